From an optimization exercise on the open Yosys and OpenROAD flow, aimed at small area; shortcuts taken in it are not production practice. At most, simulation tests tie the RTL to the original design; equivalence was not proved. Runs are listed by start time; runs that overlapped did not see each other's results, and the first one shown may already differ from the original design. The series may have gaps, and a smaller design here may also do less where the tests do not look. For runs 1 and 2, only the layout was checked, not whether the RTL still works. No driver is modelled on the clock port, so clocking that relies on it looks cheaper here than on a real chip. Power figures rest on the tool's default switching activity, not on a simulated workload.

==> flow/design.v <==
module irsony_decoder (
    input  wire        clk,
    input  wire        rst,             
    input  wire        edge_valid,
    input  wire        edge_level,      
    input  wire [31:0] edge_ts,         
    input  wire        op_valid,
    input  wire [35:0] op_word,
    input  wire        line_ok,         
    output reg         resp_valid,
    output reg  [49:0] resp,
    output reg         edge_done,
    output reg  [2:0]  edge_outcome
);
    localparam        IR_ON   = 1'b0;
    localparam [7:0]  GAP     = 8'hFF;
    localparam [15:0] MAX_REPEAT_GAP = 16'd586;
    localparam [2:0] OUT_IGNORED   = 3'd0;
    localparam [2:0] OUT_CONTINUE  = 3'd1;
    localparam [2:0] OUT_SOFTERROR = 3'd2;
    localparam [2:0] OUT_HARDERROR = 3'd3;
    localparam [2:0] OUT_COMMITTED = 3'd4;
    localparam [2:0] OP_EDGE   = 3'd0;
    localparam [2:0] OP_TRYPOP = 3'd1;
    localparam [2:0] OP_INIT   = 3'd2;
    localparam [2:0] OP_START  = 3'd3;
    localparam [2:0] OP_STOP   = 3'd4;
    localparam [2:0] OP_ERRIDX = 3'd5;
    reg [7:0]  last_level_index;
    reg [31:0] last_half_bit_time;
    reg [31:0] last_flip_time;
    reg [7:0]  last_error_index;
    reg        request_tiny;
    reg [31:0] last_msg_time;
    reg [31:0] recv_msg_time;
    reg [1:0]  cursor;
    reg [63:0] slot_gap;
    reg [63:0] slot_len;
    reg [31:0] slot_cmd;
    reg [31:0] slot_adr;
    reg        enabled;
    reg [7:0]  watch_line;
    reg [7:0]  e_level_index;
    reg [31:0] e_half_bit_time;
    reg [31:0] e_flip_time;
    reg [7:0]  e_error_index;
    reg        e_tiny;
    reg [31:0] e_msg_time;
    reg [31:0] e_recv_time;
    reg [1:0]  e_cursor;
    reg [63:0] e_slot_gap;
    reg [63:0] e_slot_len;
    reg [31:0] e_slot_cmd;
    reg [31:0] e_slot_adr;
    reg [2:0]  e_outcome;
    integer    i, j, k;
    wire [31:0] flip_dif = edge_ts - last_flip_time;
    wire [31:0] bit_dif  = edge_ts - last_half_bit_time;
    wire [31:0] msg_dif  = edge_ts - last_msg_time;
    wire [31:0] len_dif  = edge_ts - recv_msg_time;
    wire [24:0] gap_units = msg_dif[31:7];
    wire [15:0] gap_sat   = (gap_units > 25'h000FFFF) ? 16'hFFFF : gap_units[15:0];
    wire expected_level = (last_level_index == GAP || last_level_index[0]) ? IR_ON : ~IR_ON;
    wire [7:0] bit_index = (last_level_index >> 1) - 8'd1;
    wire       bit_value = (bit_dif >= 32'd900);
    always @* begin
        e_level_index   = last_level_index;
        e_half_bit_time = last_half_bit_time;
        e_flip_time     = last_flip_time;
        e_error_index   = last_error_index;
        e_tiny          = request_tiny;
        e_msg_time      = last_msg_time;
        e_recv_time     = recv_msg_time;
        e_cursor        = cursor;
        e_slot_gap      = slot_gap;
        e_slot_len      = slot_len;
        e_slot_cmd      = slot_cmd;
        e_slot_adr      = slot_adr;
        e_outcome       = OUT_IGNORED;
        if (edge_valid && enabled) begin
            if (last_level_index == GAP && edge_level != IR_ON) begin
                e_outcome = OUT_IGNORED;                  
            end else if (edge_level != expected_level) begin
                if (flip_dif < 32'd300 && !request_tiny)   
                    e_outcome = OUT_SOFTERROR;
                else
                    e_outcome = OUT_HARDERROR;
            end else if (last_level_index == GAP) begin
                e_outcome = OUT_CONTINUE;                 
            end else if (last_level_index == 8'd0) begin  
                if (bit_dif < 32'd1800)      e_outcome = OUT_SOFTERROR;
                else if (bit_dif > 32'd3000) e_outcome = OUT_HARDERROR;
                else                         e_outcome = OUT_CONTINUE;
            end else if (last_level_index[0]) begin       
                if (bit_dif < 32'd300)       e_outcome = OUT_SOFTERROR;
                else if (bit_dif > 32'd900)  e_outcome = OUT_HARDERROR;
                else                         e_outcome = OUT_CONTINUE;
            end else begin                                
                if (bit_dif < 32'd300)       e_outcome = OUT_SOFTERROR;
                else if (bit_dif > 32'd1500) e_outcome = OUT_HARDERROR;
                else if (last_level_index == 8'd24) e_outcome = OUT_COMMITTED;
                else                         e_outcome = OUT_CONTINUE;
            end
            case (e_outcome)
                OUT_SOFTERROR: begin
                    e_tiny      = 1'b1;
                    e_flip_time = edge_ts;
                end
                OUT_HARDERROR: begin
                    if (edge_level == expected_level)
                        e_tiny = 1'b0;
                    e_error_index = last_level_index;
                    e_level_index = GAP;
                    e_flip_time   = edge_ts;
                end
                OUT_CONTINUE, OUT_COMMITTED: begin
                    e_tiny          = 1'b0;
                    e_half_bit_time = edge_ts;
                    e_flip_time     = edge_ts;
                    if (last_level_index == GAP) begin
                        for (i = 0; i < 4; i = i + 1) begin
                            if (cursor == i) begin
                                e_slot_gap[16*i +: 16] = gap_sat;
                                e_slot_len[16*i +: 16] = 16'd0;
                                e_slot_cmd[8*i +: 8]   = 8'd0;
                                e_slot_adr[8*i +: 8]   = 8'd0;
                            end
                        end
                        e_recv_time   = edge_ts;
                        e_level_index = 8'd0;
                    end else begin
                        if (last_level_index != 8'd0 && !last_level_index[0]) begin
                            for (i = 0; i < 4; i = i + 1) begin
                                if (cursor == i) begin
                                    if (bit_index < 8'd7)
                                        e_slot_cmd[8*i +: 8] = slot_cmd[8*i +: 8]
                                                             | ({7'd0, bit_value} << bit_index);
                                    else
                                        e_slot_adr[8*i +: 8] = slot_adr[8*i +: 8]
                                                             | ({7'd0, bit_value} << (bit_index - 8'd7));
                                end
                            end
                        end
                        if (e_outcome == OUT_COMMITTED) begin
                            for (i = 0; i < 4; i = i + 1)
                                if (cursor == i)
                                    e_slot_len[16*i +: 16] = len_dif[15:0];
                            e_msg_time    = edge_ts;
                            e_cursor      = cursor + 2'd1;
                            e_level_index = GAP;
                        end else begin
                            e_level_index = last_level_index + 8'd1;
                        end
                    end
                end
                default: ;
            endcase
        end
    end
    wire [2:0] op = op_word[35:33];
    wire n_zero = (op_word[32:0] == 33'd0);
    wire l_zero = (op_word[32:8] == 25'd0);
    wire is_trypop = op_valid && op == OP_TRYPOP && n_zero;
    wire is_init   = op_valid && op == OP_INIT   && n_zero;
    wire is_start  = op_valid && op == OP_START  && l_zero;
    wire is_stop   = op_valid && op == OP_STOP   && l_zero;
    wire is_erridx = op_valid && op == OP_ERRIDX && n_zero;
    wire is_illegal = op_valid && !(is_trypop || is_init || is_start || is_stop || is_erridx);
    wire [1:0]  cur_slot  = e_cursor - 2'd1;
    wire [1:0]  prev_slot = e_cursor - 2'd2;
    reg  [15:0] cur_gap, cur_len;
    reg  [7:0]  cur_cmd, cur_adr, prev_cmd, prev_adr;
    always @* begin
        cur_gap = 16'd0; cur_len = 16'd0; cur_cmd = 8'd0; cur_adr = 8'd0;
        prev_cmd = 8'd0; prev_adr = 8'd0;
        for (j = 0; j < 4; j = j + 1) begin
            if (cur_slot == j) begin
                cur_gap = e_slot_gap[16*j +: 16];
                cur_len = e_slot_len[16*j +: 16];
                cur_cmd = e_slot_cmd[8*j +: 8];
                cur_adr = e_slot_adr[8*j +: 8];
            end
            if (prev_slot == j) begin
                prev_cmd = e_slot_cmd[8*j +: 8];
                prev_adr = e_slot_adr[8*j +: 8];
            end
        end
    end
    wire deliver = (cur_len != 16'd0) && (cur_gap <= MAX_REPEAT_GAP)
                && (cur_cmd == prev_cmd) && (cur_adr == prev_adr);
    reg [63:0] n_slot_len;
    reg [49:0] n_resp;
    always @* begin
        n_slot_len = e_slot_len;
        n_resp     = 50'd0;
        if (is_trypop && deliver) begin
            for (k = 0; k < 4; k = k + 1)
                if (cur_slot == k)
                    n_slot_len[16*k +: 16] = 16'd0;
            n_resp = {1'b0, 1'b1, cur_gap, cur_len, cur_cmd, cur_adr};
        end
        if (is_start || is_stop)
            n_resp[0] = line_ok;
        if (is_erridx)
            n_resp[7:0] = e_error_index;
        if (is_illegal)
            n_resp[49] = 1'b1;
    end
    always @(posedge clk) begin
        if (rst || is_init) begin
            last_level_index   <= GAP;
            last_half_bit_time <= 32'd0;
            last_flip_time     <= 32'd0;
            last_error_index   <= 8'd0;
            request_tiny       <= 1'b0;
            last_msg_time      <= 32'd0;
            recv_msg_time      <= 32'd0;
            cursor             <= 2'd0;
            slot_gap           <= 64'd0;
            slot_len           <= 64'd0;
            slot_cmd           <= 32'd0;
            slot_adr           <= 32'd0;
        end else begin
            last_level_index   <= e_level_index;
            last_half_bit_time <= e_half_bit_time;
            last_flip_time     <= e_flip_time;
            last_error_index   <= e_error_index;
            request_tiny       <= e_tiny;
            last_msg_time      <= e_msg_time;
            recv_msg_time      <= e_recv_time;
            cursor             <= e_cursor;
            slot_gap           <= e_slot_gap;
            slot_len           <= n_slot_len;
            slot_cmd           <= e_slot_cmd;
            slot_adr           <= e_slot_adr;
        end
        if (rst) begin
            enabled    <= 1'b0;
            watch_line <= 8'd0;
        end else if (is_start && line_ok) begin
            enabled    <= 1'b1;
            watch_line <= op_word[7:0];
        end else if (is_stop && line_ok) begin
            enabled    <= 1'b0;
        end
        if (rst) begin
            resp_valid   <= 1'b0;
            resp         <= 50'd0;
            edge_done    <= 1'b0;
            edge_outcome <= 3'd0;
        end else begin
            resp_valid   <= op_valid;
            resp         <= n_resp;
            edge_done    <= edge_valid;
            edge_outcome <= e_outcome;
        end
    end
endmodule
==> flow/run.sh <==
#!/bin/bash
# synth_recipe.tcl (not shown) runs the flow's synth.tcl, then flattens the netlist and writes it again
# the make line also repeats each setting of config.mk as NAME=value (left out here)
make -C /OpenROAD-flow-scripts/flow DESIGN_CONFIG=/design/flow/config.mk WORK_HOME=/design/flow/orfs CLKGATE_MAP_FILE= SYNTH_SCRIPT=/design/flow/synth_recipe.tcl finish
==> flow/config.mk <==
export PLATFORM = sky130hd
export DESIGN_NAME = irsony_decoder
export DESIGN_NICKNAME = irsony_decoder
export VERILOG_FILES = /design/flow/design.v
export SDC_FILE = /design/flow/constraint.sdc
export NUM_CORES = 4
export LEC_CHECK = 0
export CAP_MARGIN = 20
export CORE_MARGIN = 2
export CORE_UTILIZATION = 40
export SLEW_MARGIN = 20
==> flow/constraint.sdc <==
create_clock -name core_clock -period 15.0 [get_ports {clk}]
set_input_delay 3.0000 -clock core_clock [delete_from_list [all_inputs] [get_ports {clk}]]
set_output_delay 3.0000 -clock core_clock [all_outputs]
set_load 0.01 [all_outputs]
==> results of run 1 <==
## layer usage
layer | routed length, um | vias up | part of all wire (%)
met1 | 40300 | 12168 | 44
li1 | - | 12326 | -
met5 | 0 | - | 0
met2 | 40670 | 1047 | 44
met3 | 7289 | 237 | 7.9
met4 | 4133 | 0 | 4.5
## worst min path at each step
stage                 startpoint                 to  slack [ns]  depth (start not counted)
3_3_place_gp    last_msg_time[0]   last_msg_time[0]        0.43                          2
3_5_place_dp   last_msg_time[29]  last_msg_time[29]        0.44                          2
4_1_cts        last_msg_time[12]  last_msg_time[12]        0.45                          2
2_1_floorplan   last_msg_time[0]   last_msg_time[0]        0.43                          2
5_1_grt        last_msg_time[29]  last_msg_time[29]        0.47                          2
6_report       last_msg_time[29]  last_msg_time[29]        0.45                          2
## power by group through the flow
stage                     clock, mW  sequential, mW  combinational (mW)
after floorplan                   0            1.03               0.159
after global placement            0            1.03               0.256
after detailed placement          0            1.03               0.255
after CTS                      1.17            1.01               0.256
after global routing           1.21            1.01               0.284
final                          1.15            1.01               0.260
## cell families after synthesis
| kind of cell | count (synthesis) | share of synthesized area, % |
|---|---|---|
| AO/OA/AOI/OAI | 955 | 24.96 |
| XOR/XNOR | 108 | 3.737 |
| adder cells (fa/ha/maj) | 116 | 5.794 |
| buffers and inverters | 343 | 5.334 |
| flip-flops | 379 | 29.98 |
| multiplexers | 98 | 3.960 |
| other | 1 | 0.01482 |
| AND/OR/NAND/NOR | 1412 | 26.22 |
## metrics by stage
| stage | instances | utilization (%) |
|---|---|---|
| after detailed placement | 4243 | 43.56 |
| after global routing | 4325 | 46.07 |
| after floorplan | 3417 | - |
| after CTS | 4323 | 46.01 |
| final | 4325 | 46.07 |
| after global placement | 4243 | 43.56 |
## flip-flops by register name (all words and copies together) (netlist names), 2 cells and up
| name | count |
|---|---|
| last_half_bit_time | 32 |
| cursor | 2 |
| resp | 50 |
| last_level_index | 8 |
| slot_adr | 32 |
| last_flip_time | 32 |
| last_error_index | 8 |
| recv_msg_time | 16 |
| last_msg_time | 32 |
| slot_len | 64 |
| slot_cmd | 32 |
| edge_outcome | 3 |
| slot_gap | 64 |
## cell usage in the layout, fill, tap and decap left out, types with 62 or more instances in the layout
| cell | count |
|---|---|
| dfxtp_1 | 379 |
| and2_1 | 63 |
| mux2i_1 | 77 |
| xnor2_1 | 62 |
| ha_1 | 114 |
| nand3_1 | 90 |
| nor3_1 | 94 |
| inv_1 | 142 |
| clkdlybuf4s50_1 | 128 |
| o21ai_0 | 144 |
| a21oi_1 | 313 |
| a211oi_1 | 62 |
| nand2_1 | 555 |
| nor2_1 | 344 |
## cell type report
cell class,count,area [sq um]
multi-input cells,2695,16540
flip-flops and latches,379,7587
clock inverters,24,310.3
clock buffers,56,1227
inverters,142,533.0
well taps,846,1059
fillers,6474,33890
repair buffers,183,1704
## worst reg2reg max path: stages (launching register included)
cell and delay (ns):
dfxtp_1 0.31, ha_1 0.20, fa_1 0.41, nand2b_1 0.21
a21boi_1 0.33, nor4_1 0.09, nor4bb_1 0.78, nor2b_1 0.22
a31oi_1 0.57, nand4_1 0.26, nor3_2 0.18, buf_4 0.32
mux2i_4 0.27, buf_4 0.61, nor2_2 0.06, buf_4 0.25
a2111oi_0 0.57, nand4_1 0.16, nor4_1 0.24, nand4_1 0.20
or3_4 0.40, nor4_4 1.00, a211oi_1 0.12
==> results.txt, run 1 <==
* Crit end category: flop
* Rel. slew slack at 17.36%
* Max Clock Skew at 0.05289 ns
* CTS tree: done
* Bufs and invs on worst path at 5
* Final slew viol count at 0
* Die area at 65300 sq um
* Share of the synthesized area in the top cell type at around 30%
* Gr ovfl total at 0
* Number of global-route vias before repair at 24367
* Max H-tree Level at 2
* Ant. Diodes at 0
* Die width at 255.5 um
* Worst slew pin tran at 1.230 ns
* Worst Setup Start Kind: input pin
* Routability cong. at 0.9850
* Tmin final at 10.85 ns
* Post-synth ARST share at 0%
* Worst EP required at approximately 15 ns
* Clock power frac at 47.6%
* Longest Clk Path Bufs at 3
* DRT Pass-1 Iters at 6
* CP top delay family: simple AND/OR/NAND/NOR gates
* Post-synthesis sequential area ratio at 29.98%
* WP data arrival at ~11 ns
* Worst Hold Class: reg -> reg
* Effective utilization at floorplan at 40.27%
* Area growth, synth to finish at 14.40%
* Worst Setup SP: edge_ts[1]
* Clock sinks at between 300 and 400
* Setup TNS at 0 ns
* Layout Nets at around 3600
* Synthesized instance count at 3412
* Final Setup Violations at 0
* Initial antenna violation count at 0
* DRC Markers at 0
* Synthesized cell area at 25310 sq um
* CP Depth at 23
* Max incr delay on CP at 1.00 ns
* GR Util All Layers at between 20% and 30%
* PortBufs at 128
* Share of cells above drive strength 1 at 6.927%
* First-pass GRT wire length at between 100000 and 150000 um
* Ys Warns at 1
* Worst slack, placed at 3.735 ns
* Setup Fix Bufs, Post-CTS at 0
* M3 GR Usage at 4.783%
* Count leader, synth: nand2_1
* Critical path capture point: slot_len[45]
* Min Hold Slack at 0.4509 ns
* Routed length per instance at 21.36 um
* FF+latch count, synth at 379
* Reg2reg setup slack at approximately 7.0 ns
* RSZ-0062 raised after global routing: false
* Number of CTS-inserted buffers at 45
* Peak supply drop at 0.08462 mV
* Ys flop type: dfxtp_1
* Pint at 1.773 mW
* Sequential share of power at 41.7%
* Syn_area_per_cell at 7.418 sq um
* Worst-path fanout max at 56
* EDFF count, synth at 0
* Status: complete, no violations
* Top post-synthesis cells by area: dfxtp_1, nand2_1, a21oi_1, ha_1, nor2_1
* Post_cts resized at 0
* Switching share of power at 26.64%
* Aggregate routed wire length at around 92000 um
* Maxcap violations at 0
* Finished Cell Area at 28960 sq um
* Via density at 5.960
* Root Buffer Master: clkbuf_16
* CP max stage cell: nor4_4
* Final Cycle Share at 72.33%
* R2r endpoint: slot_len[45]
* DP Area at 27380 sq um
* Largest net degree at the start of global routing at a little under 90
* Most frequent cells after synthesis: nand2_1, dfxtp_1, nor2_1
* CP Class: in -> reg
* Final WS setup at 4.151 ns
* GR Util met2 at a little over two fifths
* Post-synth cell types at 100
* Reg2reg path depth at 22
* Dpl hpwl at 66720 um
* Final Hold Fails at 0
* Post-CTS Hold Fix Bufs at 0
* Core box area at 62850 sq um
* Clock Latency Late Sink at 0.62 ns
* Yosys top cell by area: dfxtp_1
* Routed Antenna Nets at 0
* Lkg Pwr at 10.10 nW
* CP cell instances: clkdlybuf4s50_1 -> inv_1 -> fa_1 -> nand2b_1 -> a21boi_1 -> nor4_1 -> nor4bb_1 -> nor2b_1 -> a31oi_1 -> nand4_1 -> nor3_2 -> buf_4 -> mux2i_4 -> buf_4 -> nor2_2 -> buf_4 -> a2111oi_0 -> nand4_1 -> nor4_1 -> nand4_1 -> or3_4 -> nor4_4 -> a211oi_1
* Io pins at 129
* Die height at 255.5 um
* Comb power frac at 10.7%
* Via count at 25778
* Pwr dens at around 83 nW/um^2
* Initial DRC count at 2679
* Max Fclk at between 90 and 100 MHz
* Routing usage on met1 at 36.67%
* Clock transition at path regs at around 0.06 ns
* Tot Pwr at 2.417 mW
* P_sw at 0.6438 mW
* Num rows at 92
* Worst R2R Start: last_half_bit_time[0]
* Global routing's busiest layer: met2
==> run 2, diff against run 1 <==
==> flow/design.v (replaced) <==
module irsony_decoder (
    input  wire        clk,
    input  wire        rst,             
    input  wire        edge_valid,
    input  wire        edge_level,      
    input  wire [31:0] edge_ts,         
    input  wire        op_valid,
    input  wire [35:0] op_word,
    input  wire        line_ok,         
    output reg         resp_valid,
    output wire [49:0] resp,
    output reg         edge_done,
    output reg  [2:0]  edge_outcome
);
    localparam [4:0] GAP = 5'd25;
    reg [4:0]  idx;           
    reg        tiny;
    reg [31:0] half_time;     
    reg [31:0] msg_time;      
    reg [4:0]  err_idx;       
    reg        enabled;
    reg [14:0] rx_begin;      
    reg [9:0]  rx_gap;
    reg        rx_gap_ok;
    reg [11:0] rx_bits;       
    reg        cur_ok;        
    reg [9:0]  cur_gap;
    reg [14:0] cur_len;
    reg [11:0] cur_bits;      
    reg        r_ill, r_del, r_err, r_line;
    wire in_gap = (idx == GAP);
    wire odd    = idx[0];             
    wire at0    = (idx == 5'd0);
    wire at24   = (idx == 5'd24);
    wire ev     = edge_valid & enabled;
    wire [31:0] base = in_gap ? msg_time : half_time;
    wire [16:0] d;
    wire [17:0] bc;
    assign bc[0] = 1'b1;
    genvar gi;
    generate for (gi = 0; gi < 17; gi = gi + 1) begin : g_sub
        assign d[gi]      = edge_ts[gi] ^ ~base[gi] ^ bc[gi];
        assign bc[gi + 1] = (edge_ts[gi] & ~base[gi]) | (bc[gi] & (edge_ts[gi] | ~base[gi]));
    end endgenerate
    wire [14:0] hp = edge_ts[31:17] ^ ~base[31:17];
    wire [14:0] hg = edge_ts[31:17] | ~base[31:17];
    wire hz17 = (hp[0] == bc[17]) & (hp[14:1] == hg[13:0]);
    wire hz12 = hz17 & (d[16:12] == 5'd0);
    wire [11:0] dl = d[11:0];
    wire lt300  = hz12 & (dl < 12'd300);
    wire gt900  = ~(hz12 & (dl <= 12'd900));
    wire ge900  = ~(hz12 & (dl < 12'd900));
    wire gt1500 = ~(hz12 & (dl <= 12'd1500));
    wire lt1800 = hz12 & (dl < 12'd1800);
    wire gt3000 = ~(hz12 & (dl <= 12'd3000));
    wire gap_ok = hz17 & (d[16:7] < 10'd587);
    wire level_ok = (edge_level == ~odd);
    reg [2:0] oc;
    always @* begin
        oc = 3'd0;
        if (ev) begin
            if (in_gap) begin
                oc = edge_level ? 3'd0 : 3'd1;
            end else if (!level_ok) begin
                oc = (lt300 & ~tiny) ? 3'd2 : 3'd3;
            end else if (at0) begin
                oc = lt1800 ? 3'd2 : gt3000 ? 3'd3 : 3'd1;
            end else if (odd) begin
                oc = lt300 ? 3'd2 : gt900 ? 3'd3 : 3'd1;
            end else begin
                oc = lt300 ? 3'd2 : gt1500 ? 3'd3 : at24 ? 3'd4 : 3'd1;
            end
        end
    end
    wire o_soft   = (oc == 3'd2);
    wire o_hard   = (oc == 3'd3);
    wire o_commit = (oc == 3'd4);
    wire o_adv    = (oc == 3'd1) | o_commit;
    wire o_begin  = o_adv & in_gap;
    wire o_bit    = o_adv & ~in_gap & ~odd & ~at0;
    wire [11:0] new_bits = {ge900, rx_bits[11:1]};
    wire [14:0] len;
    wire [15:0] lc;
    assign lc[0] = 1'b1;
    generate for (gi = 0; gi < 15; gi = gi + 1) begin : g_len
        assign len[gi]    = edge_ts[gi] ^ ~rx_begin[gi] ^ lc[gi];
        assign lc[gi + 1] = (edge_ts[gi] & ~rx_begin[gi]) | (lc[gi] & (edge_ts[gi] | ~rx_begin[gi]));
    end endgenerate
    wire cur_ok_e = o_commit ? (rx_gap_ok & (new_bits == cur_bits)) : cur_ok;
    wire [2:0] op = op_word[35:33];
    wire l_zero = (op_word[32:8] == 25'd0);
    wire n_zero = l_zero & (op_word[7:0] == 8'd0);
    wire is_trypop = op_valid && op == 3'd1 && n_zero;
    wire is_init   = op_valid && op == 3'd2 && n_zero;
    wire is_start  = op_valid && op == 3'd3 && l_zero;
    wire is_stop   = op_valid && op == 3'd4 && l_zero;
    wire is_erridx = op_valid && op == 3'd5 && n_zero;
    wire is_legal  = is_trypop | is_init | is_start | is_stop | is_erridx;
    wire clr = rst | is_init;
    always @(posedge clk) begin
        if (clr) begin
            idx  <= GAP;
            tiny <= 1'b0;
        end else if (o_adv) begin
            idx  <= o_begin ? 5'd0 : idx + 5'd1;
            tiny <= 1'b0;
        end else if (o_hard) begin
            idx  <= GAP;
            if (level_ok) tiny <= 1'b0;
        end else if (o_soft) begin
            tiny <= 1'b1;
        end
        if (clr)
            err_idx <= 5'd0;
        else if (o_hard)
            err_idx <= idx;
        if (o_adv)
            half_time <= edge_ts;
        if (clr)
            msg_time <= 32'd0;
        else if (o_commit)
            msg_time <= edge_ts;
        if (o_begin) begin
            rx_begin  <= edge_ts[14:0];
            rx_gap    <= d[16:7];
            rx_gap_ok <= gap_ok;
        end
        if (o_bit)
            rx_bits <= new_bits;
        if (clr) begin
            cur_ok   <= 1'b0;
            cur_bits <= 12'd0;
        end else begin
            cur_ok <= cur_ok_e & ~is_trypop;
            if (o_commit)
                cur_bits <= new_bits;
        end
        if (o_commit) begin
            cur_gap <= rx_gap;
            cur_len <= len;
        end
        if (rst)
            enabled <= 1'b0;
        else if ((is_start | is_stop) & line_ok)
            enabled <= is_start;
        resp_valid   <= op_valid & ~rst;
        r_ill        <= ~is_legal;
        r_del        <= is_trypop & cur_ok_e;
        r_err        <= is_erridx;
        r_line       <= (is_start | is_stop) & line_ok;
        edge_done    <= edge_valid & ~rst;
        edge_outcome <= oc;
    end
    wire [4:0] low5 = ({5{r_del}} & cur_bits[11:7]) | ({5{r_err}} & err_idx);
    assign resp = {r_ill, r_del,
                   6'd0, {10{r_del}} & cur_gap,
                   1'b0, {15{r_del}} & cur_len,
                   1'b0, {7{r_del}} & cur_bits[6:0],
                   3'd0, low5[4:1], low5[0] | r_line};
endmodule
==> run 2 against run 1 <==
Still clean on timing, DRC and antenna. Fmax is 2.6% lower. Wire length is 82% lower. Via count is 79% lower. Critical path type unchanged.
==> results.txt, run 2 <==
* Final WS setup at 3.860 ns (-0.2909 ns)
* Effective utilization at floorplan at 40.80% (+0.53 points)
* FF+latch count, synth at 160 (-58%)
* Share of cells above drive strength 1 at 6.682% (-0.25 points)
* Finished Cell Area at 9892 sq um (-66%)
* Switching share of power at 22.98% (-3.7 points)
* Via density at 4.793 (-20%)
* Area growth, synth to finish at 24.56%
* Clock sinks at 160 (-58%)
* Hold wc startpoint: rx_gap[6]
* Root Buffer Master: clkbuf_16
* Post-CTS Hold Fix Bufs at 0 (unchanged)
* Post-synth ARST share at 0% (unchanged)
* Adder-Cell Fraction of Synth Area at 10.30% (+4.5 points)
* GR Util All Layers at 16.87% (-11 points)
* Worst slew pin tran at 0.7928 ns (-0.4377 ns)
* Initial antenna violation count at 0 (unchanged)
* Worst R2R Start: idx[0]
* Most frequent cells in the layout: nand2_1, clkdlybuf4s50_1, edfxtp_1
* Max incr delay on CP at 0.63 ns (-0.37 ns)
* Gr ovfl total at 0 (unchanged)
* Multi-input logic area at 3382 sq um (-80%)
* Clock power frac at 43.9% (-3.7 points)
* Worst hold path endpoint: cur_gap[6]
* R2r endpoint: rx_bits[5]
* Most used cell, CP: fa_1
* CP Class: in -> reg
* Dpl hpwl at 11770 um (-82%)
* Routability cong. at 0.8742 (-11%)
* Post-synthesis simple-gate area fraction at 17.47% (-8.7 points)
* Comb power frac at 5.9% (-4.8 points)
* Tot Pwr at 0.9226 mW (-62%)
* Share of the synthesized area in the top cell type at 35.54% (+5.6 points)
* DP Area at 9335 sq um (-66%)
* WP data arrival at 11.21 ns (-0.04 ns)
* WHS Path Cells at 0 (-2)
* Worst EP required at 15.07 ns (-0.33 ns)
* Ys Warns at 1 (unchanged)
* Io pins at 129 (unchanged)
* Synthesized instance count at 743 (-78%)
* Syn_area_per_cell at 10.69 sq um (+44%)
* Pint at 0.7106 mW (-60%)
* CP max stage cell: nor4b_4
* Number of CTS-inserted buffers at 17 (-62%)
* Worst slack, placed at 3.119 ns (-0.6164 ns)
* Status: complete, no violations
* Synthesized cell area at 7941 sq um (-69%)
* EDFF count, synth at 94 (+94)
* Setup Fix Bufs, Post-CTS at 0 (unchanged)
* Most common cell after layout, fill and taps aside: nand2_1
* CTS tree: done
* Die height at 144.9 um (-43%)
* First-pass GRT wire length at 28060 um (-80%)
* Crit end category: flop
* Final slew viol count at 0 (unchanged)
* Post-synth cell types at 63 (-37%)
* Dpl cells at 1101 (-74%)
* Max Clock Skew at 0.008951 ns (-0.04394 ns)
* Max H-tree Level at 4 (+2)
* Routed Antenna Nets at 0 (unchanged)
* Post-synthesis sequential area ratio at 52.18% (+22 points)
* Most frequent cells after synthesis: nand2_1, edfxtp_1, dfxtp_1
* Top post-synthesis cells by area: edfxtp_1, dfxtp_1, nand2_1, fa_1, mux2i_1
* Longest Clk Path Bufs at 2 (-1)
* Ant. Diodes at 0 (unchanged)
* Pwr dens at 93.27 nW/um^2 (+12%)
* Sequential share of power at 50.3% (+8.6 points)
* Routed length per instance at 14.89 um (-30%)
* Maxcap violations at 0 (unchanged)
* Num rows at 51 (-45%)
* Initial DRC count at 294 (-89%)
* Post_cts resized at 0 (unchanged)
* P_sw at 0.2120 mW (-67%)
* Die width at 144.9 um (-43%)
* DRT Pass-1 Iters at 6 (unchanged)
* Via count at 5431 (-79%)
* Worst Hold Class: reg -> reg
* Fillers at 1784 (-72%)
* Aggregate routed wire length at 16870 um (-82%)
* Largest net degree at the start of global routing at 47 (-47%)
* Reg2reg path depth at 36 (+64%)
* Worst Setup Start Kind: input pin
* Register Area at 4145 sq um (-45%)
* Final Hold Fails at 0 (unchanged)
* Non-Filler Instances at 1133 (-74%)
* Ys flop type: edfxtp_1
* PortBufs at 117 (-8.6%)
* Core box area at 19460 sq um (-69%)
* Largest family of logic cells by synthesized area: simple AND/OR/NAND/NOR gates
* Layout Nets at 977 (-73%)
* RSZ-0062 raised after global routing: false
* Min Hold Slack at 0.4199 ns (-0.03104 ns)
* Count leader, synth: nand2_1
* Number of global-route vias before repair at 5451 (-78%)
* Regs by FF count: half_time x32, msg_time x32
* Yosys top cell by area: edfxtp_1
* Lkg Pwr at 3.848 nW (-62%)
* Die area at 21000 sq um (-68%)
* Rel. slew slack at 46.71% (+29 points)
* Worst-path fanout max at 32 (-43%)
* Clock transition at path regs at 0.07 ns (about the same)
* DRC Markers at 0 (unchanged)
* Setup TNS at 0 ns (unchanged)
* Final Setup Violations at 0 (unchanged)
* Final Util at 50.83% (+4.8 points)
* Clock Latency Late Sink at 0.43 ns (-0.19 ns)
* Multiplexer share of the synthesized area at 3.324% (-0.64 points)
* Final Cycle Share at 74.27% (+1.9 points)
* Tmin final at 11.14 ns (+0.2909 ns)
* XOR/XNOR Fraction of Synth Area at 3.624% (-0.11 points)
* Peak supply drop at 0.07943 mV (-6.1%)
* Max Fclk at 89.77 MHz (-2.6%)
* Compound-gate portion of the synthesized area at 7.027% (-18 points)
* Reg2reg setup slack at 5.56 ns (-1.47 ns)
run 2: cell types whose count changed after synthesis, moves of 91 or more:
cell,before,now
edfxtp_1,0,94
dfxtp_1,379,66
ha_1,114,19
nand2_1,556,158
nor2_1,350,24
nor3_1,95,4
o21ai_0,144,10
clkbuf_1,171,23
a21oi_1,314,43
run 2: final cells by class:
cell class                      instances  share of cell area, %
Clock buffer                           19                  4.478
Tap cell                              265                  3.352
Multi-Input combinational cell        485                  34.19
Clock inverter                         13                  1.050
Inverter                               64                  2.429
Timing Repair Buffer                  127                  12.60
Sequential cell                       160                  41.90
run 2: logic make-up (layout without fill, tap and decap cells):
logic type / Yosys count / count (layout)
AOI/OAI and AO/OA: 85 / 85
muxes: 26 / 26
and+or+nand+nor: 283 / 283
xor gates and xnor gates: 32 / 32
buffers and inverters: 108 / 223
other: 1 / 11
adders and majority gates: 48 / 48
DFF: 160 / 160
run 2: layer usage:
metal	up-vias	routed length (um)	GRT usage [%]
li1	2722	-	-
met1	2577	7959	22.40
met2	112	7939	27.62
met4	0	228	5.594
met5	-	0	0
met3	20	740	3.553
run 2: worst max-delay path by stage:
stage / start / to / slack [ns] / cells past startpoint
finish: edge_ts[0] / rx_bits[5] / 3.86 / 34
global route: edge_ts[0] / rx_bits[6] / 3.34 / 34
CTS: edge_ts[0] / rx_bits[6] / 3.57 / 34
detailed placement: edge_ts[0] / rx_bits[5] / 3.12 / 34
global placement: edge_ts[0] / rx_bits[2] / 3.27 / 34
floorplan: edge_ts[0] / cur_gap[0] / 3.44 / 31
run 2: critical path: cells and delay by family:
| kind | cells | cell delay [ns] |
|---|---|---|
| compound gates | 2 | 0.27 |
| simple gates | 5 | 1.99 |
| buf+inv | 10 | 1.13 |
| fa+ha+maj | 17 | 4.81 |
run 2: power groups by stage:
stage	sequential [mW]	combinational (mW)	clock [mW]
after global placement	0.473	0.0541	0
after global routing	0.464	0.0606	0.430
final	0.464	0.0542	0.405
after detailed placement	0.473	0.0543	0
after CTS	0.464	0.0547	0.413
after floorplan	0.474	0.0245	0
==> run 3, diff against run 2 <==
--- a/flow/design.v
+++ b/flow/design.v
@@ -17,6 +17,7 @@
     reg        tiny;
     reg [31:0] half_time;     
     reg [31:0] msg_time;      
+    reg        msg_zero;      
     reg [4:0]  err_idx;       
     reg        enabled;
     reg [14:0] rx_begin;      
@@ -33,7 +34,9 @@
     wire at0    = (idx == 5'd0);
     wire at24   = (idx == 5'd24);
     wire ev     = edge_valid & enabled;
-    wire [31:0] base = in_gap ? msg_time : half_time;
+    wire sel_msg  = in_gap & ~msg_zero;
+    wire sel_half = ~in_gap;
+    wire [31:0] base = ({32{sel_msg}} & msg_time) | ({32{sel_half}} & half_time);
     wire [16:0] d;
     wire [17:0] bc;
     assign bc[0] = 1'b1;
@@ -116,10 +119,12 @@
             err_idx <= idx;
         if (o_adv)
             half_time <= edge_ts;
+        if (o_commit)
+            msg_time <= edge_ts;
         if (clr)
-            msg_time <= 32'd0;
+            msg_zero <= 1'b1;
         else if (o_commit)
-            msg_time <= edge_ts;
+            msg_zero <= 1'b0;
         if (o_begin) begin
             rx_begin  <= edge_ts[14:0];
             rx_gap    <= d[16:7];
==> flow/flow/run.sh (new file) <==
#!/bin/bash
# Standard layout, with the port buffers made of the smallest buffer cell.
set -e
cp standard.sh standard_sh.txt
echo 'export BUFFER_PORTS_ARGS = -buffer_cell sky130_fd_sc_hd__buf_1' >> config.mk
bash standard.sh > standard.log 2>&1
==> flow/standard.sh (new file) <==
#!/bin/bash
# synth_recipe.tcl (not shown) runs the flow's synth.tcl, then flattens the netlist and writes it again
# the make line also repeats each setting of config.mk as NAME=value (left out here)
make -C /OpenROAD-flow-scripts/flow DESIGN_CONFIG=/design/flow/config.mk WORK_HOME=/design/flow/orfs CLKGATE_MAP_FILE= SYNTH_SCRIPT=/design/flow/synth_recipe.tcl "${@:-finish}"
--- a/flow/config.mk
+++ b/flow/config.mk
@@ -7,5 +7,7 @@
 export LEC_CHECK = 0
 export CAP_MARGIN = 20
 export CORE_MARGIN = 2
-export CORE_UTILIZATION = 40
+export CORE_UTILIZATION = 70
+export CTS_BUF_LIST = sky130_fd_sc_hd__clkbuf_8
 export SLEW_MARGIN = 20
+export BUFFER_PORTS_ARGS = -buffer_cell sky130_fd_sc_hd__buf_1
removed: flow/run.sh
==> run 3 against run 2 <==
Fmax down 0.99%. Setup slack worse by 0.11 ns. Register-to-register slack worse by 0.43 ns. Sequential cell count up 1. Worst hold slack better by 0.0064 ns. Wire length down 6.4%. Largest cell class unchanged.
==> results.txt, run 3 <==
* Final Setup Violations at 0 (unchanged)
* Longest Clk Path Bufs at 2 (unchanged)
* Worst EP required at 15.18 ns (+0.11 ns)
* Reg2reg setup slack at 5.13 ns (-0.43 ns)
* Routed Antenna Nets at 0 (unchanged)
* Post-synth cell types at 63 (unchanged)
* Via density at 5.696 (+19%)
* Dpl cells at 905 (-18%)
* M1 WL at 6713 um (-16%)
* Clock Latency Late Sink at 0.46 ns (+0.03 ns)
* Final Util at 80.65% (+30 points)
* Worst slew pin tran at 0.9541 ns (+0.1613 ns)
* Max Clock Skew at 0.01235 ns (+0.003396 ns)
* FF+latch count, synth at 161 (+0.63%)
* Gr ovfl total at 0 (unchanged)
* Syn_area_per_cell at 11.90 sq um (+11%)
* PortBufs at 117 (unchanged)
* CP Class: in -> reg
* Io pins at 129 (unchanged)
* Routability cong. at 0.9070 (+3.8%)
* Setup Fix Bufs, Post-CTS at 0 (unchanged)
* Clock sinks at 161 (+0.63%)
* DRT Pass-1 Iters at 7 (+1)
* Lkg Pwr at 3.166 nW (-18%)
* Crit end category: flop
* Effective utilization at floorplan at 72.45% (+32 points)
* Share of the synthesized area in the top cell type at 47.76% (+12 points)
* Largest net degree at the start of global routing at 58 (+23%)
* WP data arrival at 11.43 ns (+0.22 ns)
* CP Depth at 34 (unchanged)
* GR Util All Layers at 27.46% (+11 points)
* DR top layer: met4
* CTS tree: done
* Top post-synthesis cells by area: edfxtp_1, dfxtp_1, fa_1, nand2_1, inv_1
* Non-Filler Instances at 939 (-17%)
* Count leader, synth: edfxtp_1
* Ys Warns at 1 (unchanged)
* CP top delay family: adder cells
* Die width at 110.4 um (-24%)
* Rel. slew slack at 36.16% (-11 points)
* Area growth, synth to finish at 11.32%
* Via count at 5349 (-1.5%)
* Most frequent cells in the layout: edfxtp_1, buf_1, nand2_1
* Worst-path fanout max at 29 (-9.4%)
* Clock transition at path regs at 0.08 ns (about the same)
* WL met3 at 1033 um (+40%)
* Post-synth ARST share at 0% (unchanged)
* RSZ-0062 raised after global routing: false
* First-pass GRT wire length at 24630 um (-12%)
* Final slew viol count at 0 (unchanged)
* Synthesized cell area at 7923 sq um (-0.24%)
* Dpl hpwl at 10940 um (-7.1%)
* Maxcap violations at 0 (unchanged)
* Most frequent cells after synthesis: edfxtp_1, nand2_1, inv_1
* Pwr dens at 92.73 nW/um^2 (-0.57%)
* Peak supply drop at 0.07672 mV (-3.4%)
* Bufs and invs on worst path at 11 (+1)
* Number of global-route vias before repair at 5116 (-6.1%)
* Num rows at 38 (-25%)
* Post-CTS Hold Fix Bufs at 0 (unchanged)
* R2r endpoint: half_time[28]
* Aggregate routed wire length at 15780 um (-6.4%)
* Post_cts resized at 0 (unchanged)
* Worst Hold Class: reg -> reg
* Reg2reg path depth at 36 (unchanged)
* Synthesized instance count at 666 (-10%)
* Number of CTS-inserted buffers at 17 (unchanged)
* Hold wc startpoint: rx_gap[0]
* DRC Markers at 0 (unchanged)
* Regs by FF count: half_time x32, msg_time x32
* Most common cell after layout, fill and taps aside: edfxtp_1
* Yosys top cell by area: edfxtp_1
* Max Fclk at 88.87 MHz (-0.99%)
* Routed length per instance at 16.81 um (+13%)
* Initial antenna violation count at 2 (+2)
* Setup TNS at 0 ns (unchanged)
* Die area at 12180 sq um (-42%)
* Routed length on met2 at 7575 um (-4.6%)
* Status: complete, no violations
* Ys flop type: edfxtp_1
* Die height at 110.4 um (-24%)
* Worst Setup Start Kind: input pin
* Core box area at 10940 sq um (-44%)
* Max incr delay on CP at 0.64 ns (about the same)
* WHS Path Cells at 0 (unchanged)
* Layout Nets at 906 (-7.3%)
* Final Hold Fails at 0 (unchanged)
* Worst hold path endpoint: cur_gap[0]
* Worst R2R Start: idx[0]
* Initial DRC count at 420 (+43%)
* Root Buffer Master: clkbuf_8
* EDFF count, synth at 126 (+34%)
* Tmin final at 11.25 ns (+0.1117 ns)
* Final Cycle Share at 75.01% (+0.74 points)
* Share of cells above drive strength 1 at 6.775% (+0.093 points)
* Most used cell, CP: fa_1
* CP max stage cell: o41ai_4
* Post-synthesis sequential area ratio at 56.60% (+4.4 points)
* Max H-tree Level at 4 (unchanged)
[run 3: cell count changes in the layout (fill, tap and decap cells not counted), moves of 17 or more]
| cell | before | now |
|---|---|---|
| nand2b_1 | 3 | 29 |
| mux2i_1 | 25 | 7 |
| o21ai_0 | 10 | 32 |
| clkbuf_16 | 17 | 0 |
| nand2_1 | 158 | 71 |
| clkdlybuf4s50_1 | 117 | 0 |
| dfxtp_1 | 65 | 34 |
| edfxtp_1 | 94 | 126 |
| buf_1 | 0 | 117 |
[run 3: cells by family after synthesis]
kind of cell	synth area share (%)
AO/OA/AOI/OAI	7.849
adder cells (fa/ha/maj)	10.33
other	0.04733
multiplexers	1.027
buffers and inverters	5.369
flip-flops	56.60
XOR/XNOR	3.427
AND/OR/NAND/NOR	15.35
[run 3: how the worst max path moves through the flow]
stage,from,to
after floorplan,edge_ts[0],cur_gap[0]
after global placement,edge_ts[0],half_time[28]
after detailed placement,edge_ts[0],half_time[27]
after CTS,edge_ts[0],half_time[19]
after global routing,edge_ts[0],half_time[25]
final,edge_ts[0],half_time[28]
[run 3: cell type report]
type	count	area, sq um
flip-flops and latches	161	4486
multi-input cells	416	3058
fillers	675	2116
repair buffers	123	484.2
inverters	65	244.0
clock buffers	17	234.0
well taps	140	175.2
clock inverters	15	133.9
diodes	2	5.005
[run 3: through the flow]
step	area [sq um]	power, mW	setup WS (ns)	hold slack, ns
detailed placement	8447	0.5297	3.294	0.4045
floorplan	7960	0.5140	1.327	0.4003
global route	8820	0.8406	3.262	0.4345
CTS	8815	0.8211	3.783	0.4290
finish	8820	0.8179	3.748	0.4262
global placement	8446	0.5280	3.463	0.4052
[run 3: routing by layer]
metal / track usage [%] / vias to the layer above
met5: 0 / -
met4: 13.30 / 0
met3: 5.938 / 34
met2: 44.83 / 230
met1: 35.23 / 2544
li1: - / 2541
[run 3: where the power goes]
part / internal, mW / switching [mW]
registers: 0.479 / 0.0000580
clock network: 0.133 / 0.165
logic: 0.0152 / 0.0256
==> run 4, diff against run 3 <==
--- a/flow/config.mk
+++ b/flow/config.mk
@@ -8,6 +8,7 @@
 export CAP_MARGIN = 20
 export CORE_MARGIN = 2
 export CORE_UTILIZATION = 70
-export CTS_BUF_LIST = sky130_fd_sc_hd__clkbuf_8
+export CTS_BUF_LIST = sky130_fd_sc_hd__clkbuf_4 sky130_fd_sc_hd__clkbuf_8
+export CTS_CLUSTER_SIZE = 10
 export SLEW_MARGIN = 20
 export BUFFER_PORTS_ARGS = -buffer_cell sky130_fd_sc_hd__buf_1
==> run 4 against run 3 <==
Synthesized cell count unchanged. Critical endpoint unchanged. Global-route usage about the same. Setup slack got worse by 0.022 ns. Synthesized area unchanged. Die area unchanged. Critical path type unchanged. Via count decreased by 0.60%.
==> results.txt, run 4 <==
* Area growth, synth to finish at 11.37% (about the same)
* Routability cong. at 0.9070 (unchanged)
* Root Buffer Master: clkbuf_8
* Synthesized instance count at 666 (unchanged)
* Via count at 5317 (-0.60%)
* Most frequent cells after synthesis: edfxtp_1, nand2_1, inv_1
* Worst Setup Start Kind: input pin
* Status: complete, no violations
* Aggregate routed wire length at 15730 um (-0.34%)
* Reg2reg setup slack at 5.10 ns (-0.03 ns)
* Share of cells above drive strength 1 at 6.901% (+0.13 points)
* Min Hold Slack at 0.4261 ns (-0.0001100 ns)
* Finished Cell Area at 8823 sq um (about the same)
* Final slew viol count at 0 (unchanged)
* Layout Nets at 906 (unchanged)
* First-pass GRT wire length at 24600 um (-0.11%)
* Ys flop type: edfxtp_1
* Num rows at 38 (unchanged)
* GR Util All Layers at 27.42% (-0.042 points)
* Final Cycle Share at 75.16% (+0.14 points)
* CP max stage cell: o41ai_4
* Gr ovfl total at 0 (unchanged)
* Routed length per instance at 16.75 um (-0.34%)
* Die width at 110.4 um (unchanged)
* Crit end category: flop
* Number of CTS-inserted buffers at 17 (unchanged)
* Regs by FF count: half_time x32, msg_time x32
* Worst slack, placed at 3.294 ns (unchanged)
* Number of global-route vias before repair at 5114 (-0.039%)
* Worst slew pin tran at 0.9523 ns (-0.001799 ns)
* Initial antenna violation count at 2 (unchanged)
* XOR/XNOR Fraction of Synth Area at 3.427% (unchanged)
* Count leader, synth: edfxtp_1
* Tot Pwr at 0.8197 mW (+0.22%)
* Longest Clk Path Bufs at 2 (unchanged)
* Lkg Pwr at 3.165 nW (about the same)
* CTS tree: done
* EDFF count, synth at 126 (unchanged)
* Via density at 5.662 (-0.60%)
* Initial DRC count at 407 (-3.1%)
* Max incr delay on CP at 0.65 ns (about the same)
* Pwr dens at 92.90 nW/um^2 (+0.18%)
* Effective utilization at floorplan at 72.45% (unchanged)
* Most frequent cells in the layout: edfxtp_1, buf_1, nand2_1
* DRT Pass-1 Iters at 6 (-1)
* Clock sinks at 161 (unchanged)
* PortBufs at 117 (unchanged)
* Routed Antenna Nets at 0 (unchanged)
* Largest family of logic cells by synthesized area: simple AND/OR/NAND/NOR gates
* Dpl hpwl at 10940 um (unchanged)
* DP Area at 8447 sq um (unchanged)
* Ys Warns at 1 (unchanged)
* Final Hold Fails at 0 (unchanged)
* Worst-path fanout max at 29 (unchanged)
* Maxcap violations at 0 (unchanged)
* WP data arrival at 11.45 ns (+0.02 ns)
* Clock Latency Late Sink at 0.46 ns (about the same)
* Max Fclk at 88.70 MHz (-0.19%)
* Die height at 110.4 um (unchanged)
* CP top delay family: adder cells
* DRC Markers at 0 (unchanged)
* Post-synth ARST share at 0% (unchanged)
* Worst EP required at 15.18 ns (about the same)
* Yosys top cell by area: edfxtp_1
* Rel. slew slack at 36.28% (+0.12 points)
* Share of the synthesized area in the top cell type at 47.76% (unchanged)
* Top post-synthesis cells by area: edfxtp_1, dfxtp_1, fa_1, nand2_1, inv_1
* Multiplexer share of the synthesized area at 1.027% (unchanged)
* FF+latch count, synth at 161 (unchanged)
* Bufs and invs on worst path at 11 (unchanged)
* Post-synth cell types at 63 (unchanged)
* Largest net degree at the start of global routing at 58 (unchanged)
* RSZ-0062 raised after global routing: false
* Die area at 12180 sq um (unchanged)
* Clock transition at path regs at 0.08 ns (about the same)
* Io pins at 129 (unchanged)
* Post-CTS Hold Fix Bufs at 0 (unchanged)
* Final WS setup at 3.727 ns (-0.02162 ns)
* Peak supply drop at 0.07582 mV (-1.2%)
* Max Clock Skew at 0.01248 ns (+0.0001371 ns)
* Tmin final at 11.27 ns (+0.02162 ns)
* Worst Hold Class: reg -> reg
* Setup Fix Bufs, Post-CTS at 0 (unchanged)
* Post-synthesis sequential area ratio at 56.60% (unchanged)
* CP Class: in -> reg
* Most used cell, CP: fa_1
* Adder-Cell Fraction of Synth Area at 10.33% (unchanged)
* Core box area at 10940 sq um (unchanged)
* Final Setup Violations at 0 (unchanged)
* Post-synthesis simple-gate area fraction at 15.35% (unchanged)
* Syn_area_per_cell at 11.90 sq um (unchanged)
* Most common cell after layout, fill and taps aside: edfxtp_1
* Post_cts resized at 0 (unchanged)
* Setup TNS at 0 ns (unchanged)
* Synthesized cell area at 7923 sq um (unchanged)
* Max H-tree Level at 4 (unchanged)
* Compound-gate portion of the synthesized area at 7.849% (unchanged)
==> run 4: cell counts after synthesis <==
Identical to the previous run, type by type.
==> run 4: path summary, 6_finish.rpt <==
path,from,end,depth (start not counted)
worst max-delay path,edge_ts[0],half_time[28],34
worst max register to register,idx[0],half_time[28],36
worst min-delay path,rx_gap[0],cur_gap[0],0
worst min register to register,rx_gap[0],cur_gap[0],0
==> run 4: area by class of cell <==
cell class                      count  area, sq um
Antenna cell                        2        5.005
Clock buffer                       18        241.5
Clock inverter                     14        130.1
Fill cell                         672         2112
Inverter                           65        244.0
Multi-Input combinational cell    416         3058
Sequential cell                   161         4486
Tap cell                          140        175.2
Timing Repair Buffer              123        484.2
==> run 4: per-stage QoR <==
stage / std cells / utilization (%)
floorplan: 676 / -
global placement: 905 / 77.23
detailed placement: 905 / 77.24
CTS: 937 / 80.64
global route: 939 / 80.69
finish: 939 / 80.69
==> run 4: power breakdown <==
part           internal, mW  switching, mW
clock network         0.135          0.164
logic                0.0152         0.0256
registers             0.479      0.0000580
==> run 4: logic make-up (layout without fill, tap and decap cells) <==
logic type      after synthesis  in the layout
other cells                   1             13
simple gates                223            223
buf+inv                      99            220
xor+xnor                     31             31
compound gates               95             95
mux                           8              8
fa+ha+maj                    48             48
flops                       161            161
==> run 4: per-layer routing <==
| metal | vias up | share of wire (%) | track usage [%] | routed length [um] |
|---|---|---|---|---|
| li1 | 2541 | - | - | - |
| met1 | 2503 | 42 | 35.05 | 6647 |
| met2 | 239 | 48 | 44.87 | 7484 |
| met3 | 34 | 7.2 | 5.938 | 1130 |
| met4 | 0 | 3.0 | 13.30 | 469 |
| met5 | - | 0 | 0 | 0 |
==> run 5, diff against run 4 <==
==> flow/flow/run.sh (replaced) <==
#!/bin/bash
# The standard layout with two changes:
#  - synthesis maps the logic with an area-oriented ABC script (flow/abc_area.script);
#    everything else in synthesis is the standard script (registers unchanged)
#  - the port buffers use the smallest buffer cell
set -euo pipefail
W=$(pwd)
# synthesis script: ORFS synth.tcl with the ABC script replaced
python3 - "$FLOW_HOME/scripts/synth.tcl" "$W/synth_area.tcl" "$W/flow/abc_area.script" <<'PY'
import sys
src, dst, abc = sys.argv[1:4]
t = open(src).read()
anchor = "source $::env(SCRIPTS_DIR)/synth_preamble.tcl"
assert anchor in t
t = t.replace(anchor, anchor + "\nset abc_args [lreplace $abc_args 1 1 " + abc + "]\n", 1)
open(dst, "w").write(t)
PY
sed "s#source \$::env(SCRIPTS_DIR)/synth.tcl#source $W/synth_area.tcl#" synth_recipe.tcl > synth_top.tcl
grep -q "synth_area.tcl" synth_top.tcl
cp config.mk config_own.mk
echo 'export BUFFER_PORTS_ARGS = -buffer_cell sky130_fd_sc_hd__buf_1' >> config_own.mk
sed -e "s#SYNTH_SCRIPT=[^ ]*#SYNTH_SCRIPT=$W/synth_top.tcl#" -e "s#DESIGN_CONFIG=[^ ]*#DESIGN_CONFIG=$W/config_own.mk#" standard.sh > standard_own.sh
grep -q "synth_top.tcl" standard_own.sh
bash standard_own.sh > standard_own.log 2>&1
==> flow/flow/abc_area.script (new file) <==
&get -n
&st
&deepsyn -T 20
&dch -f
&nf -a -R 1000
&put
--- a/flow/config.mk
+++ b/flow/config.mk
@@ -8,7 +8,5 @@
 export CAP_MARGIN = 20
 export CORE_MARGIN = 2
 export CORE_UTILIZATION = 70
-export CTS_BUF_LIST = sky130_fd_sc_hd__clkbuf_4 sky130_fd_sc_hd__clkbuf_8
-export CTS_CLUSTER_SIZE = 10
+export CTS_BUF_LIST = sky130_fd_sc_hd__clkbuf_8
 export SLEW_MARGIN = 20
-export BUFFER_PORTS_ARGS = -buffer_cell sky130_fd_sc_hd__buf_1
==> run 5 against run 4 <==
Still clean on timing, DRC and antenna. Sequential share of layout area rose by 3.3 points. Die area fell by 7.7%. Fmax fell by 3.9%. Via count fell by 11%. Register-to-register slack got worse by 0.80 ns. Highest routed layer unchanged.
==> results.txt, run 5 <==
* Post-synth ARST share at 0% (unchanged)
* Worst EP required at 15.07 ns (-0.11 ns)
* Syn_area_per_cell at 13.58 sq um (+14%)
* Final slew viol count at 0 (unchanged)
* Max incr delay on CP at 0.68 ns (+0.03 ns)
* Routed length per instance at 16.57 um (-1.1%)
* Worst-path fanout max at 11 (-62%)
* Most frequent cells in the layout: edfxtp_1, buf_1, clkinv_1
* Root Buffer Master: clkbuf_8
* Regs by FF count: half_time x32, msg_time x32
* CTS tree: done
* Post-CTS Hold Fix Bufs at 0 (unchanged)
* Num rows at 37 (-2.6%)
* Core box area at 10230 sq um (-6.4%)
* Top post-synthesis cells by area: edfxtp_1, dfxtp_1, fa_1, a22o_1, clkinv_1
* CP top delay family: adder cells
* DRT Pass-1 Iters at 6 (unchanged)
* Effective utilization at floorplan at 71.26% (-1.2 points)
* Min Hold Slack at 0.4157 ns (-0.01042 ns)
* RSZ-0062 raised after global routing: false
* Aggregate routed wire length at 13670 um (-13%)
* Layout Nets at 798 (-12%)
* Lkg Pwr at 2.820 nW (-11%)
* Max Clock Skew at 0.01319 ns (+0.0007098 ns)
* Count leader, synth: edfxtp_1
* Gr ovfl total at 0 (unchanged)
* Routability cong. at 0.8675 (-4.4%)
* Final Setup Violations at 0 (unchanged)
* Setup TNS at 0 ns (unchanged)
* Worst R2R Start: idx[1]
* Number of global-route vias before repair at 4596 (-10%)
* Pwr dens at 97.85 nW/um^2 (+5.3%)
* Clock transition at path regs at 0.08 ns (about the same)
* Peak supply drop at 0.07267 mV (-4.2%)
* Clock sinks at 161 (unchanged)
* Longest Clk Path Bufs at 2 (unchanged)
* Ys flop type: edfxtp_1
* Post_cts resized at 0 (unchanged)
* Status: complete, no violations
* Bufs and invs on worst path at 9 (-2)
* Tmin final at 11.74 ns (+0.4622 ns)
* Rel. slew slack at 32.56% (-3.7 points)
* Most used cell, CP: fa_1
* Synthesized cell area at 7291 sq um (-8.0%)
* Most frequent cells after synthesis: edfxtp_1, clkinv_1, a22o_1
* Dpl hpwl at 9681 um (-12%)
* Final Cycle Share at 78.24% (+3.1 points)
* Routed Antenna Nets at 0 (unchanged)
* Worst Setup SP: edge_ts[0]
* EDFF count, synth at 126 (unchanged)
* Initial antenna violation count at 0 (-2)
* Worst Setup Start Kind: input pin
* First-pass GRT wire length at 22170 um (-9.9%)
* GR Util All Layers at 26.12% (-1.3 points)
* WP data arrival at 11.81 ns (+0.36 ns)
* Io pins at 129 (unchanged)
* Worst Hold Class: reg -> reg
* Hold wc startpoint: rx_gap[2]
* CP Class: in -> reg
* CP max stage cell: nor4b_4
* Setup Fix Bufs, Post-CTS at 0 (unchanged)
* Number of CTS-inserted buffers at 17 (unchanged)
* Via density at 5.747 (+1.5%)
* Largest net degree at the start of global routing at 58 (unchanged)
* Ant. Diodes at 0 (-2)
* Post-synth cell types at 46 (-27%)
* Most common cell after layout, fill and taps aside: edfxtp_1
* Non-Filler Instances at 825 (-12%)
* Via count at 4741 (-11%)
* Die height at 106.1 um (-3.9%)
* Crit end category: flop
* Share of the synthesized area in the top cell type at 51.90% (+4.1 points)
* PortBufs at 117 (unchanged)
* Area growth, synth to finish at 13.71%
* Final Hold Fails at 0 (unchanged)
* Die area at 11250 sq um (-7.7%)
* Worst slew pin tran at 1.010 ns (+0.05799 ns)
* Max H-tree Level at 4 (unchanged)
* Die width at 106.1 um (-3.9%)
* Post-synthesis sequential area ratio at 61.51% (+4.9 points)
* Ys Warns at 1 (unchanged)
* Clock Latency Late Sink at 0.44 ns (-0.02 ns)
* Yosys top cell by area: edfxtp_1
* Maxcap violations at 0 (unchanged)
* DRC Markers at 0 (unchanged)
* FF+latch count, synth at 161 (unchanged)
* Share of cells above drive strength 1 at 5.660% (-1.2 points)
* Final Util at 81.03% (+0.35 points)
* Max Fclk at 85.21 MHz (-3.9%)
* Initial DRC count at 356 (-13%)
* Dpl cells at 793 (-12%)
* Synthesized instance count at 537 (-19%)
run 5: through the flow:
stage                     cell area (sq um)  power [mW]  setup slack (ns)
after global placement                 7906      0.5247             3.129
after detailed placement               7906      0.5269             2.568
after CTS                              8282      0.8151             3.020
final                                  8290      0.8112             3.264
after floorplan                        7328      0.5120             2.809
after global routing                   8290      0.8379             2.790
run 5: metal layers:
metal | track usage (%) | wire, um
met5 | 0 | 0
met4 | 8.553 | 221
met3 | 6.438 | 983
met2 | 43.82 | 6938
met1 | 33.95 | 5524
run 5: final cells by class:
class,count,area (sq um)
fillers,634,1941
clock buffers,21,289.0
multi-input cells,303,2514
well taps,136,170.2
repair buffers,123,484.2
inverters,70,262.8
flip-flops and latches,161,4484
clock inverters,11,86.33
run 5: path summary, 6_finish.rpt:
| kind | endpoint | slack [ns] | cells past startpoint |
|---|---|---|---|
| worst min-delay path | cur_gap[2] | 0.42 | 0 |
| worst min register to register | cur_gap[2] | 0.42 | 0 |
| worst max register to register | rx_bits[10] | 4.30 | 41 |
| worst max-delay path | rx_bits[10] | 3.26 | 36 |
run 5: logic make-up (layout without fill, tap and decap cells):
family                   after synthesis  after routing  share of synthesized area, %
XOR/XNOR                              19             19                         2.282
buffers and inverters                 83            225                         4.942
multiplexers                           1              1                        0.1373
AND/OR/NAND/NOR                      124            124                         9.164
adder cells (fa/ha/maj)               48             48                         11.22
flip-flops                           161            161                         61.51
other                                  1             11                       0.05144
AO/OA/AOI/OAI                        100            100                         10.69
run 5: power by group:
group	internal (mW)	switching, mW
clock network	0.147	0.147
logic	0.0144	0.0238
registers	0.479	0.0000623
==> run 6, diff against run 5 <==
--- a/flow/config.mk
+++ b/flow/config.mk
@@ -9,4 +9,6 @@
 export CORE_MARGIN = 2
 export CORE_UTILIZATION = 70
 export CTS_BUF_LIST = sky130_fd_sc_hd__clkbuf_8
+export CTS_CLUSTER_DIAMETER = 100
+export CTS_CLUSTER_SIZE = 30
 export SLEW_MARGIN = 20
==> run 6 against run 5 <==
Critical path type unchanged. Synthesized cell count is the same. Synthesized area is the same. Fmax is the same. Power is the same. Still clean on timing, DRC and antenna. Register-to-register slack is essentially flat. Combinational power is essentially flat. Sequential share of layout area is the same. Count of clock-buffer cells in the layout is the same. Design area is the same. Clock skew is the same.
==> results.txt, run 6 <==
* Status: complete, no violations
* Share of the synthesized area in the top cell type at 51.90% (unchanged)
* Multi-input logic area at 2514 sq um (unchanged)
* Regs by FF count: half_time x32, msg_time x32
* Clock transition at path regs at 0.08 ns (about the same)
* Root Buffer Master: clkbuf_8
* Most frequent cells in the layout: edfxtp_1, buf_1, clkinv_1
* Longest Clk Path Bufs at 2 (unchanged)
* Initial DRC count at 356 (unchanged)
* Final slew viol count at 0 (unchanged)
* Area growth, synth to finish at 13.71% (unchanged)
* CTS tree: done
* Worst Setup SP: edge_ts[0]
* Crit end category: flop
* Ys Warns at 1 (unchanged)
* Top post-synthesis cells by area: edfxtp_1, dfxtp_1, fa_1, a22o_1, clkinv_1
* Via density at 5.747 (unchanged)
* Max incr delay on CP at 0.68 ns (about the same)
* Yosys top cell by area: edfxtp_1
* Gr ovfl total at 0 (unchanged)
* Worst slew pin tran at 1.010 ns (unchanged)
* Reg2reg path depth at 41 (unchanged)
* Die height at 106.1 um (unchanged)
* DP Area at 7906 sq um (unchanged)
* Ys flop type: edfxtp_1
* Effective utilization at floorplan at 71.26% (unchanged)
* Rel. slew slack at 32.56% (unchanged)
* Core box area at 10230 sq um (unchanged)
* Register Area at 4484 sq um (unchanged)
* Max Fclk at 85.21 MHz (unchanged)
* Post-CTS Hold Fix Bufs at 0 (unchanged)
* Via count at 4741 (unchanged)
* Peak supply drop at 0.07267 mV (unchanged)
* Fillers at 634 (unchanged)
* Worst-path fanout max at 11 (unchanged)
* Routed Antenna Nets at 0 (unchanged)
* Post-synth cell types at 46 (unchanged)
* GR Util All Layers at 26.12% (unchanged)
* DRT Pass-1 Iters at 6 (unchanged)
* Clock Latency Late Sink at 0.44 ns (about the same)
* Routed length per instance at 16.57 um (unchanged)
* Dpl hpwl at 9681 um (unchanged)
* Most common cell after layout, fill and taps aside: edfxtp_1
* Reg2reg setup slack at 4.30 ns (about the same)
* FF+latch count, synth at 161 (unchanged)
* Post-synthesis sequential area ratio at 61.51% (unchanged)
* Finished Cell Area at 8290 sq um (unchanged)
* Aggregate routed wire length at 13670 um (unchanged)
* Clock sinks at 161 (unchanged)
* Final Setup Violations at 0 (unchanged)
* Worst R2R Start: idx[1]
* RSZ-0062 raised after global routing: false
* Number of global-route vias before repair at 4596 (unchanged)
* Most frequent cells after synthesis: edfxtp_1, clkinv_1, a22o_1
* Io pins at 129 (unchanged)
* CP Class: in -> reg
* Lkg Pwr at 2.820 nW (unchanged)
* Count leader, synth: edfxtp_1
* DRC Markers at 0 (unchanged)
* Worst Setup Start Kind: input pin
* Synthesized instance count at 537 (unchanged)
* Post_cts resized at 0 (unchanged)
* Num rows at 37 (unchanged)
* Syn_area_per_cell at 13.58 sq um (unchanged)
* Critical path capture point: rx_bits[10]
* WP data arrival at 11.81 ns (about the same)
* Setup Fix Bufs, Post-CTS at 0 (unchanged)
* Setup TNS at 0 ns (unchanged)
* Tmin final at 11.74 ns (unchanged)
* Number of CTS-inserted buffers at 17 (unchanged)
* First-pass GRT wire length at 22170 um (unchanged)
* Final Util at 81.03% (unchanged)
* CP max stage cell: nor4b_4
* Pwr dens at 97.85 nW/um^2 (unchanged)
* Final Hold Fails at 0 (unchanged)
* Routability cong. at 0.8675 (unchanged)
* Worst EP required at 15.07 ns (about the same)
* R2r endpoint: rx_bits[10]
* Synthesized cell area at 7291 sq um (unchanged)
* Initial antenna violation count at 0 (unchanged)
* Worst Hold Class: reg -> reg
* Post-synth ARST share at 0% (unchanged)
* PortBufs at 117 (unchanged)
* Max Clock Skew at 0.01319 ns (unchanged)
* Share of cells above drive strength 1 at 5.660% (unchanged)
* Die area at 11250 sq um (unchanged)
* Max H-tree Level at 4 (unchanged)
* Most used cell, CP: fa_1
* Die width at 106.1 um (unchanged)
* Final Cycle Share at 78.24% (unchanged)
* Layout Nets at 798 (unchanged)
* Maxcap violations at 0 (unchanged)
* EDFF count, synth at 126 (unchanged)
* Largest net degree at the start of global routing at 58 (unchanged)
* Ant. Diodes at 0 (unchanged)
==> run 6: cell counts after synthesis <==
No cell type changed its count.
==> run 6: how the worst min path moves through the flow <==
stage / from / end / slack [ns] / depth (start not counted)
3_5_place_dp: rx_gap[0] / cur_gap[0] / 0.40 / 0
3_3_place_gp: rx_gap[1] / cur_gap[1] / 0.41 / 0
2_1_floorplan: rx_gap[0] / cur_gap[0] / 0.40 / 0
5_1_grt: rx_gap[1] / cur_gap[1] / 0.43 / 0
6_report: rx_gap[2] / cur_gap[2] / 0.42 / 0
4_1_cts: rx_gap[6] / cur_gap[6] / 0.41 / 0
==> run 6: stage by stage <==
step | total power, mW | setup slack [ns] | cells | hold slack, ns
3_3_place_gp | 0.5247 | 3.129 | 793 | 0.4053
5_1_grt | 0.8379 | 2.790 | 825 | 0.4299
6_report | 0.8112 | 3.264 | 825 | 0.4157
2_1_floorplan | 0.5120 | 2.809 | 547 | 0.4003
3_5_place_dp | 0.5269 | 2.568 | 793 | 0.4045
4_1_cts | 0.8151 | 3.020 | 825 | 0.4143
==> run 6: cell families (layout without fill, tap and decap cells) <==
logic type | count (synthesis) | count (layout) | share of synthesized area [%]
AO/OA/AOI/OAI | 100 | 100 | 10.69
adder cells (fa/ha/maj) | 48 | 48 | 11.22
other | 1 | 11 | 0.05144
multiplexers | 1 | 1 | 0.1373
AND/OR/NAND/NOR | 124 | 124 | 9.164
buffers and inverters | 83 | 225 | 4.942
flip-flops | 161 | 161 | 61.51
XOR/XNOR | 19 | 19 | 2.282
==> run 6: critical path, delay by kind of cell <==
family,cells,cell delay [ns]
adders and majority gates,17,4.97
buffers and inverters,9,0.76
and+or+nand+nor,7,2.57
AOI/OAI and AO/OA,3,0.49
==> run 6: power by group <==
| group | switching (mW) | leakage (nW) | internal (mW) | total, mW |
|---|---|---|---|---|
| Sequential | 0.0000623 | 1.41 | 0.479 | 0.479 |
| Combinational | 0.0238 | 1.22 | 0.0144 | 0.0381 |
| Clock | 0.147 | 0.195 | 0.147 | 0.294 |
| Total | 0.171 | 2.82 | 0.640 | 0.811 |
==> run 6: routing by layer <==
layer	routed length, um	share of wire (%)	vias up	track usage, %
li1	-	-	2216	-
met1	5524	40	2278	33.95
met2	6938	51	222	43.82
met3	983	7.2	25	6.438
met4	221	1.6	0	8.553
met5	0	0	-	0
==> run 6: area by class of cell <==
| class | instances | share of cell area [%] |
|---|---|---|
| multi-input cells | 303 | 30.32 |
| clock inverters | 11 | 1.041 |
| clock buffers | 21 | 3.486 |
| flip-flops and latches | 161 | 54.09 |
| inverters | 70 | 3.169 |
| repair buffers | 123 | 5.841 |
| well taps | 136 | 2.053 |
==> run 7, diff against run 6 <==
--- a/flow/flow/run.sh
+++ b/flow/flow/run.sh
@@ -2,7 +2,8 @@
 # The standard layout with two changes:
 #  - synthesis maps the logic with an area-oriented ABC script (flow/abc_area.script);
 #    everything else in synthesis is the standard script (registers unchanged)
-#  - the port buffers use the smallest buffer cell
+#  - the settings in flow/extra.mk are added to the standard flow's config.mk (port buffers of
+#    the smallest buffer cell; clock tree options)
 set -euo pipefail
 W=$(pwd)
 # synthesis script: ORFS synth.tcl with the ABC script replaced
@@ -18,7 +19,7 @@
 sed "s#source \$::env(SCRIPTS_DIR)/synth.tcl#source $W/synth_area.tcl#" synth_recipe.tcl > synth_top.tcl
 grep -q "synth_area.tcl" synth_top.tcl
 cp config.mk config_own.mk
-echo 'export BUFFER_PORTS_ARGS = -buffer_cell sky130_fd_sc_hd__buf_1' >> config_own.mk
+cat flow/extra.mk >> config_own.mk
 sed -e "s#SYNTH_SCRIPT=[^ ]*#SYNTH_SCRIPT=$W/synth_top.tcl#" -e "s#DESIGN_CONFIG=[^ ]*#DESIGN_CONFIG=$W/config_own.mk#" standard.sh > standard_own.sh
 grep -q "synth_top.tcl" standard_own.sh
 bash standard_own.sh > standard_own.log 2>&1
==> flow/flow/extra.mk (new file) <==
export BUFFER_PORTS_ARGS = -buffer_cell sky130_fd_sc_hd__buf_1
export CTS_ARGS = -sink_clustering_enable -repair_clock_nets -dont_use_dummy_load -buf_list sky130_fd_sc_hd__clkbuf_8
--- a/flow/config.mk
+++ b/flow/config.mk
@@ -8,7 +8,4 @@
 export CAP_MARGIN = 20
 export CORE_MARGIN = 2
 export CORE_UTILIZATION = 70
-export CTS_BUF_LIST = sky130_fd_sc_hd__clkbuf_8
-export CTS_CLUSTER_DIAMETER = 100
-export CTS_CLUSTER_SIZE = 30
 export SLEW_MARGIN = 20
==> run 7 against run 6 <==
Setup slack better by 0.0035 ns. First-iteration DRC count is 5.6% higher. Via count decreased by 1.1%. Design area is 1.7% lower. Core utilization down 1.4 points. Register-to-register slack better by 0.03 ns. Synthesized cell count unchanged. Critical path type unchanged.
==> results.txt, run 7 <==
* R2r endpoint: rx_bits[8]
* Most used cell, CP: fa_1
* Ys flop type: edfxtp_1
* Initial antenna violation count at 0 (unchanged)
* Layout Nets at 798 (unchanged)
* Aggregate routed wire length at 13570 um (-0.73%)
* Gr ovfl total at 0 (unchanged)
* Crit end category: flop
* Area growth, synth to finish at 11.77%
* Status: complete, no violations
* Most frequent cells after synthesis: edfxtp_1, clkinv_1, a22o_1
* DRT Pass-1 Iters at 5 (-1)
* Share of the synthesized area in the top cell type at 51.90% (unchanged)
* Most common cell after layout, fill and taps aside: edfxtp_1
* CP top delay family: adder cells
* Worst slew pin tran at 1.038 ns (+0.02777 ns)
* Worst Hold Class: reg -> reg
* Clock Latency Late Sink at 0.45 ns (about the same)
* Post-synth cell types at 46 (unchanged)
* Routability cong. at 0.8675 (unchanged)
* Final WS setup at 3.268 ns (+0.003460 ns)
* Non-Filler Instances at 810 (-1.8%)
* Hold wc startpoint: rx_gap[6]
* PortBufs at 117 (unchanged)
* Core box area at 10230 sq um (unchanged)
* Reg2reg setup slack at 4.33 ns (+0.03 ns)
* FF+latch count, synth at 161 (unchanged)
* WP data arrival at 11.80 ns (about the same)
* Synthesized cell area at 7291 sq um (unchanged)
* Most frequent cells in the layout: edfxtp_1, buf_1, clkinv_1
* Final Setup Violations at 0 (unchanged)
* DRC Markers at 0 (unchanged)
* Effective utilization at floorplan at 71.26% (unchanged)
* Via density at 5.791 (+0.78%)
* Fillers at 664 (+4.7%)
* Syn_area_per_cell at 13.58 sq um (unchanged)
* Bufs and invs on worst path at 9 (unchanged)
* Die width at 106.1 um (unchanged)
* Setup TNS at 0 ns (unchanged)
* Post-synthesis sequential area ratio at 61.51% (unchanged)
* WHS Path Cells at 0 (unchanged)
* Max Clock Skew at 0.02007 ns (+0.006877 ns)
* Tmin final at 11.73 ns (-0.003460 ns)
* Via count at 4691 (-1.1%)
* CP max stage cell: nor4b_4
* Regs by FF count: half_time x32, msg_time x32
* Dpl cells at 793 (unchanged)
* Synthesized instance count at 537 (unchanged)
* Die height at 106.1 um (unchanged)
* Final Cycle Share at 78.21% (about the same)
* Worst R2R Start: idx[1]
* Share of cells above drive strength 1 at 4.006% (-1.7 points)
* RSZ-0062 raised after global routing: false
* Max H-tree Level at 4 (unchanged)
* Number of global-route vias before repair at 4517 (-1.7%)
* Number of CTS-inserted buffers at 17 (unchanged)
* Rel. slew slack at 30.70% (-1.9 points)
* Worst slack, placed at 2.568 ns (unchanged)
* Dpl hpwl at 9681 um (unchanged)
* EDFF count, synth at 126 (unchanged)
* Final Hold Fails at 0 (unchanged)
* Setup Fix Bufs, Post-CTS at 0 (unchanged)
* Initial DRC count at 376 (+5.6%)
* Lkg Pwr at 2.747 nW (-2.6%)
* Pwr dens at 91.32 nW/um^2 (-6.7%)
* Io pins at 129 (unchanged)
* First-pass GRT wire length at 21530 um (-2.9%)
* Routed Antenna Nets at 0 (unchanged)
* Die area at 11250 sq um (unchanged)
* Count leader, synth: edfxtp_1
* GR Util All Layers at 25.43% (-0.69 points)
* Top post-synthesis cells by area: edfxtp_1, dfxtp_1, fa_1, a22o_1, clkinv_1
* Maxcap violations at 0 (unchanged)
* Worst Setup Start Kind: input pin
* Ant. Diodes at 0 (unchanged)
* Post-synth ARST share at 0% (unchanged)
* CP Class: in -> reg
* Longest Clk Path Bufs at 2 (unchanged)
* Post_cts resized at 0 (unchanged)
* Max incr delay on CP at 0.67 ns (about the same)
* Peak supply drop at 0.06093 mV (-16%)
* Worst hold path endpoint: cur_gap[6]
* Root Buffer Master: clkbuf_8
* Post-CTS Hold Fix Bufs at 0 (unchanged)
* Reg2reg path depth at 41 (unchanged)
* Ys Warns at 1 (unchanged)
* CTS tree: done
* Routed length per instance at 16.75 um (+1.1%)
* Worst-path fanout max at 11 (unchanged)
* Yosys top cell by area: edfxtp_1
* Largest net degree at the start of global routing at 58 (unchanged)
* Worst EP required at 15.07 ns (about the same)
* Clock transition at path regs at 0.07 ns (about the same)
* Num rows at 37 (unchanged)
* Clock sinks at 161 (unchanged)
* Final slew viol count at 0 (unchanged)
* Max Fclk at 85.24 MHz (about the same)
run 7: cell counts after synthesis:
Identical to the previous run, type by type.
run 7: through the flow:
step | hold slack, ns | cell area (sq um) | power (mW) | utilization, %
finish | 0.4022 | 8149 | 0.7441 | 79.65
global route | 0.4191 | 8149 | 0.7680 | 79.65
CTS | 0.3991 | 8140 | 0.7485 | 79.56
detailed placement | 0.4045 | 7906 | 0.5269 | 77.28
global placement | 0.4053 | 7906 | 0.5247 | 77.28
floorplan | 0.4003 | 7328 | 0.5120 | -
run 7: cell families after synthesis:
logic type,synth area share (%)
other,0.05144
adders and majority gates,11.22
and+or+nand+nor,9.164
muxes,0.1373
buffers and inverters,4.942
AOI/OAI and AO/OA,10.69
DFF,61.51
xor gates and xnor gates,2.282
run 7: where the power goes:
part           total [mW]  switching [mW]  internal (mW)
sequential          0.480       0.0000620          0.480
combinational      0.0378          0.0235         0.0142
clock               0.227           0.127         0.0998
total               0.744           0.150          0.594
run 7: per-layer routing:
metal | vias to the layer above | global-route usage, % | wire length [um]
met5 | - | 0 | 0
met4 | 0 | 7.143 | 164
met3 | 18 | 6.744 | 1078
met2 | 241 | 42.72 | 6896
met1 | 2232 | 33.22 | 5428
li1 | 2200 | - | -
run 7: final cells by class:
| class | instances | area [sq um] | share of cell area [%] |
|---|---|---|---|
| Sequential cell | 161 | 4484 | 55.03 |
| Multi-Input combinational cell | 303 | 2514 | 30.85 |
| Timing Repair Buffer | 123 | 484.2 | 5.942 |
| Inverter | 70 | 262.8 | 3.224 |
| Clock buffer | 17 | 234.0 | 2.871 |
| Tap cell | 136 | 170.2 | 2.088 |
run 7: how the worst max path moves through the flow:
| stage | from | to | slack (ns) | depth (start not counted) |
|---|---|---|---|---|
| 5_1_grt | edge_ts[0] | rx_bits[10] | 2.80 | 36 |
| 2_1_floorplan | edge_ts[0] | cur_gap[0] | 2.81 | 32 |
| 6_report | edge_ts[0] | rx_bits[8] | 3.27 | 36 |
| 3_3_place_gp | edge_ts[0] | rx_bits[1] | 3.13 | 36 |
| 3_5_place_dp | edge_ts[0] | rx_bits[1] | 2.57 | 36 |
| 4_1_cts | edge_ts[0] | rx_bits[8] | 3.03 | 36 |
run 7: worst register-to-register path, delay by kind of cell (launching register included):
kind,cells,cell delay [ns]
buf+inv,10,1.28
compound gates,4,0.73
simple gates,9,2.71
flops,1,0.42
fa+ha+maj,18,5.15
==> run 8, diff against run 7 <==
==> flow/flow/extra.mk (replaced) <==
export BUFFER_PORTS_ARGS = -buffer_cell sky130_fd_sc_hd__buf_1
export CTS_ARGS = -sink_clustering_enable -repair_clock_nets -dont_use_dummy_load -buf_list {sky130_fd_sc_hd__clkbuf_4 sky130_fd_sc_hd__clkbuf_8} -root_buf sky130_fd_sc_hd__clkbuf_16
==> run 8 against run 7 <==
Die area unchanged. Critical path type unchanged. Sequential cell count unchanged. Global-route usage increased by 0.26 points. Power increased by 1.0%.
==> results.txt, run 8 <==
* Largest net degree at the start of global routing at 58 (unchanged)
* DRC Markers at 0 (unchanged)
* Post-synthesis sequential area ratio at 61.51% (unchanged)
* Synthesized cell area at 7291 sq um (unchanged)
* Critical path capture point: rx_bits[11]
* Io pins at 129 (unchanged)
* Via count at 4678 (-0.28%)
* Longest Clk Path Bufs at 2 (unchanged)
* WP data arrival at 11.79 ns (about the same)
* EDFF count, synth at 126 (unchanged)
* DRT Pass-1 Iters at 5 (unchanged)
* Rel. slew slack at 31.36% (+0.66 points)
* R2r endpoint: rx_bits[11]
* GR Util All Layers at 25.69% (+0.26 points)
* Core box area at 10230 sq um (unchanged)
* Max incr delay on CP at 0.67 ns (about the same)
* Worst slack, placed at 2.568 ns (unchanged)
* CTS tree: done
* Most frequent cells after synthesis: edfxtp_1, clkinv_1, a22o_1
* Final Cycle Share at 78.61% (+0.40 points)
* RSZ-0062 raised after global routing: false
* Share of the synthesized area in the top cell type at 51.90% (unchanged)
* First-pass GRT wire length at 21670 um (+0.64%)
* Most frequent cells in the layout: edfxtp_1, buf_1, clkinv_1
* Regs by FF count: half_time x32, msg_time x32
* Most common cell after layout, fill and taps aside: edfxtp_1
* Die height at 106.1 um (unchanged)
* Synthesized instance count at 537 (unchanged)
* Final slew viol count at 0 (unchanged)
* Setup Fix Bufs, Post-CTS at 0 (unchanged)
* Worst slew pin tran at 1.028 ns (-0.009929 ns)
* Worst EP required at 15.00 ns (-0.07 ns)
* Post-synth cell types at 46 (unchanged)
* Clock sinks at 161 (unchanged)
* Routed Antenna Nets at 0 (unchanged)
* Final Hold Fails at 0 (unchanged)
* Worst Setup SP: edge_ts[0]
* Worst Hold Class: reg -> reg
* Pwr dens at 92.11 nW/um^2 (+0.87%)
* Ys Warns at 1 (unchanged)
* Most used cell, CP: fa_1
* Routability cong. at 0.8675 (unchanged)
* Reg2reg setup slack at 4.32 ns (about the same)
* Routed length per instance at 16.80 um (+0.32%)
* Setup TNS at 0 ns (unchanged)
* Ys flop type: edfxtp_1
* Die width at 106.1 um (unchanged)
* Max Clock Skew at 0.01996 ns (-0.0001161 ns)
* Number of global-route vias before repair at 4526 (+0.20%)
* Number of CTS-inserted buffers at 17 (unchanged)
* Crit end category: flop
* Area growth, synth to finish at 11.93%
* Aggregate routed wire length at 13610 um (+0.32%)
* Maxcap violations at 0 (unchanged)
* Worst-path fanout max at 11 (unchanged)
* CP max stage cell: nor4b_4
* Post-synth ARST share at 0% (unchanged)
* Clock Latency Late Sink at 0.38 ns (-0.07 ns)
* Die area at 11250 sq um (unchanged)
* Post-CTS Hold Fix Bufs at 0 (unchanged)
* Reg2reg path depth at 41 (unchanged)
* Ant. Diodes at 0 (unchanged)
* CP Class: in -> reg
* Effective utilization at floorplan at 71.26% (unchanged)
* PortBufs at 117 (unchanged)
* Tmin final at 11.79 ns (+0.05961 ns)
* Share of cells above drive strength 1 at 4.006% (unchanged)
* Count leader, synth: edfxtp_1
* Root Buffer Master: clkbuf_16
* Layout Nets at 798 (unchanged)
* Via density at 5.775 (-0.28%)
* Initial DRC count at 397 (+5.6%)
* Clock transition at path regs at 0.07 ns (about the same)
* Syn_area_per_cell at 13.58 sq um (unchanged)
* Worst R2R Start: idx[1]
* Initial antenna violation count at 0 (unchanged)
* Max Fclk at 84.80 MHz (-0.51%)
* FF+latch count, synth at 161 (unchanged)
* Lkg Pwr at 2.753 nW (+0.19%)
* Final WS setup at 3.208 ns (-0.05961 ns)
* Worst Setup Start Kind: input pin
* Dpl hpwl at 9681 um (unchanged)
* Gr ovfl total at 0 (unchanged)
* Num rows at 37 (unchanged)
* Peak supply drop at 0.06212 mV (+2.0%)
* Post_cts resized at 0 (unchanged)
* Final Setup Violations at 0 (unchanged)
* Yosys top cell by area: edfxtp_1
* Top post-synthesis cells by area: edfxtp_1, dfxtp_1, fa_1, a22o_1, clkinv_1
* Max H-tree Level at 4 (unchanged)
* Status: complete, no violations
run 8: changes by cell type in the layout (fill, tap and decap cells not counted):
cell	before	now
clkbuf_16	0	1
clkbuf_8	17	16
run 8: worst min path at each step:
stage	from	endpoint	slack (ns)	cells after the start
final	rx_gap[6]	cur_gap[6]	0.40	0
after floorplan	rx_gap[0]	cur_gap[0]	0.40	0
after global placement	rx_gap[1]	cur_gap[1]	0.41	0
after CTS	rx_gap[6]	cur_gap[6]	0.40	0
after global routing	rx_gap[6]	cur_gap[6]	0.42	0
after detailed placement	rx_gap[0]	cur_gap[0]	0.40	0
run 8: through the flow:
step,std cells,hold WS [ns],total power [mW],cell area (sq um),util (%)
floorplan,547,0.4003,0.5120,7328,-
global placement,793,0.4053,0.5247,7906,77.28
detailed placement,793,0.4045,0.5269,7906,77.28
CTS,810,0.3987,0.7554,8152,79.67
global route,810,0.4187,0.7756,8160,79.76
finish,810,0.4027,0.7516,8160,79.76
run 8: layer usage:
layer / vias up / global-route usage [%] / routed length [um]
li1: 2200 / - / -
met1: 2232 / 33.19 / 5516
met2: 227 / 43.18 / 6909
met3: 19 / 7.174 / 1030
met4: 0 / 7.425 / 154
met5: - / 0 / 0
run 8: critical path, delay by kind of cell:
kind,cells,cell delay (ns)
compound gates,3,0.48
fa+ha+maj,17,4.94
buf+inv,9,0.77
simple gates,7,2.57
run 8: where the power goes:
group | switching [mW] | internal, mW | total (mW)
combinational | 0.0235 | 0.0142 | 0.0377
clock | 0.127 | 0.107 | 0.234
sequential | 0.0000620 | 0.480 | 0.480
total | 0.151 | 0.601 | 0.752
run 8: cell families (layout without fill, tap and decap cells):
| logic type | after synthesis | after routing | share of synthesized area (%) |
|---|---|---|---|
| compound gates | 100 | 100 | 10.69 |
| xor+xnor | 19 | 19 | 2.282 |
| fa+ha+maj | 48 | 48 | 11.22 |
| buf+inv | 83 | 210 | 4.942 |
| flops | 161 | 161 | 61.51 |
| mux | 1 | 1 | 0.1373 |
| other cells | 1 | 11 | 0.05144 |
| simple gates | 124 | 124 | 9.164 |
run 8: final cells by class:
cell class | instances | area (sq um)
timing repair buffer | 123 | 484.2
fill | 662 | 2071
inverter | 70 | 262.8
tap | 136 | 170.2
multi-input combinational | 303 | 2514
clock buffer | 17 | 245.2
sequential | 161 | 4484
==> run 9, diff against run 8 <==
--- a/flow/design.v
+++ b/flow/design.v
@@ -21,14 +21,14 @@
     reg [4:0]  err_idx;       
     reg        enabled;
     reg [14:0] rx_begin;      
-    reg [9:0]  rx_gap;
+    reg [9:0]  rx_gap_n;      
     reg        rx_gap_ok;
     reg [11:0] rx_bits;       
     reg        cur_ok;        
-    reg [9:0]  cur_gap;
-    reg [14:0] cur_len;
+    reg [9:0]  cur_gap_n;     
+    reg [14:0] cur_len_n;     
     reg [11:0] cur_bits;      
-    reg        r_ill, r_del, r_err, r_line;
+    reg        r_ill, r_del_n, r_err, r_line;
     wire in_gap = (idx == GAP);
     wire odd    = idx[0];             
     wire at0    = (idx == 5'd0);
@@ -37,17 +37,19 @@
     wire sel_msg  = in_gap & ~msg_zero;
     wire sel_half = ~in_gap;
     wire [31:0] base = ({32{sel_msg}} & msg_time) | ({32{sel_half}} & half_time);
-    wire [16:0] d;
+    wire [31:0] ets_n = ~edge_ts;
+    wire [16:0] nd;
     wire [17:0] bc;
-    assign bc[0] = 1'b1;
+    assign bc[0] = 1'b0;
     genvar gi;
     generate for (gi = 0; gi < 17; gi = gi + 1) begin : g_sub
-        assign d[gi]      = edge_ts[gi] ^ ~base[gi] ^ bc[gi];
-        assign bc[gi + 1] = (edge_ts[gi] & ~base[gi]) | (bc[gi] & (edge_ts[gi] | ~base[gi]));
+        assign nd[gi]     = base[gi] ^ ets_n[gi] ^ bc[gi];
+        assign bc[gi + 1] = (base[gi] & ets_n[gi]) | (bc[gi] & (base[gi] | ets_n[gi]));
     end endgenerate
-    wire [14:0] hp = edge_ts[31:17] ^ ~base[31:17];
-    wire [14:0] hg = edge_ts[31:17] | ~base[31:17];
-    wire hz17 = (hp[0] == bc[17]) & (hp[14:1] == hg[13:0]);
+    wire [16:0] d = ~nd;
+    wire [14:0] hx = base[31:17] ^ edge_ts[31:17];
+    wire [14:0] ha = base[31:17] & ets_n[31:17];
+    wire hz17 = (hx[0] == bc[17]) & (hx[14:1] == ha[13:0]);
     wire hz12 = hz17 & (d[16:12] == 5'd0);
     wire [11:0] dl = d[11:0];
     wire lt300  = hz12 & (dl < 12'd300);
@@ -82,12 +84,12 @@
     wire o_begin  = o_adv & in_gap;
     wire o_bit    = o_adv & ~in_gap & ~odd & ~at0;
     wire [11:0] new_bits = {ge900, rx_bits[11:1]};
-    wire [14:0] len;
+    wire [14:0] len_n;
     wire [15:0] lc;
-    assign lc[0] = 1'b1;
+    assign lc[0] = 1'b0;
     generate for (gi = 0; gi < 15; gi = gi + 1) begin : g_len
-        assign len[gi]    = edge_ts[gi] ^ ~rx_begin[gi] ^ lc[gi];
-        assign lc[gi + 1] = (edge_ts[gi] & ~rx_begin[gi]) | (lc[gi] & (edge_ts[gi] | ~rx_begin[gi]));
+        assign len_n[gi]  = rx_begin[gi] ^ ets_n[gi] ^ lc[gi];
+        assign lc[gi + 1] = (rx_begin[gi] & ets_n[gi]) | (lc[gi] & (rx_begin[gi] | ets_n[gi]));
     end endgenerate
     wire cur_ok_e = o_commit ? (rx_gap_ok & (new_bits == cur_bits)) : cur_ok;
     wire [2:0] op = op_word[35:33];
@@ -127,7 +129,7 @@
             msg_zero <= 1'b0;
         if (o_begin) begin
             rx_begin  <= edge_ts[14:0];
-            rx_gap    <= d[16:7];
+            rx_gap_n  <= nd[16:7];
             rx_gap_ok <= gap_ok;
         end
         if (o_bit)
@@ -141,8 +143,8 @@
                 cur_bits <= new_bits;
         end
         if (o_commit) begin
-            cur_gap <= rx_gap;
-            cur_len <= len;
+            cur_gap_n <= rx_gap_n;
+            cur_len_n <= len_n;
         end
         if (rst)
             enabled <= 1'b0;
@@ -150,16 +152,17 @@
             enabled <= is_start;
         resp_valid   <= op_valid & ~rst;
         r_ill        <= ~is_legal;
-        r_del        <= is_trypop & cur_ok_e;
+        r_del_n      <= ~(is_trypop & cur_ok_e);
         r_err        <= is_erridx;
         r_line       <= (is_start | is_stop) & line_ok;
         edge_done    <= edge_valid & ~rst;
         edge_outcome <= oc;
     end
+    wire r_del = ~r_del_n;
     wire [4:0] low5 = ({5{r_del}} & cur_bits[11:7]) | ({5{r_err}} & err_idx);
     assign resp = {r_ill, r_del,
-                   6'd0, {10{r_del}} & cur_gap,
-                   1'b0, {15{r_del}} & cur_len,
+                   6'd0, ~({10{r_del_n}} | cur_gap_n),
+                   1'b0, ~({15{r_del_n}} | cur_len_n),
                    1'b0, {7{r_del}} & cur_bits[6:0],
                    3'd0, low5[4:1], low5[0] | r_line};
 endmodule
--- a/flow/flow/run.sh
+++ b/flow/flow/run.sh
@@ -1,6 +1,7 @@
 #!/bin/bash
 # The standard layout with two changes:
-#  - synthesis maps the logic with an area-oriented ABC script (flow/abc_area.script);
+#  - synthesis maps the logic with an area-oriented ABC script (flow/abc_area.script)
+#    and leaves full adders to ABC (ADDER_MAP_FILE empty in flow/extra.mk);
 #    everything else in synthesis is the standard script (registers unchanged)
 #  - the settings in flow/extra.mk are added to the standard flow's config.mk (port buffers of
 #    the smallest buffer cell; clock tree options)
==> flow/flow/extra.mk (replaced) <==
export BUFFER_PORTS_ARGS = -buffer_cell sky130_fd_sc_hd__buf_1
export CTS_ARGS = -sink_clustering_enable -repair_clock_nets -dont_use_dummy_load -buf_list sky130_fd_sc_hd__clkbuf_8
export ADDER_MAP_FILE =
==> run 9 against run 8 <==
Core utilization fell by 0.37 points. Largest power group unchanged. Global-route usage up 1.9 points. Largest cell class unchanged. Critical path depth shrank 8. Clock power fell by 3%. Combinational power increased by 15%. Worst hold slack better by 0.027 ns. Still clean.
==> results.txt, run 9 <==
* Max Clock Skew at 0.01937 ns (-0.0005880 ns)
* Synthesized cell area at 7199 sq um (-1.3%)
* Maxcap violations at 0 (unchanged)
* Effective utilization at floorplan at 71.01% (-0.25 points)
* Final WS setup at 3.521 ns (+0.3131 ns)
* Non-Filler Instances at 881 (+8.8%)
* Setup Fix Bufs, Post-CTS at 0 (unchanged)
* Most frequent cells in the layout: edfxtp_1, buf_1, nor2_1
* Clock sinks at 161 (unchanged)
* Via count at 5175 (+11%)
* Rel. slew slack at 43.24% (+12 points)
* Longest Clk Path Bufs at 2 (unchanged)
* Reg2reg setup slack at 4.53 ns (+0.21 ns)
* Worst EP required at 15.13 ns (+0.13 ns)
* RSZ-0062 raised after global routing: false
* Reg2reg path depth at 33 (-20%)
* R2r endpoint: rx_bits[3]
* Final Util at 79.39% (-0.37 points)
* CP top delay family: adder cells
* Die width at 105.4 um (-0.60%)
* Post-synthesis sequential area ratio at 62.29% (+0.78 points)
* Top post-synthesis cells by area: edfxtp_1, dfxtp_1, xnor2_1, nor2_1, a22o_1
* Initial DRC count at 363 (-8.6%)
* Setup TNS at 0 ns (unchanged)
* Layout Nets at 821 (+2.9%)
* Tmin final at 11.48 ns (-0.3131 ns)
* CTS tree: done
* Max H-tree Level at 4 (unchanged)
* Worst Setup SP: edge_ts[1]
* Clock Latency Late Sink at 0.44 ns (+0.06 ns)
* Syn_area_per_cell at 11.86 sq um (-13%)
* First-pass GRT wire length at 23740 um (+9.6%)
* Status: complete, no violations
* DRT Pass-1 Iters at 6 (+1)
* Peak supply drop at 0.1029 mV (+66%)
* Yosys top cell by area: edfxtp_1
* Finished Cell Area at 8049 sq um (-1.4%)
* CP max stage cell: nor2b_2
* CP Class: in -> reg
* Final Setup Violations at 0 (unchanged)
* Clock transition at path regs at 0.06 ns (about the same)
* DRC Markers at 0 (unchanged)
* FF+latch count, synth at 161 (unchanged)
* PortBufs at 117 (unchanged)
* Ys flop type: edfxtp_1
* Most common cell after layout, fill and taps aside: edfxtp_1
* Crit end category: flop
* EDFF count, synth at 126 (unchanged)
* Worst Hold Class: reg -> reg
* Lkg Pwr at 2.528 nW (-8.2%)
* Ant. Diodes at 0 (unchanged)
* Share of the synthesized area in the top cell type at 52.55% (+0.66 points)
* Final Hold Fails at 0 (unchanged)
* Bufs and invs on worst path at 3 (-6)
* Post_cts resized at 0 (unchanged)
* Io pins at 129 (unchanged)
* Critical path capture point: rx_bits[3]
* DP Area at 7800 sq um (-1.3%)
* Fillers at 670 (+1.2%)
* CP Depth at 28 (-22%)
* Post-CTS Hold Fix Bufs at 0 (unchanged)
* Dpl hpwl at 10320 um (+6.6%)
* Num rows at 37 (unchanged)
* Number of global-route vias before repair at 5135 (+13%)
* Root Buffer Master: clkbuf_8
* Count leader, synth: edfxtp_1
* Number of CTS-inserted buffers at 17 (unchanged)
* Max incr delay on CP at 0.56 ns (-0.11 ns)
* Worst Setup Start Kind: input pin
* Worst slack, placed at 3.090 ns (+0.5214 ns)
* Tot Pwr at 0.7504 mW (-0.17%)
* Worst R2R Start: idx[3]
* Worst-path fanout max at 24 (+13)
* Most frequent cells after synthesis: edfxtp_1, nor2_1, xnor2_1
* Regs by FF count: half_time x32, msg_time x32
* Pwr dens at 93.23 nW/um^2 (+1.2%)
* Gr ovfl total at 0 (unchanged)
* Core box area at 10140 sq um (-0.91%)
* GR Util All Layers at 27.58% (+1.9 points)
* Final Cycle Share at 76.53% (-2.1 points)
* Ys Warns at 1 (unchanged)
* Routed Antenna Nets at 0 (unchanged)
* Post-synth cell types at 46 (unchanged)
* Most used cell, CP: maj3_1
* Largest net degree at the start of global routing at 38 (-34%)
* Max Fclk at 87.12 MHz (+2.7%)
* Final slew viol count at 0 (unchanged)
* WP data arrival at 11.61 ns (-0.18 ns)
* Die area at 11110 sq um (-1.2%)
* Aggregate routed wire length at 14760 um (+8.4%)
* Share of cells above drive strength 1 at 3.624% (-0.38 points)
* Die height at 105.4 um (-0.60%)
* Initial antenna violation count at 0 (unchanged)
* Min Hold Slack at 0.4302 ns (+0.02747 ns)
* Routability cong. at 0.8527 (-1.7%)
* Post-synth ARST share at 0% (unchanged)
* Synthesized instance count at 607 (+13%)
* Dpl cells at 863 (+8.8%)
* Via density at 5.874 (+1.7%)
* Routed length per instance at 16.75 um (-0.32%)
* Worst slew pin tran at 0.8482 ns (-0.1799 ns)
* Area growth, synth to finish at 11.80%
==> run 9: cell types whose count changed in the layout (fill, tap and decap cells not counted), moves of 19 or more <==
cell | previous run | this run
a21oi_1 | 12 | 33
nor2_1 | 25 | 67
xnor2_1 | 9 | 54
clkinv_1 | 70 | 34
and2_0 | 33 | 4
a22o_1 | 47 | 21
fa_1 | 29 | 0
ha_1 | 19 | 0
nand2_1 | 14 | 48
==> run 9: where the power goes <==
| part | switching, mW | internal, mW | leakage, nW |
|---|---|---|---|
| combinational | 0.0265 | 0.0170 | 0.985 |
| sequential | 0.000113 | 0.480 | 1.42 |
| clock | 0.127 | 0.0999 | 0.122 |
==> run 9: cells by family (layout without fill, tap and decap cells) <==
| kind of cell | count (synthesis) | in the layout | synth area share [%] |
|---|---|---|---|
| simple gates | 187 | 187 | 12.06 |
| other cells | 1 | 11 | 0.05209 |
| buf+inv | 47 | 175 | 3.128 |
| fa+ha+maj | 15 | 15 | 2.085 |
| xor+xnor | 73 | 73 | 8.881 |
| compound gates | 123 | 123 | 11.51 |
| flops | 161 | 161 | 62.29 |
==> run 9: layout make-up <==
type / instances / area, sq um / share of cell area, %
clock buffer: 17 / 234.0 / 2.907
inverter: 34 / 127.6 / 1.586
multi-input combinational: 409 / 2534 / 31.48
sequential: 161 / 4484 / 55.71
tap: 136 / 170.2 / 2.114
timing repair buffer: 124 / 499.2 / 6.202
==> run 9: how the worst min path moves through the flow <==
stage,start,to,slack [ns],depth (start not counted)
2_1_floorplan,rx_gap_n[0],cur_gap_n[0],0.40,0
3_3_place_gp,rx_gap_n[5],cur_gap_n[5],0.40,0
3_5_place_dp,rx_gap_n[8],cur_gap_n[8],0.41,0
4_1_cts,rx_gap_n[1],cur_gap_n[1],0.42,0
5_1_grt,rx_gap_n[8],cur_gap_n[8],0.44,0
6_report,rx_gap_n[3],cur_gap_n[3],0.43,0
==> run 9: per-layer routing <==
metal	share of wire, %	vias to the layer above	track usage, %	wire [um]
li1	-	2472	-	-
met1	41	2480	33.88	6081
met2	51	197	47.51	7513
met3	5.8	26	6.184	854
met4	2.1	0	10.86	306
met5	0	-	0	0
==> run 10, diff against run 9 <==
--- a/flow/flow/run.sh
+++ b/flow/flow/run.sh
@@ -5,6 +5,8 @@
 #    everything else in synthesis is the standard script (registers unchanged)
 #  - the settings in flow/extra.mk are added to the standard flow's config.mk (port buffers of
 #    the smallest buffer cell; clock tree options)
+#  - after clock tree synthesis, flow/cts_post.tcl upsizes the clock buffers that drive
+#    more than 11 pins
 set -euo pipefail
 W=$(pwd)
 # synthesis script: ORFS synth.tcl with the ABC script replaced
@@ -21,6 +23,7 @@
 grep -q "synth_area.tcl" synth_top.tcl
 cp config.mk config_own.mk
 cat flow/extra.mk >> config_own.mk
+echo "export POST_CTS_TCL = $W/flow/cts_post.tcl" >> config_own.mk
 sed -e "s#SYNTH_SCRIPT=[^ ]*#SYNTH_SCRIPT=$W/synth_top.tcl#" -e "s#DESIGN_CONFIG=[^ ]*#DESIGN_CONFIG=$W/config_own.mk#" standard.sh > standard_own.sh
 grep -q "synth_top.tcl" standard_own.sh
 bash standard_own.sh > standard_own.log 2>&1
==> flow/flow/cts_post.tcl (new file) <==
set upsized 0
foreach net [get_nets clknet_*] {
  set loads 0
  set drv ""
  foreach pin [get_pins -of_objects $net] {
    if {[get_property $pin direction] eq "output"} {
      set drv [get_property $pin full_name]
    } else {
      incr loads
    }
  }
  if {$drv eq "" || $loads <= 11} { continue }
  set inst [lindex [split $drv /] 0]
  set cell [get_property [get_cells $inst] ref_name]
  if {$cell eq "sky130_fd_sc_hd__clkbuf_4"} {
    replace_cell [get_cells $inst] sky130_fd_sc_hd__clkbuf_8
    incr upsized
    puts "cts_post: $inst ($loads loads) -> clkbuf_8"
  }
}
puts "cts_post: upsized $upsized clock buffers"
if {$upsized > 0} {
  detailed_placement
  check_placement -verbose
  estimate_parasitics -placement
}
==> flow/flow/extra.mk (replaced) <==
export BUFFER_PORTS_ARGS = -buffer_cell sky130_fd_sc_hd__buf_1
export CTS_ARGS = -sink_clustering_enable -repair_clock_nets -dont_use_dummy_load -buf_list sky130_fd_sc_hd__clkbuf_4 -root_buf sky130_fd_sc_hd__clkbuf_16
export ADDER_MAP_FILE =
==> run 10 against run 9 <==
Largest cell class unchanged. First-iteration DRC count rose by 3.9%. Critical path type unchanged. Largest power group unchanged. Worst hold slack better by 0.00050 ns. Synthesized area unchanged. Critical path depth unchanged.
==> results.txt, run 10 <==
* Number of global-route vias before repair at 5103 (-0.62%)
* Initial antenna violation count at 0 (unchanged)
* XOR/XNOR Fraction of Synth Area at 8.881% (unchanged)
* Max Fclk at 87.05 MHz (about the same)
* Ys Warns at 1 (unchanged)
* Regs by FF count: half_time x32, msg_time x32
* Clock transition at path regs at 0.10 ns (+0.04 ns)
* Compound-gate portion of the synthesized area at 11.51% (unchanged)
* CP Class: in -> reg
* Max Clock Skew at 0.03265 ns (+0.01329 ns)
* Die height at 105.4 um (unchanged)
* Post-synthesis sequential area ratio at 62.29% (unchanged)
* Multiplexer share of the synthesized area at 0% (unchanged)
* Synthesized instance count at 607 (unchanged)
* Worst EP required at 15.08 ns (-0.05 ns)
* Via count at 5139 (-0.70%)
* GR Util All Layers at 27.58% (unchanged)
* Area growth, synth to finish at 10.74%
* Layout Nets at 821 (unchanged)
* Final slew viol count at 0 (unchanged)
* Die area at 11110 sq um (unchanged)
* PortBufs at 117 (unchanged)
* DRC Markers at 0 (unchanged)
* Rel. slew slack at 43.11% (-0.13 points)
* Share of the synthesized area in the top cell type at 52.55% (unchanged)
* RSZ-0062 raised after global routing: false
* Fillers at 694 (+3.6%)
* Num rows at 37 (unchanged)
* Count leader, synth: edfxtp_1
* Top post-synthesis cells by area: edfxtp_1, dfxtp_1, xnor2_1, nor2_1, a22o_1
* Status: complete, no violations
* Ys flop type: edfxtp_1
* Dpl hpwl at 10320 um (unchanged)
* Yosys top cell by area: edfxtp_1
* Post-synthesis simple-gate area fraction at 12.06% (unchanged)
* Aggregate routed wire length at 14630 um (-0.82%)
* Multi-input logic area at 2534 sq um (unchanged)
* Worst-path fanout max at 24 (unchanged)
* Synthesized cell area at 7199 sq um (unchanged)
* Maxcap violations at 0 (unchanged)
* Routed Antenna Nets at 0 (unchanged)
* Via density at 5.833 (-0.70%)
* CTS tree: done
* Io pins at 129 (unchanged)
* Die width at 105.4 um (unchanged)
* Largest net degree at the start of global routing at 38 (unchanged)
* Largest family of logic cells by synthesized area: simple AND/OR/NAND/NOR gates
* Clock Latency Late Sink at 0.38 ns (-0.06 ns)
* Most common cell after layout, fill and taps aside: edfxtp_1
* WP data arrival at 11.56 ns (-0.05 ns)
* Setup TNS at 0 ns (unchanged)
* Most frequent cells in the layout: edfxtp_1, buf_1, nor2_1
* Syn_area_per_cell at 11.86 sq um (unchanged)
* Clock sinks at 161 (unchanged)
* Worst Setup Start Kind: input pin
* Worst slew pin tran at 0.8502 ns (+0.001946 ns)
* Gr ovfl total at 0 (unchanged)
* DRT Pass-1 Iters at 5 (-1)
* Register Area at 4484 sq um (unchanged)
* Adder-Cell Fraction of Synth Area at 2.086% (unchanged)
* Tot Pwr at 0.7132 mW (-5.0%)
* Core box area at 10140 sq um (unchanged)
* Final Setup Violations at 0 (unchanged)
* Ant. Diodes at 0 (unchanged)
* Routability cong. at 0.8527 (unchanged)
* Most frequent cells after synthesis: edfxtp_1, nor2_1, xnor2_1
* Crit end category: flop
* Final Hold Fails at 0 (unchanged)
* Min Hold Slack at 0.4307 ns (+0.0005020 ns)
* Peak supply drop at 0.08792 mV (-15%)
* Pwr dens at 89.46 nW/um^2 (-4.0%)
* Final Cycle Share at 76.58% (about the same)
* Effective utilization at floorplan at 71.01% (unchanged)
* Lkg Pwr at 2.497 nW (-1.2%)
* First-pass GRT wire length at 23650 um (-0.40%)
* Post-synth ARST share at 0% (unchanged)
* Worst Hold Class: reg -> reg
* Initial DRC count at 377 (+3.9%)
* Tmin final at 11.49 ns (+0.008450 ns)
* Share of cells above drive strength 1 at 3.624% (unchanged)
* Post-synth cell types at 46 (unchanged)
* EDFF count, synth at 126 (unchanged)
* FF+latch count, synth at 161 (unchanged)
* Routed length per instance at 16.61 um (-0.82%)
-- run 10: cell counts after synthesis --
No cell type changed its count.
-- run 10: worst max-delay path: stages --
cell and delay [ns]:
buf_1 0.15, o22ai_1 0.27, a21oi_1 0.15, o32ai_1 0.51
o21ai_0 0.23, maj3_1 0.43, maj3_1 0.41, maj3_1 0.40
maj3_1 0.40, maj3_1 0.41, maj3_1 0.41, maj3_1 0.41
maj3_1 0.40, maj3_1 0.41, maj3_1 0.41, nor2_1 0.11
nor2_1 0.07, nor2_1 0.11, or3_1 0.11, nand3_1 0.08
or3_1 0.41, nor2_1 0.22, and4_1 0.32, or2_0 0.27
nor2b_2 0.55, buf_4 0.42, nor3b_1 0.23, buf_4 0.23
-- run 10: path summary, 6_finish.rpt --
path	startpoint	to	slack (ns)	depth (start not counted)
worst min-delay path	rx_gap_n[1]	cur_gap_n[1]	0.43	0
worst max-delay path	edge_ts[1]	rx_bits[3]	3.51	28
worst min register to register	rx_gap_n[1]	cur_gap_n[1]	0.43	0
worst max register to register	idx[3]	rx_bits[3]	4.59	33
-- run 10: final cells by class --
class,instances,area share (%)
Clock buffer,17,1.977
Multi-Input combinational cell,409,31.78
Tap cell,136,2.134
Inverter,34,1.601
Timing Repair Buffer,124,6.262
Sequential cell,161,56.25
-- run 10: logic make-up (layout without fill, tap and decap cells) --
family	after synthesis	in the layout
adder cells (fa/ha/maj)	15	15
AO/OA/AOI/OAI	123	123
buffers and inverters	47	175
XOR/XNOR	73	73
other	1	11
flip-flops	161	161
AND/OR/NAND/NOR	187	187
-- run 10: where the power goes --
group / internal [mW] / switching (mW)
Combinational: 0.0170 / 0.0264
Clock: 0.0678 / 0.123
Sequential: 0.479 / 0.000113
Total: 0.564 / 0.149
-- run 10: metal layers --
metal,global-route usage [%],wire [um],up-vias
li1,-,-,2477
met1,33.88,5970,2415
met2,46.91,7370,220
met3,6.617,1018,27
met4,11.43,274,0
met5,0,0,-
-- run 10: per-stage QoR --
step / setup WS (ns) / utilization (%) / std cells / area (sq um)
6_report: 3.513 / 78.64 / 881 / 7973
5_1_grt: 2.894 / 78.64 / 881 / 7973
3_5_place_dp: 3.090 / 76.93 / 863 / 7800
3_3_place_gp: 3.470 / 76.93 / 863 / 7800
2_1_floorplan: 2.747 / - / 617 / 7237
==> run 11, diff against run 10 <==
--- a/flow/design.v
+++ b/flow/design.v
@@ -29,10 +29,10 @@
     reg [14:0] cur_len_n;     
     reg [11:0] cur_bits;      
     reg        r_ill, r_del_n, r_err, r_line;
-    wire in_gap = (idx == GAP);
+    wire in_gap = idx[4] & idx[3] & idx[0];
     wire odd    = idx[0];             
     wire at0    = (idx == 5'd0);
-    wire at24   = (idx == 5'd24);
+    wire at24   = idx[4] & idx[3] & ~idx[0];
     wire ev     = edge_valid & enabled;
     wire sel_msg  = in_gap & ~msg_zero;
     wire sel_half = ~in_gap;
==> run 11 against run 10 <==
Global-route usage increased by 0.34 points. Worst hold slack got worse by 0.021 ns. Wire length decreased by 0.14%. Design area about the same. Register-to-register slack improved by 0.59 ns. Synthesized area about the same. Final cell count decreased by 2.4%. Sequential cell count unchanged. Synthesized cell count decreased by 3.5%. Fmax increased by 1.2%. Via count about the same. Critical path depth increased by 2. Critical endpoint is now idx[4].
==> results.txt, run 11 <==
* Status: complete, no violations
* Regs by FF count: half_time x32, msg_time x32
* Share of the synthesized area in the top cell type at 52.60% (about the same)
* Final Setup Violations at 0 (unchanged)
* Most used cell, CP: maj3_1
* Worst-path fanout max at 33 (+38%)
* PortBufs at 117 (unchanged)
* Area growth, synth to finish at 10.94%
* Ant. Diodes at 0 (unchanged)
* Setup TNS at 0 ns (unchanged)
* R2r endpoint: idx[4]
* Post-synthesis sequential area ratio at 62.34% (about the same)
* DRC Markers at 0 (unchanged)
* Worst slack, placed at 3.319 ns (+0.2293 ns)
* GR Util All Layers at 27.91% (+0.34 points)
* Hold wc startpoint: rx_gap_n[5]
* Ys flop type: edfxtp_1
* WHS Path Cells at 0 (unchanged)
* Reg2reg path depth at 32 (-3.0%)
* Non-Filler Instances at 860 (-2.4%)
* Gr ovfl total at 0 (unchanged)
* Rel. slew slack at 37.52% (-5.6 points)
* Initial antenna violation count at 0 (unchanged)
* M3 GR Usage at 6.555% (-0.062 points)
* Final Hold Fails at 0 (unchanged)
* CP Class: in -> reg
* Worst EP required at 15.24 ns (+0.16 ns)
* Tmin final at 11.35 ns (-0.1329 ns)
* Largest family of logic cells by synthesized area: compound AO/OA/AOI/OAI gates
* Routing usage on met1 at 33.46% (-0.41 points)
* Final Cycle Share at 75.70% (-0.89 points)
* Via count at 5141 (+0.039%)
* Post-synthesis simple-gate area fraction at 11.86% (-0.20 points)
* Max Fclk at 88.07 MHz (+1.2%)
* Multiplexer share of the synthesized area at 0.4349% (+0.43 points)
* Num rows at 37 (unchanged)
* Layout Nets at 800 (-2.6%)
* Maxcap violations at 0 (unchanged)
* Clock sinks at 161 (unchanged)
* Dpl hpwl at 10420 um (+0.92%)
* Io pins at 129 (unchanged)
* Yosys top cell by area: edfxtp_1
* Count leader, synth: edfxtp_1
* Routability cong. at 0.9087 (+6.6%)
* Lkg Pwr at 2.415 nW (-3.3%)
* Pwr dens at 89.53 nW/um^2 (about the same)
* Worst R2R Start: idx[0]
* Top post-synthesis cells by area: edfxtp_1, dfxtp_1, xnor2_1, a22oi_1, nor2_1
* Worst Setup Start Kind: input pin
* Global routing's busiest layer: met2
* Final slew viol count at 0 (unchanged)
* Clock transition at path regs at 0.10 ns (about the same)
* Die width at 105.4 um (about the same)
* Aggregate routed wire length at 14610 um (-0.14%)
* Ys Warns at 1 (unchanged)
* Worst hold path endpoint: cur_gap_n[5]
* EDFF count, synth at 126 (unchanged)
* Peak supply drop at 0.07207 mV (-18%)
* Share of cells above drive strength 1 at 3.867% (+0.24 points)
* Most frequent cells in the layout: edfxtp_1, buf_1, nor2_1
* RSZ-0062 raised after global routing: false
* Die area at 11100 sq um (about the same)
* Number of global-route vias before repair at 5007 (-1.9%)
* WP data arrival at 11.59 ns (+0.03 ns)
* Clock Latency Late Sink at 0.37 ns (about the same)
* FF+latch count, synth at 161 (unchanged)
* Compound-gate portion of the synthesized area at 13.10% (+1.6 points)
* Dpl cells at 843 (-2.3%)
* Most frequent cells after synthesis: edfxtp_1, nor2_1, xnor2_1
* Routed length per instance at 16.99 um (+2.3%)
* Core box area at 10140 sq um (unchanged)
* CTS tree: done
* Synthesized instance count at 586 (-3.5%)
* Tot Pwr at 0.7144 mW (+0.17%)
* Final WS setup at 3.646 ns (+0.1329 ns)
* Adder-Cell Fraction of Synth Area at 2.087% (about the same)
* First-pass GRT wire length at 23720 um (+0.32%)
* Min Hold Slack at 0.4092 ns (-0.02149 ns)
* GR Util met2 at 47.97% (+1.1 points)
* Most common cell after layout, fill and taps aside: edfxtp_1
* DRT Pass-1 Iters at 5 (unchanged)
* Largest net degree at the start of global routing at 41 (+7.9%)
* Worst slew pin tran at 0.9322 ns (+0.08197 ns)
* Via density at 5.978 (+2.5%)
* XOR/XNOR Fraction of Synth Area at 7.671% (-1.2 points)
* Post-synth cell types at 50 (+8.7%)
* Reg2reg setup slack at 5.18 ns (+0.59 ns)
* Effective utilization at floorplan at 70.95% (about the same)
* Routed Antenna Nets at 0 (unchanged)
* Syn_area_per_cell at 12.27 sq um (+3.5%)
* Initial DRC count at 303 (-20%)
* Post-synth ARST share at 0% (unchanged)
* Die height at 105.4 um (about the same)
* Crit end category: flop
* CP max stage cell: nor3_1
* Max incr delay on CP at 0.46 ns (-0.09 ns)
* Max Clock Skew at 0.02852 ns (-0.004137 ns)
* Worst Hold Class: reg -> reg
* Synthesized cell area at 7193 sq um (about the same)
-- run 11: area by class of cell --
cell class / instances / area (sq um)
Inverter: 21 / 78.83
Tap cell: 136 / 170.2
Timing Repair Buffer: 124 / 491.7
Clock buffer: 17 / 170.2
Sequential cell: 161 / 4484
Fill cell: 641 / 2158
Multi-Input combinational cell: 401 / 2585
-- run 11: worst max path at each step --
stage / start / endpoint / cells past startpoint
after floorplan: edge_ts[0] / cur_gap_n[0] / 22
after global placement: edge_ts[0] / idx[4] / 31
after detailed placement: edge_ts[2] / idx[3] / 30
after global routing: edge_ts[0] / idx[3] / 31
final: edge_ts[2] / idx[4] / 30
-- run 11: cells by family after synthesis --
| logic type | Yosys count |
|---|---|
| multiplexers | 3 |
| AND/OR/NAND/NOR | 177 |
| XOR/XNOR | 63 |
| other | 1 |
| buffers and inverters | 34 |
| adder cells (fa/ha/maj) | 15 |
| AO/OA/AOI/OAI | 132 |
| flip-flops | 161 |
-- run 11: metal layers --
| layer | vias to the layer above | routed length (um) |
|---|---|---|
| met5 | - | 0 |
| met4 | 0 | 372 |
| met1 | 2439 | 5951 |
| li1 | 2462 | - |
| met2 | 206 | 7321 |
| met3 | 34 | 968 |
-- run 11: power by group --
| part | internal [mW] | switching [mW] | leakage (nW) |
|---|---|---|---|
| Clock | 0.0735 | 0.122 | 0.0963 |
| Combinational | 0.0149 | 0.0245 | 0.909 |
| Sequential | 0.479 | 0.0000593 | 1.41 |
| Total | 0.567 | 0.147 | 2.42 |
-- run 11: critical path: cells and delay by family --
| family | cells | cell delay (ns) |
|---|---|---|
| buffers and inverters | 3 | 0.89 |
| XOR/XNOR | 1 | 0.18 |
| AO/OA/AOI/OAI | 6 | 0.97 |
| AND/OR/NAND/NOR | 7 | 1.64 |
| adder cells (fa/ha/maj) | 13 | 4.92 |
-- run 11: through the flow --
stage	utilization (%)	cell area, sq um
3_5_place_dp	77.03	7810
3_3_place_gp	77.03	7810
6_report	78.71	7980
2_1_floorplan	-	7231
5_1_grt	78.71	7980
==> run 12, diff against run 11 <==
--- a/flow/design.v
+++ b/flow/design.v
@@ -23,11 +23,11 @@
     reg [14:0] rx_begin;      
     reg [9:0]  rx_gap_n;      
     reg        rx_gap_ok;
-    reg [11:0] rx_bits;       
+    reg [11:0] rx_bits_n;     
     reg        cur_ok;        
     reg [9:0]  cur_gap_n;     
     reg [14:0] cur_len_n;     
-    reg [11:0] cur_bits;      
+    reg [11:0] cur_bits_n;    
     reg        r_ill, r_del_n, r_err, r_line;
     wire in_gap = idx[4] & idx[3] & idx[0];
     wire odd    = idx[0];             
@@ -83,7 +83,7 @@
     wire o_adv    = (oc == 3'd1) | o_commit;
     wire o_begin  = o_adv & in_gap;
     wire o_bit    = o_adv & ~in_gap & ~odd & ~at0;
-    wire [11:0] new_bits = {ge900, rx_bits[11:1]};
+    wire [11:0] new_bits_n = {~ge900, rx_bits_n[11:1]};
     wire [14:0] len_n;
     wire [15:0] lc;
     assign lc[0] = 1'b0;
@@ -91,7 +91,7 @@
         assign len_n[gi]  = rx_begin[gi] ^ ets_n[gi] ^ lc[gi];
         assign lc[gi + 1] = (rx_begin[gi] & ets_n[gi]) | (lc[gi] & (rx_begin[gi] | ets_n[gi]));
     end endgenerate
-    wire cur_ok_e = o_commit ? (rx_gap_ok & (new_bits == cur_bits)) : cur_ok;
+    wire cur_ok_e = o_commit ? (rx_gap_ok & (new_bits_n == cur_bits_n)) : cur_ok;
     wire [2:0] op = op_word[35:33];
     wire l_zero = (op_word[32:8] == 25'd0);
     wire n_zero = l_zero & (op_word[7:0] == 8'd0);
@@ -133,14 +133,14 @@
             rx_gap_ok <= gap_ok;
         end
         if (o_bit)
-            rx_bits <= new_bits;
+            rx_bits_n <= new_bits_n;
         if (clr) begin
             cur_ok   <= 1'b0;
-            cur_bits <= 12'd0;
+            cur_bits_n <= 12'hFFF;
         end else begin
             cur_ok <= cur_ok_e & ~is_trypop;
             if (o_commit)
-                cur_bits <= new_bits;
+                cur_bits_n <= new_bits_n;
         end
         if (o_commit) begin
             cur_gap_n <= rx_gap_n;
@@ -159,10 +159,10 @@
         edge_outcome <= oc;
     end
     wire r_del = ~r_del_n;
-    wire [4:0] low5 = ({5{r_del}} & cur_bits[11:7]) | ({5{r_err}} & err_idx);
+    wire [4:0] low5 = ~({5{r_del_n}} | cur_bits_n[11:7]) | ({5{r_err}} & err_idx);
     assign resp = {r_ill, r_del,
                    6'd0, ~({10{r_del_n}} | cur_gap_n),
                    1'b0, ~({15{r_del_n}} | cur_len_n),
-                   1'b0, {7{r_del}} & cur_bits[6:0],
+                   1'b0, ~({7{r_del_n}} | cur_bits_n[6:0]),
                    3'd0, low5[4:1], low5[0] | r_line};
 endmodule
==> run 12 against run 11 <==
Combinational power grew 1%. Critical endpoint is now half_time[24]. Via count fell by 2.0%. Wire length decreased by 3.8%.
==> results.txt, run 12 <==
* Share of cells above drive strength 1 at 3.766% (-0.10 points)
* Clock sinks at 161 (unchanged)
* Share of the synthesized area in the top cell type at 52.77% (+0.17 points)
* WP data arrival at 12.01 ns (+0.42 ns)
* Top post-synthesis cells by area: edfxtp_1, dfxtp_1, xnor2_1, nor2_1, a22oi_1
* Ys flop type: edfxtp_1
* Routed length per instance at 16.55 um (-2.6%)
* Syn_area_per_cell at 12.38 sq um (+0.87%)
* Worst slew pin tran at 0.7596 ns (-0.1726 ns)
* Status: complete, no violations
* FF+latch count, synth at 161 (unchanged)
* Die width at 105.2 um (-0.16%)
* Most common cell after layout, fill and taps aside: edfxtp_1
* PortBufs at 117 (unchanged)
* Clock transition at path regs at 0.09 ns (about the same)
* Final Hold Fails at 0 (unchanged)
* Count leader, synth: edfxtp_1
* Setup TNS at 0 ns (unchanged)
* Dpl hpwl at 9764 um (-6.3%)
* Via density at 5.928 (-0.83%)
* Peak supply drop at 0.07170 mV (-0.50%)
* EDFF count, synth at 126 (unchanged)
* CP Class: in -> reg
* Worst EP required at 15.00 ns (-0.24 ns)
* Crit end category: flop
* Initial DRC count at 349 (+15%)
* Gr ovfl total at 0 (unchanged)
* Worst Setup Start Kind: input pin
* RSZ-0062 raised after global routing: false
* Synthesized cell area at 7169 sq um (-0.33%)
* DR top layer: met4
* Final Cycle Share at 80.09% (+4.4 points)
* WL met3 at 833 um (-14%)
* Routed length on met2 at 6955 um (-5.0%)
* Worst R2R Start: idx[0]
* Most frequent cells after synthesis: edfxtp_1, nor2_1, xnor2_1
* Routed Antenna Nets at 0 (unchanged)
* Min Hold Slack at 0.4044 ns (-0.004772 ns)
* M1 WL at 5935 um (-0.27%)
* DRC Markers at 0 (unchanged)
* Final slew viol count at 0 (unchanged)
* First-pass GRT wire length at 23200 um (-2.2%)
* GR Util All Layers at 26.99% (-0.93 points)
* Number of global-route vias before repair at 4977 (-0.60%)
* DRT Pass-1 Iters at 5 (unchanged)
* Yosys top cell by area: edfxtp_1
* Max Fclk at 83.24 MHz (-5.5%)
* CTS tree: done
* Post-synth ARST share at 0% (unchanged)
* Maxcap violations at 0 (unchanged)
* Num rows at 36 (-2.7%)
* Clock Latency Late Sink at 0.38 ns (about the same)
* Final Setup Violations at 0 (unchanged)
* Worst Setup SP: edge_ts[1]
* Worst Hold Class: reg -> reg
* Hold wc startpoint: rx_gap_n[5]
* Area growth, synth to finish at 11.10%
* Worst-path fanout max at 32 (-3.0%)
* Effective utilization at floorplan at 72.68% (+1.7 points)
* Max Clock Skew at 0.03524 ns (+0.006722 ns)
* Core box area at 9864 sq um (-2.7%)
* Final Util at 80.75% (+2.0 points)
* Post-synth cell types at 45 (-10%)
* Largest net degree at the start of global routing at 58 (+41%)
* Post-synthesis sequential area ratio at 62.55% (+0.21 points)
* Layout Nets at 793 (-0.88%)
* Initial antenna violation count at 0 (unchanged)
* Pwr dens at 89.84 nW/um^2 (+0.35%)
* Synthesized instance count at 579 (-1.2%)
* Tmin final at 12.01 ns (+0.6597 ns)
* Io pins at 129 (unchanged)
* Ant. Diodes at 0 (unchanged)
* Rel. slew slack at 49.36% (+12 points)
* Most frequent cells in the layout: edfxtp_1, buf_1, nor2_1
* Die area at 11070 sq um (-0.32%)
* Routability cong. at 0.9139 (+0.57%)
* Aggregate routed wire length at 14060 um (-3.8%)
* Lkg Pwr at 2.391 nW (-1.0%)
* Ys Warns at 1 (unchanged)
* Via count at 5039 (-2.0%)
* Die height at 105.2 um (-0.16%)
* Regs by FF count: half_time x32, msg_time x32
## run 12: changes by cell type after synthesis, sizes merged, moves of 7 or more
cell   change
a22o      -11
o21ai     -10
nor2b      -7
o22a      +11
xnor2     +10
## run 12: power breakdown
group	internal, mW	switching [mW]	total, mW
combinational	0.0153	0.0246	0.0399
sequential	0.479	0.0000578	0.479
clock	0.0762	0.120	0.197
## run 12: logic make-up (layout without fill, tap and decap cells)
group,after synthesis,after routing,share of synthesized area (%)
AND/OR/NAND/NOR,164,164,10.86
flip-flops,161,161,62.55
AO/OA/AOI/OAI,125,125,12.57
XOR/XNOR,72,72,8.796
buffers and inverters,38,166,2.670
adder cells (fa/ha/maj),17,17,2.373
other,1,11,0.05231
multiplexers,1,1,0.1396
## run 12: final cells by class
cell class / instances / area [sq um]
well taps: 133 / 166.4
fillers: 596 / 1899
repair buffers: 124 / 491.7
clock buffers: 17 / 176.4
inverters: 25 / 93.84
multi-input cells: 390 / 2552
flip-flops and latches: 161 / 4484
## run 12: path summary, 6_finish.rpt
check	endpoint	cells after the start	slack [ns]
max	half_time[24]	28	2.99
min reg2reg	cur_gap_n[5]	0	0.40
min	cur_gap_n[5]	0	0.40
max reg2reg	half_time[24]	31	4.30
## run 12: layer usage
metal	track usage, %	up-vias
met5	0	-
li1	-	2426
met1	33.39	2411
met3	6.550	33
met2	45.67	169
met4	10.76	0
## run 12: through the flow
stage | cells | total power [mW] | cell area [sq um] | setup WS (ns)
2_1_floorplan | 589 | 0.5131 | 7213 | 1.764
3_3_place_gp | 833 | 0.5267 | 7789 | 3.005
3_5_place_dp | 833 | 0.5287 | 7789 | 2.728
5_1_grt | 850 | 0.7389 | 7965 | 2.428
6_report | 850 | 0.7156 | 7965 | 2.986
## run 12: critical path, cell delays in order
cell and delay, ns:
buf_1 0.15, o22ai_1 0.23, nand2_1 0.13, maj3_1 0.39
maj3_1 0.39, maj3_1 0.39, maj3_1 0.39, maj3_1 0.39
maj3_1 0.38, maj3_1 0.38, maj3_1 0.39, maj3_1 0.41
maj3_1 0.39, maj3_1 0.41, maj3_1 0.40, maj3_1 0.39
maj3_1 0.40, maj3_1 0.38, a211oi_1 0.19, o21ai_0 0.14
nor3_1 0.43, nand2_1 0.21, nor4_1 0.57, clkinv_1 0.33
nand2_1 0.17, nand2_1 0.11, clkinv_1 0.07, buf_4 0.39
==> run 13, diff against run 12 <==
==> flow/flow/abc_area.script (replaced) <==
&get -n
&st
&deepsyn -T 60
&dch -f
&nf -a -p -R 1000 -F 8 -A 8 -C 32
&put
==> run 13 against run 12 <==
Count of clock-buffer cells in the layout unchanged. Core utilization decreased by 0.14 points. Critical path depth decreased by 1. Highest routed layer unchanged. Die area about the same. Synthesized cell count increased by 0.35%. Clock power decreased by 3%. Power increased by 4.1%.
==> results.txt, run 13 <==
* Ys flop type: edfxtp_1
* Max Clock Skew at 0.04078 ns (+0.005542 ns)
* PortBufs at 117 (unchanged)
* Critical path capture point: half_time[11]
* Via count at 5053 (+0.28%)
* CTS tree: done
* Die area at 11070 sq um (about the same)
* Clock transition at path regs at 0.09 ns (about the same)
* Effective utilization at floorplan at 72.73% (about the same)
* Io pins at 129 (unchanged)
* Final WS setup at 3.266 ns (+0.2801 ns)
* Clock sinks at 161 (unchanged)
* Status: complete, no violations
* Fillers at 609 (+2.2%)
* WP data arrival at 11.75 ns (-0.26 ns)
* Aggregate routed wire length at 14300 um (+1.7%)
* Final Hold Fails at 0 (unchanged)
* First-pass GRT wire length at 22470 um (-3.1%)
* EDFF count, synth at 126 (unchanged)
* RSZ-0062 raised after global routing: false
* Die width at 105.2 um (about the same)
* Yosys top cell by area: edfxtp_1
* Worst Setup Start Kind: input pin
* Setup TNS at 0 ns (unchanged)
* Routed length per instance at 16.77 um (+1.3%)
* Count leader, synth: edfxtp_1
* Routability cong. at 0.8601 (-5.9%)
* Final Setup Violations at 0 (unchanged)
* Pwr dens at 93.72 nW/um^2 (+4.3%)
* CP Class: in -> reg
* Ys Warns at 1 (unchanged)
* Routed length on met2 at 7312 um (+5.1%)
* Worst slew pin tran at 0.7090 ns (-0.05060 ns)
* Via density at 5.924 (about the same)
* Rel. slew slack at 52.73% (+3.4 points)
* Post-synthesis simple-gate area fraction at 12.31% (+1.5 points)
* Most common cell after layout, fill and taps aside: edfxtp_1
* Die height at 105.2 um (about the same)
* Gr ovfl total at 0 (unchanged)
* R2r endpoint: half_time[11]
* Crit end category: flop
* Layout Nets at 796 (+0.38%)
* FF+latch count, synth at 161 (unchanged)
* Worst EP required at 15.02 ns (+0.02 ns)
* Share of cells above drive strength 1 at 3.750% (-0.016 points)
* Dpl hpwl at 10030 um (+2.7%)
* Max Fclk at 85.22 MHz (+2.4%)
* Num rows at 36 (unchanged)
* Synthesized cell area at 7174 sq um (about the same)
* WL met3 at 888 um (+6.6%)
* Reg2reg path depth at 31 (unchanged)
* Post-synth cell types at 43 (-4.4%)
* Top post-synthesis cells by area: edfxtp_1, dfxtp_1, xnor2_1, a22oi_1, nor2_1
* Peak supply drop at 0.07720 mV (+7.7%)
* Compound-gate portion of the synthesized area at 11.68% (-0.88 points)
* Post-synth ARST share at 0% (unchanged)
* Initial antenna violation count at 0 (unchanged)
* Routed Antenna Nets at 0 (unchanged)
* M1 WL at 5926 um (-0.15%)
* DRT Pass-1 Iters at 6 (+1)
* XOR/XNOR Fraction of Synth Area at 8.668% (-0.13 points)
* Worst R2R Start: idx[0]
* Final Cycle Share at 78.23% (-1.9 points)
* DRC Markers at 0 (unchanged)
* Initial DRC count at 349 (unchanged)
* Area growth, synth to finish at 10.83%
* DR top layer: met4
* Clock Latency Late Sink at 0.38 ns (about the same)
* Worst slack, placed at 2.988 ns (+0.2601 ns)
* Synthesized instance count at 581 (+0.35%)
* Final slew viol count at 0 (unchanged)
* Syn_area_per_cell at 12.35 sq um (-0.27%)
* Core box area at 9864 sq um (unchanged)
* Reg2reg setup slack at 4.45 ns (+0.15 ns)
* Regs by FF count: half_time x32, msg_time x32
* Share of the synthesized area in the top cell type at 52.74% (about the same)
* Worst Setup SP: edge_ts[1]
* GR Util All Layers at 26.18% (-0.80 points)
* Adder-Cell Fraction of Synth Area at 2.372% (about the same)
* Largest net degree at the start of global routing at 39 (-33%)
* Ant. Diodes at 0 (unchanged)
* Worst Hold Class: reg -> reg
* Worst-path fanout max at 22 (-31%)
* Tmin final at 11.73 ns (-0.2801 ns)
* Number of global-route vias before repair at 4763 (-4.3%)
* Maxcap violations at 0 (unchanged)
* Lkg Pwr at 2.384 nW (-0.28%)
* Most frequent cells after synthesis: edfxtp_1, nor2_1, xnor2_1
* WHS Path Cells at 0 (unchanged)
* Largest family of logic cells by synthesized area: simple AND/OR/NAND/NOR gates
* Most frequent cells in the layout: edfxtp_1, buf_1, nor2_1
* Multiplexer share of the synthesized area at 0% (-0.14 points)
* Post-synthesis sequential area ratio at 62.50% (about the same)
-- run 13: cell count changes in the layout (fill, tap and decap cells not counted), moves of 3 or more --
cell      change
nand2b_1      +3
nor2b_1       +3
nor3b_1       +3
nand3_1       +5
clkinv_1      -5
or4_1         -3
nand4_1       +4
a21oi_1       -4
o21ai_0       +6
-- run 13: area by class of cell --
cell class | count | area (sq um) | area share [%]
Clock buffer | 17 | 163.9 | 2.061
Inverter | 20 | 75.07 | 0.9441
Multi-Input combinational cell | 397 | 2562 | 32.23
Sequential cell | 161 | 4484 | 56.40
Tap cell | 133 | 166.4 | 2.093
Timing Repair Buffer | 125 | 499.2 | 6.279
-- run 13: per-layer routing --
metal  vias to the layer above  global-route usage [%]
li1                       2430                       -
met1                      2417                   32.59
met2                       188                   45.02
met3                        18                   6.803
met4                         0                   8.190
met5                         -                       0
-- run 13: how the worst min path moves through the flow --
stage                     start           end
floorplan           rx_gap_n[0]  cur_gap_n[0]
global placement    rx_gap_n[2]  cur_gap_n[2]
detailed placement  rx_gap_n[4]  cur_gap_n[4]
global route        rx_gap_n[3]  cur_gap_n[3]
finish              rx_gap_n[0]  cur_gap_n[0]
-- run 13: kinds of logic (layout without fill, tap and decap cells) --
group | after synthesis | count (layout)
xor gates and xnor gates | 71 | 71
DFF | 161 | 161
and+or+nand+nor | 180 | 180
other | 1 | 11
buffers and inverters | 33 | 162
AOI/OAI and AO/OA | 118 | 118
adders and majority gates | 17 | 17
-- run 13: power breakdown --
| part | internal, mW | leakage, nW | switching (mW) | total, mW |
|---|---|---|---|---|
| Sequential | 0.480 | 1.41 | 0.000986 | 0.481 |
| Combinational | 0.0283 | 0.884 | 0.0449 | 0.0732 |
| Clock | 0.0706 | 0.0937 | 0.120 | 0.191 |
-- run 13: stage by stage --
step,instance area (sq um),hold WS (ns),instances,power [mW],util [%]
global placement,7787,0.4041,836,0.5601,78.94
detailed placement,7787,0.4052,836,0.5634,78.94
global route,7951,0.4280,853,0.7747,80.61
floorplan,7212,0.4003,591,0.5409,-
finish,7951,0.4144,853,0.7452,80.61
-- run 13: worst max-delay path, stage by stage --
cell and delay (ns):
buf_1 0.17, o22ai_1 0.24, nand2_1 0.11, maj3_1 0.38, maj3_1 0.38, maj3_1 0.38
maj3_1 0.38, maj3_1 0.38, maj3_1 0.39, maj3_1 0.38, maj3_1 0.38, maj3_1 0.38
maj3_1 0.40, maj3_1 0.42, maj3_1 0.41, maj3_1 0.37, maj3_1 0.39, maj3_1 0.38
a211oi_1 0.19, o21ai_0 0.15, nor3_1 0.33, and2_0 0.22, nor3b_1 0.49, nand2b_1 0.25
nand2_1 0.12, clkinv_1 0.28, buf_4 0.38

[port drivers added, routing unchanged]
Ports are ideal in the flow. The routed layouts listed here were re-timed in OpenROAD. Step 1, drivers: a clkbuf_16 drives clk and a buf_2 each remaining input, both assumed. Step 2 moves the port delays by t, midway between the first and last clock arrival at a register: inputs arrive t later, outputs are due t later. That takes back most of the time a late clock gives input paths. Slacks: ideal / step 1 / step 2; pairs: ideal / step 1.
run | t, ns | slack for setup (ns) | worst hold slack (ns) | pins driven straight from the clock port
run 1 | 0.659 | 4.151 / 4.192 / 3.534 | 0.451 / 0.451 / 0.451 | 1
run 2 | 0.472 | 3.860 / 3.879 / 3.407 | 0.420 / 0.420 / 0.420 | 1
run 3 | 0.491 | 3.748 / 3.758 / 3.267 | 0.426 / 0.426 / 0.426 | 1
run 4 | 0.491 | 3.727 / 3.737 / 3.246 | 0.426 / 0.426 / 0.426 | 1
run 5 | 0.467 | 3.264 / 3.264 / 2.797 | 0.416 / 0.416 / 0.416 | 1
run 6 | 0.467 | 3.264 / 3.264 / 2.797 | 0.416 / 0.416 / 0.416 | 1
run 7 | 0.465 | 3.268 / 3.267 / 2.803 | 0.402 / 0.402 / 0.402 | 1
run 8 | 0.400 | 3.208 / 3.213 / 2.813 | 0.403 / 0.403 / 0.403 | 1
run 9 | 0.469 | 3.521 / 3.537 / 3.068 | 0.430 / 0.430 / 0.430 | 1
run 10 | 0.399 | 3.513 / 3.534 / 3.134 | 0.431 / 0.431 / 0.431 | 1
run 11 | 0.396 | 3.646 / 3.657 / 3.260 | 0.409 / 0.409 / 0.409 | 1
run 12 | 0.398 | 2.986 / 3.003 / 2.605 | 0.404 / 0.404 / 0.404 | 1
run 13 | 0.392 | 3.266 / 3.282 / 2.890 | 0.414 / 0.414 / 0.414 | 1
After both steps every run listed still meets setup and hold. The setup slack of run 1, which loses most, moves by +0.041 ns with the drivers and by -0.617 ns with both steps.
